This design comes from an exercise in tuning for a short achievable clock period and few clock cycles per item on the open sky130 flow, not from production work. In this exercise RTL edits were held to simulation tests only and were not proved equivalent to the original. Runs are listed by start time; runs that overlapped did not see each other's results, and the first one shown may already differ from the original design. The series may have gaps, and a smaller design here may also do less where the tests do not look. Power is estimated from default activity; no workload was simulated.

<file path="design/flow/constraint.sdc">
create_clock -name core_clock -period 7.0 [get_ports {clk}]
set_input_delay 1.4000 -clock core_clock [delete_from_list [all_inputs] [get_ports {clk}]]
set_output_delay 1.4000 -clock core_clock [all_outputs]
set_load 0.01 [all_outputs]
</file>
<file path="design/flow/config.mk">
export PLATFORM = sky130hd
export DESIGN_NAME = rpc_frame_rx
export DESIGN_NICKNAME = rpc_frame_rx
export VERILOG_FILES = /design/flow/design.v
export SDC_FILE = /design/flow/constraint.sdc
export NUM_CORES = 4
export LEC_CHECK = 0
export CAP_MARGIN = 20
export CORE_MARGIN = 2
export CORE_UTILIZATION = 40
export SLEW_MARGIN = 20
</file>
<file path="design/flow/design.v">
module rpc_frame_rx (
    input  wire       clk,
    input  wire       rst,
    input  wire       in_valid,
    output wire       in_ready,
    input  wire [7:0] in_data,
    output wire       out_valid,
    input  wire       out_ready,
    output wire [1:0] out_kind,
    output wire [7:0] out_data,
    output wire       out_last
);
    localparam [7:0] QUOTE  = 8'h22;
    localparam [7:0] HS     = 8'h04;
    localparam [7:0] RBRACE = 8'h7d;
    localparam integer BUF_BYTES = 256;   
    localparam [1:0] K_MSG = 2'd0, K_HS = 2'd1, K_CRC = 2'd2, K_OVR = 2'd3;
    localparam [2:0] S_RECV  = 3'd0,      
                     S_FLUSH = 3'd1,      
                     S_DRAIN = 3'd2,      
                     S_EVENT = 3'd3;      
    reg [2:0]  state;
    reg [7:0]  mem [0:BUF_BYTES-1];
    reg [8:0]  span_len;
    reg [1:0]  q;                         
    reg [31:0] crc;                       
    reg [8:0]  brace_len;                 
    reg [31:0] brace_crc;                 
    reg [3:0]  meta_cnt;                  
    reg        meta_hex;                  
    reg [31:0] meta_val;                  
    reg [7:0]  hold;                      
    reg [8:0]  msg_len;
    reg [8:0]  rd;
    reg [1:0]  ev_kind;
    wire accept    = (state == S_RECV) && in_valid;
    wire is_quote  = (in_data == QUOTE);
    wire delim     = accept && is_quote && (q == 2'd2);
    wire oversize  = accept && !delim && ({7'd0, q} + span_len + 9'd1 > BUF_BYTES);
    reg        push;
    reg [7:0]  push_byte;
    always @(*) begin
        push      = 1'b0;
        push_byte = in_data;
        if (accept && !delim && !oversize && !is_quote && q == 2'd0) begin
            push = 1'b1;
        end else if (state == S_FLUSH) begin
            push      = 1'b1;
            push_byte = (q != 2'd0) ? QUOTE : hold;
        end
    end
    reg [31:0] crc_next;
    integer i;
    always @(*) begin
        crc_next = crc ^ {24'd0, push_byte};
        for (i = 0; i < 8; i = i + 1)
            crc_next = crc_next[0] ? ((crc_next >> 1) ^ 32'hEDB88320) : (crc_next >> 1);
    end
    reg       hex_ok;
    reg [3:0] hex_nib;
    always @(*) begin
        hex_ok  = 1'b1;
        hex_nib = 4'd0;
        if (push_byte >= 8'h30 && push_byte <= 8'h39)      hex_nib = push_byte[3:0];
        else if (push_byte >= 8'h61 && push_byte <= 8'h66) hex_nib = push_byte[3:0] + 4'd9;
        else if (push_byte >= 8'h41 && push_byte <= 8'h46) hex_nib = push_byte[3:0] + 4'd9;
        else                                               hex_ok  = 1'b0;
    end
    wire span_hs   = (span_len == 9'd1) && (mem[0] == HS);
    wire has_meta8 = (meta_cnt == 4'd8) && meta_hex;
    wire crc_bad   = has_meta8 && ((brace_crc ^ 32'hFFFFFFFF) != meta_val);
    always @(posedge clk) begin
        if (push) mem[span_len[7:0]] <= push_byte;
    end
    always @(posedge clk) begin
        if (rst) begin
            state     <= S_RECV;
            span_len  <= 9'd0;
            q         <= 2'd0;
            crc       <= 32'hFFFFFFFF;
            brace_len <= 9'd0;
            brace_crc <= 32'd0;
            meta_cnt  <= 4'd0;
            meta_hex  <= 1'b0;
            meta_val  <= 32'd0;
            hold      <= 8'd0;
            msg_len   <= 9'd0;
            rd        <= 9'd0;
            ev_kind   <= K_HS;
        end else begin
            if (push) begin
                span_len <= span_len + 9'd1;
                crc      <= crc_next;
                if (push_byte == RBRACE) begin
                    brace_len <= span_len + 9'd1;
                    brace_crc <= crc_next;
                    meta_cnt  <= 4'd0;
                    meta_hex  <= 1'b1;
                    meta_val  <= 32'd0;
                end else if (meta_cnt != 4'd8) begin
                    meta_cnt <= meta_cnt + 4'd1;
                    meta_val <= {meta_val[27:0], hex_nib};
                    if (!hex_ok) meta_hex <= 1'b0;
                end
            end
            case (state)
                S_RECV: begin
                    if (delim || oversize) begin
                        q         <= 2'd0;
                        span_len  <= 9'd0;
                        crc       <= 32'hFFFFFFFF;
                        brace_len <= 9'd0;
                        meta_cnt  <= 4'd0;
                        meta_hex  <= 1'b0;
                        if (oversize) begin
                            ev_kind <= K_OVR;
                            state   <= S_EVENT;
                        end else if (span_len == 9'd0) begin
                            state <= S_RECV;                   
                        end else if (span_hs) begin
                            ev_kind <= K_HS;
                            state   <= S_EVENT;
                        end else if (brace_len == 9'd0) begin
                            state <= S_RECV;                   
                        end else if (crc_bad) begin
                            ev_kind <= K_CRC;
                            state   <= S_EVENT;
                        end else begin
                            msg_len <= brace_len;
                            rd      <= 9'd0;
                            state   <= S_DRAIN;
                        end
                    end else if (accept && is_quote) begin
                        q <= q + 2'd1;
                    end else if (accept && q != 2'd0) begin
                        hold  <= in_data;
                        state <= S_FLUSH;
                    end
                end
                S_FLUSH: begin
                    if (q != 2'd0) q <= q - 2'd1;
                    else           state <= S_RECV;
                end
                S_DRAIN: begin
                    if (out_ready) begin
                        rd <= rd + 9'd1;
                        if (rd == msg_len - 9'd1) state <= S_RECV;
                    end
                end
                S_EVENT: begin
                    if (out_ready) state <= S_RECV;
                end
                default: state <= S_RECV;
            endcase
        end
    end
    assign in_ready  = (state == S_RECV);
    assign out_valid = (state == S_DRAIN) || (state == S_EVENT);
    assign out_kind  = (state == S_DRAIN) ? K_MSG : ev_kind;
    assign out_data  = (state == S_DRAIN) ? mem[rd[7:0]] : 8'd0;
    assign out_last  = (state == S_DRAIN) && (rd == msg_len - 9'd1);
endmodule
</file>
<file path="design/flow/run.sh">
#!/bin/bash
# synth_recipe.tcl (not shown) runs the flow's synth.tcl, then flattens the netlist and writes it again
# the make line also repeats each setting of config.mk as NAME=value (left out here)
make -C /OpenROAD-flow-scripts/flow DESIGN_CONFIG=/design/flow/config.mk WORK_HOME=/design/flow/orfs CLKGATE_MAP_FILE= SYNTH_SCRIPT=/design/flow/synth_recipe.tcl finish
</file>
==> flow_summary.yaml, run 1 <==
status:
  status: "no timing/DRC/antenna violations"
worst_setup_path:
  crit_fanout: 54
  slowest_delay_ns: 0.72
  path_cells: "buf_12 -> mux4_2 -> mux4_2 -> mux2i_1 -> o22ai_1 -> a211oi_1 -> nand3_1 -> clkdlybuf4s50_1"
  rr_worst_depth: 10
  r2r-start: "span_len[1]"
  critical_path.slowest_cell: "dfxtp_4"
  critical-path-top-delay-family: "multiplexers"
  start_kind: "flop"
  worstReg2RegEnd: "mem[85][3]"
  crit_buf_inv: 2
  criticalPathCategory: "flop to output pin"
  critPathRequiredTime_ns: 5.60
  ff2ff_setup_slack_ns: 1.86
  crit_path_frequent_cell: "mux4_2"
  critPathCaptureType: "output pin"
  crit_arrival_ns: 5.52
clocking:
  clk_pin_slew_ns: 0.06
  cts.sinks: 2207
  h-tree-depth: 4
  cts_tree: "built"
  cts_buffers: 218
  clkLatencyLatePin_ns: 0.89
  cts-root-buf: "clkbuf_16"
  clk_path_buf_depth: 3
  hold_buffers: 0
yosys:
  synth_compound_area_share_pct: 3.82
  async_flop_share_pct: 0
  synth_cells: 4482
  synth_xor_area_share_pct: 1.72
  synth_area_mm2: 0.0872
  synth_seq_cells: 2207
  synthAdderAreaFrac_pct: 0.238
  synthSimpleGateAreaFrac_pct: 3.93
  synth_comb_area_leader: "multiplexers"
  syn-num-nets: 4510
  muxShareOfSynthArea_pct: 14.6
  synth.avg_cell_area_um2: 19.4
  synth_edf_count: 2048
  yosysUniqueCellTypes: 81
  yosysWarnings: 1
  ys_seq_area_share_pct: 74.2
  synth_ff_type: "edfxtp_1"
floorplan:
  die_w_um: 471
  die_y_um: 471
  io_pins: 25
  start_util_pct: 40.2
  die_area_mm2: 0.222
  fp-row-count: 171
  core_mm2: 0.217
cells_and_area:
  nNetsFinal: 4623
  area_growth_pct: 12.7
  mostFrequentLayoutCell: "edfxtp_1"
  stdcell_count: 7626
  fin_util_pct: 45.3
  final_cell_mix: "2,048 x edfxtp_1, 545 x mux4_2, 383 x nor2_1, 222 x clkbuf_16, 177 x nand2_1"
  drive_gt1_share_pct: 22.2
grt:
  antenna_found_initial: 10
  grt_overflow_total: 0
  track_usage_pct: 20.2
  grt_pass1_wl_um: 325000
  grt_pass1_vias: 44400
  grt_max_degree: 209
job:
  cap_viol_max_count: 0
detailed_routing:
  ant_nets: 0
  num_vias: 44500
  wirelength_um: 226000
  drt-vias-per-instance: 5.84
  drtPass1Iterations: 6
  wl_per_cell_um: 29.6
  drc: 0
  drt_iter0_markers: 5741
power:
  leakagePower_nw: 29.8
  power.density_mw_per_mm2: 285
  finalPower_mw: 28.0
  ir_drop_v: 0.000312
sta:
  rsz0062_at_grt: "false"
  hold_viol: 0
  finalSetupViolations: 0
  min_period_ns: 6.92
  tightest_slew_ns: 1.27
  fin_crit_sh_pct: 98.9
  setup-tns-final_ns: 0
  maxSlewHeadroom_pct: 15.2
  final-max-slew-violation-count: 0
  clock.fmax_mhz: 144
  fin_skew_ns: 0.0534
min_path:
  hp-start: "brace_crc[16]"
  hold_path_depth: 2
  holdPathEnd: "brace_crc[16]"
  hp-class: "flop to flop"
placed_design:
  placed_cells: 7226
  dp_hpwl_um: 140000
  gp_congestion: 0.844
  io_buffers: 24
==> metal layers <==
| metal | part of all wire, % | wire [um] | vias up | global-route usage, % |
|---|---|---|---|---|
| met2 | 47 | 105000 | 1875 | 31.2 |
| met3 | 7.8 | 17500 | 298 | 3.66 |
| met5 | 0.011 | 24 | - | 0 |
| met1 | 43 | 96700 | 23800 | 29.3 |
| li1 | - | - | 18500 | - |
| met4 | 2.8 | 6420 | 4 | 6.11 |
==> worst max-delay path by stage <==
stage | to | slack, ns | cells past startpoint
finish | out_data[1] | 0.08 | 8
floorplan | meta_val[3] | 1.03 | 10
global placement | out_data[2] | 0.86 | 8
global route | out_data[1] | 0.05 | 8
CTS | out_data[1] | 0.02 | 8
detailed placement | out_data[2] | 0.74 | 8
==> cell type report <==
type	count	area, um2
Multi-Input combinational cell	1967	21200
Timing Repair Buffer	172	1580
Clock buffer	276	5820
Tap cell	2854	3570
Antenna cell	2	5.00
Fill cell	18400	119000
Sequential cell	2207	64700
Inverter	29	169
Clock inverter	119	1200
==> worst reg2reg max path: stages, from the launching register on <==
cell and delay, ns:
dfxtp_1 0.49, ha_1 0.28, nor2b_1 0.16, o2111ai_1 0.57, nor3b_1 0.67, nand3_1 0.18
buf_4 0.24, nand2_2 0.45, nand4_1 0.61, buf_4 0.39, nor2_1 0.73
==> where the power goes <==
| part | total [mW] | leakage (nW) | switching [mW] | internal [mW] |
|---|---|---|---|---|
| Sequential | 14.6 | 19.7 | 0.0818 | 14.5 |
| Combinational | 1.91 | 6.66 | 1.14 | 0.769 |
| Clock | 11.5 | 3.42 | 5.02 | 6.51 |
==> cell usage after synthesis, types with 31 or more instances <==
cell,n,area [um2]
o21ai_0,31,155
a211oi_1,31,233
a22oi_1,93,698
xnor2_1,80,701
nand2_1,178,668
buf_2,56,280
nand3_1,60,300
mux4_2,545,12300
a22o_1,41,359
a221oi_1,36,315
mux2i_1,38,380
a32oi_1,34,298
nor2_1,387,1450
dfxtp_1,159,3180
clkbuf_1,176,661
a21oi_1,95,475
edfxtp_1,2048,61500
==> logic make-up after synthesis <==
| family | after synthesis |
|---|---|
| and+or+nand+nor | 776 |
| xor gates and xnor gates | 128 |
| muxes | 586 |
| adders and majority gates | 16 |
| DFF | 2207 |
| buffers and inverters | 308 |
| AOI/OAI and AO/OA | 461 |
==> flip-flops by register name (all words and copies together) (netlist names), 4 cells and up, named ones only <==
register	count
hold	8
rd	9
msg_len	9
crc	32
mem	2048
meta_val	32
span_len	9
brace_crc	32
brace_len	9
meta_cnt	4
==> through the flow <==
step | instance area (um2) | setup slack [ns] | hold WS, ns
after detailed placement | 91200 | 0.744 | 0.460
final | 98300 | 0.0782 | 0.468
after global placement | 91200 | 0.855 | 0.454
after CTS | 98300 | 0.0172 | 0.468
after floorplan | 87200 | 1.03 | 0.440
after global routing | 98300 | 0.0455 | 0.484
==> repair_timing <==
action,4_1_cts,5_1_grt
gates resized for setup,2,0
setup buffers,1,0
hold endpoints to repair,0,0
endpoints found under the setup margin,3,0
Testbench counts, summed over its fixed seeds: cycles 421,211, bytes 196,798.
==> run 2: changes to the inputs <==
==> design/flow/design.v (replaced) <==
module rpc_frame_rx (
    input  wire       clk,
    input  wire       rst,
    input  wire       in_valid,
    output wire       in_ready,
    input  wire [7:0] in_data,
    output wire       out_valid,
    input  wire       out_ready,
    output wire [1:0] out_kind,
    output wire [7:0] out_data,
    output wire       out_last
);
    localparam [7:0] QUOTE  = 8'h22;
    localparam [7:0] HS     = 8'h04;
    localparam [7:0] RBRACE = 8'h7d;
    localparam [1:0] K_MSG = 2'd0, K_HS = 2'd1, K_CRC = 2'd2, K_OVR = 2'd3;
    localparam integer AW    = 9;             
    localparam integer NROW  = 17;            
    localparam integer SIZE  = NROW * 16;     
    localparam integer MARG  = 8;             
    localparam integer QD    = 8;             
    localparam integer FD    = 5;             
    function [AW-1:0] inc;
        input [AW-1:0] p;
        inc = (p == SIZE - 1) ? {AW{1'b0}} : p + 1'b1;
    endfunction
    reg        in_rdy_r;
    reg        v1;
    reg [7:0]  d1;
    always @(posedge clk) begin
        v1 <= in_valid & in_rdy_r & ~rst;
        d1 <= in_data;
    end
    assign in_ready = in_rdy_r;
    reg [AW-1:0] wp;                  
    reg [AW-1:0] span_start;          
    reg [8:0]    len;                 
    reg [1:0]    q;                   
    reg [7:0]    fb;                  
    reg [31:0]   crc;                 
    reg [7:0]    brace_len;           
    reg [31:0]   brace_crc;           
    reg [3:0]    meta_cnt;            
    reg          meta_hex;            
    reg [31:0]   meta_val;            
    wire is_quote = (d1 == QUOTE);
    wire delim    = v1 & is_quote & (q == 2'd2);
    wire oversize = v1 & ~(is_quote & (q == 2'd2)) & len[8];
    wire close    = delim | oversize;
    reg [31:0] crc_next;
    integer i;
    always @(*) begin
        crc_next = crc ^ {24'd0, d1};
        for (i = 0; i < 8; i = i + 1)
            crc_next = crc_next[0] ? ((crc_next >> 1) ^ 32'hEDB88320) : (crc_next >> 1);
    end
    reg       hex_ok;
    reg [3:0] hex_nib;
    always @(*) begin
        hex_ok  = 1'b1;
        hex_nib = 4'd0;
        if (d1 >= 8'h30 && d1 <= 8'h39)      hex_nib = d1[3:0];
        else if (d1 >= 8'h61 && d1 <= 8'h66) hex_nib = d1[3:0] + 4'd9;
        else if (d1 >= 8'h41 && d1 <= 8'h46) hex_nib = d1[3:0] + 4'd9;
        else                                 hex_ok  = 1'b0;
    end
    reg          s2_v;
    reg          s2_ovr;
    reg          s2_empty;
    reg          s2_hs;
    reg          s2_nobr;
    reg          s2_chk;
    reg [AW-1:0] s2_start;
    reg [7:0]    s2_m;
    always @(posedge clk) begin
        if (rst) begin
            wp         <= {AW{1'b0}};
            span_start <= {AW{1'b0}};
            len        <= 9'd0;
            q          <= 2'd0;
            crc        <= 32'hFFFFFFFF;
            brace_len  <= 8'd0;
            meta_cnt   <= 4'd8;
            meta_hex   <= 1'b0;
            s2_v       <= 1'b0;
        end else begin
            s2_v <= close;
            if (v1) begin
                wp <= inc(wp);
                if (len == 9'd0) fb <= d1;
                if (close) begin
                    span_start <= inc(wp);
                    len        <= 9'd0;
                    q          <= 2'd0;
                    crc        <= 32'hFFFFFFFF;
                    brace_len  <= 8'd0;
                    meta_cnt   <= 4'd8;
                end else begin
                    len <= len + 9'd1;
                    q   <= is_quote ? q + 2'd1 : 2'd0;
                    crc <= crc_next;
                    if (d1 == RBRACE) begin
                        brace_len <= len[7:0] + 8'd1;
                        brace_crc <= crc_next;
                        meta_cnt  <= 4'd0;
                        meta_hex  <= 1'b1;
                        meta_val  <= 32'd0;
                    end else if (meta_cnt != 4'd8) begin
                        meta_cnt <= meta_cnt + 4'd1;
                        meta_val <= {meta_val[27:0], hex_nib};
                        if (!hex_ok) meta_hex <= 1'b0;
                    end
                end
            end
        end
        if (close) begin
            s2_ovr   <= oversize;
            s2_empty <= (len == 9'd2);
            s2_hs    <= (len == 9'd3) && (fb == HS);
            s2_nobr  <= (brace_len == 8'd0);
            s2_chk   <= (meta_cnt == 4'd8) && meta_hex;
            s2_start <= span_start;
            s2_m     <= brace_len;
        end
    end
    reg [SIZE-1:0] wen;
    reg [7:0]      wd;
    wire [8*SIZE-1:0] mflat;
    genvar g;
    generate
        for (g = 0; g < SIZE; g = g + 1) begin : g_mem
            reg [7:0] b;
            always @(posedge clk) begin
                wen[g] <= v1 && (wp == g);
                if (wen[g]) b <= wd;
            end
            assign mflat[8*g +: 8] = b;
        end
    endgenerate
    always @(posedge clk) wd <= d1;
    wire       s2_crc_bad = s2_chk && ((brace_crc ^ 32'hFFFFFFFF) != meta_val);
    reg        s2_push;
    reg [1:0]  s2_kind;
    always @(*) begin
        s2_push = s2_v;
        s2_kind = K_MSG;
        if (s2_ovr)          s2_kind = K_OVR;
        else if (s2_empty)   s2_push = 1'b0;
        else if (s2_hs)      s2_kind = K_HS;
        else if (s2_nobr)    s2_push = 1'b0;
        else if (s2_crc_bad) s2_kind = K_CRC;
    end
    reg [QD-1:0] rq_v;
    reg [1:0]    rq_k [0:QD-1];
    reg [AW-1:0] rq_s [0:QD-1];
    reg [7:0]    rq_m [0:QD-1];
    wire         rq_pop;
    wire [QD-1:0] rq_vn = {1'b0, rq_v[QD-1:1]};      
    wire [QD-1:0] rq_vp = {rq_v[QD-2:0], 1'b1};      
    integer j;
    always @(posedge clk) begin
        if (rst) begin
            rq_v <= {QD{1'b0}};
        end else begin
            for (j = 0; j < QD; j = j + 1) begin
                if (rq_pop) begin
                    if (rq_vn[j]) begin
                        rq_v[j] <= 1'b1;
                        rq_k[j] <= rq_k[(j+1)%QD];
                        rq_s[j] <= rq_s[(j+1)%QD];
                        rq_m[j] <= rq_m[(j+1)%QD];
                    end else begin
                        rq_v[j] <= s2_push && rq_v[j];
                        rq_k[j] <= s2_kind;
                        rq_s[j] <= s2_start;
                        rq_m[j] <= s2_m;
                    end
                end else if (!rq_v[j] && rq_vp[j]) begin
                    rq_v[j] <= s2_push;
                    rq_k[j] <= s2_kind;
                    rq_s[j] <= s2_start;
                    rq_m[j] <= s2_m;
                end
            end
        end
    end
    reg [2:0]    cr;                  
    reg          busy;                
    reg [AW-1:0] rp;                  
    reg [7:0]    rem;                 
    wire         credit = (cr < FD);
    wire         issue  = credit && (busy || rq_v[0]);
    assign       rq_pop = credit && !busy && rq_v[0];
    wire [AW-1:0] iss_addr = busy ? rp : rq_s[0];
    wire [1:0]    iss_kind = busy ? K_MSG : rq_k[0];
    wire          iss_last = busy ? (rem == 8'd1) : (rq_m[0] == 8'd1);
    reg            ra_v;
    reg  [1:0]     ra_k;
    reg            ra_l;
    reg  [NROW-1:0] ra_row;
    reg  [3:0]     ra_lo;
    reg            rb_v;
    reg  [1:0]     rb_k;
    reg            rb_l;
    reg  [127:0]   rb_row;
    reg  [3:0]     rb_lo;
    integer r;
    reg [127:0] rowv;
    always @(*) begin
        rowv = 128'd0;
        for (r = 0; r < NROW; r = r + 1)
            rowv = rowv | ({128{ra_row[r]}} & mflat[128*r +: 128]);
    end
    always @(posedge clk) begin
        if (rst) begin
            busy <= 1'b0;
            ra_v <= 1'b0;
            rb_v <= 1'b0;
        end else begin
            if (issue) begin
                if (busy) begin
                    rp   <= inc(rp);
                    rem  <= rem - 8'd1;
                    if (rem == 8'd1) busy <= 1'b0;
                end else if (rq_k[0] == K_MSG) begin
                    rp   <= inc(rq_s[0]);
                    rem  <= rq_m[0] - 8'd1;
                    busy <= (rq_m[0] != 8'd1);
                end
            end
            ra_v <= issue;
            rb_v <= ra_v;
        end
        ra_k   <= iss_kind;
        ra_l   <= iss_last;
        ra_lo  <= iss_addr[3:0];
        for (r = 0; r < NROW; r = r + 1)
            ra_row[r] <= (iss_addr[AW-1:4] == r);
        rb_k   <= ra_k;
        rb_l   <= ra_l;
        rb_lo  <= ra_lo;
        rb_row <= rowv;
    end
    wire [7:0] rb_byte = rb_row[8*rb_lo +: 8];
    localparam integer FN = 8;
    reg [10:0]   of_e [0:FN-1];       
    reg [2:0]    of_wp;
    reg [2:0]    of_rp;
    reg [3:0]    of_n;
    reg          o_v;
    reg [10:0]   o_e;
    wire         of_pop = o_v & out_ready;
    wire [10:0]  rb_e   = {rb_k, rb_l, rb_byte};
    wire [10:0]  head0  = (of_n == 4'd0) ? rb_e : of_e[of_rp];
    wire [10:0]  head1  = (of_n == 4'd1) ? rb_e : of_e[of_rp + 3'd1];
    wire         hv0    = (of_n != 4'd0) | rb_v;
    wire         hv1    = (of_n[3:1] != 3'd0) | rb_v;
    always @(posedge clk) begin
        if (rb_v) of_e[of_wp] <= rb_e;
        o_e <= of_pop ? head1 : head0;
        if (rst) begin
            of_wp <= 3'd0;
            of_rp <= 3'd0;
            of_n  <= 4'd0;
            o_v   <= 1'b0;
            cr    <= 3'd0;
        end else begin
            of_wp <= of_wp + {2'd0, rb_v};
            of_rp <= of_rp + {2'd0, of_pop};
            of_n  <= of_n + {3'd0, rb_v} - {3'd0, of_pop};
            o_v   <= of_pop ? hv1 : hv0;
            cr    <= cr + {2'd0, issue} - {2'd0, of_pop};
        end
    end
    assign out_valid = o_v;
    assign out_kind  = o_e[10:9];
    assign out_last  = o_e[8];
    assign out_data  = o_e[7:0];
    reg [AW-1:0] tail;
    reg [AW-1:0] occ;
    always @(posedge clk) begin
        if (rst)           tail <= {AW{1'b0}};
        else if (busy)          tail <= rp;
        else if (rq_v[0])  tail <= rq_s[0];
        else if (s2_v)     tail <= s2_start;
        else               tail <= span_start;
        if (rst)              occ <= {AW{1'b0}};
        else if (wp >= tail)  occ <= wp - tail;
        else                  occ <= wp + SIZE - tail;
        if (rst) in_rdy_r <= 1'b0;
        else     in_rdy_r <= (occ < SIZE - MARG) && !rq_v[QD-3];
    end
endmodule
--- a/design/flow/config.mk
+++ b/design/flow/config.mk
@@ -6,6 +6,8 @@
 export NUM_CORES = 4
 export LEC_CHECK = 0
+export ABC_CLOCK_PERIOD_IN_PS = 2000
 export CAP_MARGIN = 20
 export CORE_MARGIN = 2
-export CORE_UTILIZATION = 40
+export CORE_UTILIZATION = 60
+export SETUP_SLACK_MARGIN = 4.5
 export SLEW_MARGIN = 20
==> flow_summary.yaml, run 2 <==
cells_and_area:
  area_growth_pct: 12.8
  multiInputGateArea_mm2: 0.0217
  stdcell_area_mm2: 0.124
  largest_reg_flops: 2176
  drive_gt1_share_pct: 14.1
  fill_cells: 12300
  top_regs: "g_mem.b x2176, wen x272, rb_row x128"
  mostFrequentLayoutCell: "edfxtp_1"
  fin_util_pct: 68.0
  regArea_mm2: 0.0875
  final_cell_mix: "2,527 x edfxtp_1, 856 x a22oi_1, 561 x nor2_1, 526 x dfxtp_1, 330 x clkbuf_16"
  nNetsFinal: 6742
clocking:
  cts_tree: "built"
  clk_pin_slew_ns: 0.06
  clkLatencyLatePin_ns: 0.94
  cts.sinks: 3102
  clk_path_buf_depth: 4
  h-tree-depth: 5
  cts-root-buf: "clkbuf_16"
  cts_buffers: 319
worst_setup_path:
  crit_fanout: 2
  worstReg2RegEnd: "o_e[2]"
  critPathRequiredTime_ns: 5.60
  startpoint: "in_rdy_r"
  start_kind: "flop"
  critical_path.slowest_cell: "dfxtp_4"
  critical-path-top-delay-family: "flip-flops"
  critPathCaptureType: "output pin"
  worstSetupPathDepth: 1
  rr_worst_depth: 7
  r2r-start: "rb_lo[0]"
  path_cells: "buf_6"
  crit_buf_inv: 1
  crit_arrival_ns: 1.38
  ff2ff_setup_slack_ns: 4.49
  slowest_delay_ns: 0.36
  criticalPathCategory: "flop to output pin"
  timing.critical_path.to: "in_ready"
power:
  power.density_mw_per_mm2: 306
  leakagePower_nw: 40.4
  ir_drop_v: 0.000247
grt:
  grt_pass1_vias: 59400
  antenna_found_initial: 6
  grt_overflow_total: 0
  grt_pass1_wl_um: 412000
  track_usage_pct: 30.5
  grt_max_degree: 182
sta:
  clock.fmax_mhz: 359
  setup-tns-final_ns: 0
  final-max-slew-violation-count: 0
  fin_skew_ns: 0.0535
  tightest_slew_ns: 1.13
  finalSetupViolations: 0
  rsz0062_at_grt: "true"
  maxSlewHeadroom_pct: 24.7
  min_period_ns: 2.78
  fin_crit_sh_pct: 39.7
  hold_viol: 0
yosys:
  synth_area_mm2: 0.110
  async_flop_share_pct: 0
  yosysWarnings: 4
  netlist.area_leader.share_pct: 68.8
  synth_seq_cells: 3102
  ys_seq_area_share_pct: 79.2
  yosysTopAreaCell: "edfxtp_1"
  synth_common_cells: "2,527 x edfxtp_1, 856 x a22oi_1, 575 x dfxtp_1"
  synth_ff_type: "edfxtp_1"
  synth.avg_cell_area_um2: 16.9
  syn-num-nets: 6613
  synth_edf_count: 2527
  synth.most_common_cell: "edfxtp_1"
  yosysUniqueCellTypes: 67
  synth_cells: 6541
  ys_top_cells_by_area: "edfxtp_1 69%, dfxtp_1 10%, a22oi_1 5.8%"
detailed_routing:
  wl_per_cell_um: 30.5
  num_vias: 60900
  wirelength_um: 286000
  ant_nets: 0
  drc: 0
  drtPass1Iterations: 9
  drt-vias-per-instance: 6.49
  drt_iter0_markers: 8180
floorplan:
  die_w_um: 433
  die_y_um: 433
  core_mm2: 0.183
  io_pins: 25
  fp-row-count: 157
  die_area_mm2: 0.187
  start_util_pct: 60.3
job:
  cap_viol_max_count: 0
status:
  status: "no timing/DRC/antenna violations"
placed_design:
  gp_congestion: 0.805
  io_buffers: 24
  dp_hpwl_um: 161000
  placed_cell_area_mm2: 0.113
min_path:
  hold_path_depth: 0
  hp-class: "flop to flop"
==> run 2: cell types whose count changed after synthesis, sizes merged, moves of 132 or more <==
cell | before | now
a22oi | 93 | 856
clkbuf | 179 | 320
edfxtp | 2048 | 2527
mux4 | 545 | 84
mux2 | 3 | 135
nor2 | 387 | 567
dfxtp | 159 | 575
==> run 2: area by class of cell <==
type,instances,area share [%]
diodes,2,0.00402
clock buffers,463,7.42
clock inverters,105,0.713
inverters,64,0.221
multi-input cells,3014,17.4
flip-flops and latches,3102,70.3
well taps,2464,2.48
repair buffers,167,1.38
repair inverters,2,0.0131
==> run 2: logic make-up after synthesis <==
family	count (synthesis)	share of synthesized area [%]
DFF	3102	79.2
AOI/OAI and AO/OA	1264	8.57
xor gates and xnor gates	160	1.45
and+or+nand+nor	1283	5.21
muxes	247	3.35
buffers and inverters	425	1.49
adders and majority gates	60	0.735
==> run 2: through the flow <==
| stage | total power [mW] | worst slack (ns) | instances | hold slack [ns] |
|---|---|---|---|---|
| global placement | 22.0 | 3.47 | 8755 | 0.312 |
| detailed placement | 22.0 | 3.48 | 8755 | 0.312 |
| global route | 39.1 | 4.18 | 9381 | 0.317 |
| floorplan | 21.4 | 4.07 | 6541 | 0.310 |
| finish | 38.1 | 4.22 | 9383 | 0.304 |
| CTS | 38.2 | 4.16 | 9367 | 0.315 |
==> run 2: how the worst min path moves through the flow <==
stage / from / to / slack, ns
6_report: ra_k[1] / rb_k[1] / 0.30
5_1_grt: ra_k[1] / rb_k[1] / 0.32
4_1_cts: ra_k[1] / rb_k[1] / 0.31
3_5_place_dp: ra_lo[0] / rb_lo[0] / 0.31
3_3_place_gp: ra_lo[1] / rb_lo[1] / 0.31
2_1_floorplan: ra_k[0] / rb_k[0] / 0.31
==> run 2: per-layer routing <==
metal / routed length [um] / track usage, % / up-vias
met5: 117 / 0.442 / -
met4: 7230 / 7.86 / 2
met3: 24200 / 5.09 / 416
met2: 137000 / 48.8 / 2768
met1: 118000 / 44.0 / 31600
li1: - / - / 26100
==> run 2: where the power goes <==
part,internal [mW],switching (mW),total (mW)
sequential,20.1,0.156,20.2
clock,9.65,6.79,16.4
combinational,0.562,0.872,1.43
total,30.3,7.82,38.1
==> run 2: repair_timing <==
| item | 4_1_cts | 5_1_grt |
|---|---|---|
| endpoints found under the setup margin | 649 | 283 |
| hold buffers | 0 | 0 |
| gates cloned | 3 | 0 |
| pin swaps | 11 | 6 |
| resized for setup | 126 | 29 |
| setup buffers | 41 | 14 |
| endpoints found under the hold margin | 0 | 0 |
Testbench counts for the RTL of run 2, summed over its fixed seeds: cycles 198,125, bytes 196,798.
==> run 3: changes to the inputs <==
--- a/design/flow/design.v
+++ b/design/flow/design.v
@@ -124,6 +124,15 @@
         end
     end
-    reg [SIZE-1:0] wen;
-    reg [7:0]      wd;
+    reg [NROW-1:0] w_row;
+    reg [15:0]     w_col;
+    always @(posedge clk) begin
+        if (rst) begin
+            w_row <= {{(NROW-1){1'b0}}, 1'b1};
+            w_col <= 16'd1;
+        end else if (v1) begin
+            w_col <= {w_col[14:0], w_col[15]};
+            if (w_col[15]) w_row <= {w_row[NROW-2:0], w_row[NROW-1]};
+        end
+    end
     wire [8*SIZE-1:0] mflat;
     genvar g;
@@ -131,12 +140,8 @@
         for (g = 0; g < SIZE; g = g + 1) begin : g_mem
             reg [7:0] b;
-            always @(posedge clk) begin
-                wen[g] <= v1 && (wp == g);
-                if (wen[g]) b <= wd;
-            end
+            always @(posedge clk) if (v1 && w_row[g/16] && w_col[g%16]) b <= d1;
             assign mflat[8*g +: 8] = b;
         end
     endgenerate
-    always @(posedge clk) wd <= d1;
     wire       s2_crc_bad = s2_chk && ((brace_crc ^ 32'hFFFFFFFF) != meta_val);
     reg        s2_push;
--- a/design/flow/config.mk
+++ b/design/flow/config.mk
@@ -10,4 +10,6 @@
 export CORE_MARGIN = 2
 export CORE_UTILIZATION = 60
+export CTS_CLUSTER_DIAMETER = 100
+export CTS_CLUSTER_SIZE = 25
 export SETUP_SLACK_MARGIN = 4.5
 export SLEW_MARGIN = 20
==> flow_summary.yaml, run 3 <==
clocking:
  cts_tree: "built"
  hold_buffers: 0
  cts-root-buf: "clkbuf_16"
  clkLatencyLatePin_ns: 0.84
  clk_path_buf_depth: 3
  h-tree-depth: 4
  clk_pin_slew_ns: 0.10
  cts_buffers: 132
  cts.sinks: 2855
detailed_routing:
  num_vias: 59200
  wl_per_cell_um: 32.5
  drt-vias-per-instance: 6.80
  drc: 0
  drtPass1Iterations: 9
  ant_nets: 0
  drt_iter0_markers: 8733
  wirelength_um: 283000
sta:
  hold_viol: 0
  clock.fmax_mhz: 367
  finalSetupViolations: 0
  hold_ws_ns: 0.321
  rsz0062_at_grt: "true"
  fin_skew_ns: 0.0335
  min_period_ns: 2.72
  final-max-slew-violation-count: 0
  maxSlewHeadroom_pct: 16.5
  fin_crit_sh_pct: 38.9
  setup-tns-final_ns: 0
  setup_ws_ns: 4.28
  tightest_slew_ns: 1.25
floorplan:
  die_area_mm2: 0.180
  io_pins: 25
  die_y_um: 425
  fp-row-count: 154
  start_util_pct: 60.3
  core_mm2: 0.176
  die_w_um: 425
cells_and_area:
  nNetsFinal: 6280
  final_cell_mix: "2,527 x edfxtp_1, 783 x a22oi_1, 318 x and3_1, 272 x nor2_1, 263 x dfxtp_1"
  drive_gt1_share_pct: 10.9
  top_regs: "g_mem.b x2176, rb_row x128, of_e x88"
  area_growth_pct: 7.77
  mostFrequentLayoutCell: "edfxtp_1"
  fin_util_pct: 65.0
  largest_reg_flops: 2176
  stdcell_area_mm2: 0.114
power:
  leakagePower_nw: 37.1
  power.density_mw_per_mm2: 256
  ir_drop_v: 0.000266
job:
  cap_viol_max_count: 0
min_path:
  hold_path_depth: 0
  holdPathEnd: "rb_lo[0]"
  hp-class: "flop to flop"
  hp-start: "ra_lo[0]"
worst_setup_path:
  ff2ff_setup_slack_ns: 4.43
  crit_buf_inv: 1
  crit_arrival_ns: 1.32
  start_kind: "flop"
  r2r-start: "rb_lo[0]"
  critPathRequiredTime_ns: 5.60
  rr_worst_depth: 7
  criticalPathCategory: "flop to output pin"
  path_cells: "buf_6"
  worstReg2RegEnd: "o_e[1]"
  critPathCaptureType: "output pin"
  crit_fanout: 2
  critical-path-top-delay-family: "flip-flops"
  critical_path.slowest_cell: "dfxtp_4"
  slowest_delay_ns: 0.40
yosys:
  synth_common_cells: "2,527 x edfxtp_1, 783 x a22oi_1, 331 x clkbuf_1"
  yosysUniqueCellTypes: 69
  synth_edf_count: 2527
  ys_top_cells_by_area: "edfxtp_1 71%, dfxtp_1 6.2%, a22oi_1 5.5%"
  yosysWarnings: 4
  synth_seq_cells: 2855
  netlist.area_leader.share_pct: 71.4
  synth.most_common_cell: "edfxtp_1"
  synth_cells: 6302
  ys_seq_area_share_pct: 77.6
  yosysTopAreaCell: "edfxtp_1"
  async_flop_share_pct: 0
  synth.avg_cell_area_um2: 16.9
  syn-num-nets: 6370
  synth_area_mm2: 0.106
  synth_ff_type: "edfxtp_1"
grt:
  antenna_found_initial: 28
  grt_max_degree: 190
  grt_overflow_total: 0
  grt_pass1_wl_um: 405000
  track_usage_pct: 31.2
  grt_pass1_vias: 56300
placed_design:
  io_buffers: 24
  placed_cell_area_mm2: 0.109
  dp_hpwl_um: 158000
  dp_slack_ns: 2.91
  gp_congestion: 0.812
status:
  status: "no timing/DRC/antenna violations"
[run 3: changes by cell type in the layout (fill, tap and decap cells not counted), sizes merged, moves of 73 or more]
cell	before	now
clkbuf	463	233
and3	29	318
dfxtp	575	328
nor2	567	283
a22oi	856	783
clkinv	82	1
[run 3: final cells by class]
type	count	area [um2]
Timing Repair inverter	1	7.51
Timing Repair Buffer	164	2040
Clock inverter	2	36.3
Clock buffer	232	3890
Tap cell	2340	2930
Sequential cell	2855	82600
Antenna cell	49	123
Multi-Input combinational cell	2978	22500
Inverter	80	315
Fill cell	12400	61600
[run 3: cell families (layout without fill, tap and decap cells)]
| logic type | Yosys count | count (layout) | synth area share [%] |
|---|---|---|---|
| XOR/XNOR | 162 | 162 | 1.49 |
| AND/OR/NAND/NOR | 1218 | 1220 | 5.75 |
| adder cells (fa/ha/maj) | 56 | 56 | 0.716 |
| buffers and inverters | 471 | 479 | 1.69 |
| flip-flops | 2855 | 2855 | 77.6 |
| multiplexers | 269 | 269 | 3.68 |
| AO/OA/AOI/OAI | 1271 | 1271 | 9.06 |
| other | 0 | 49 | 0 |
[run 3: power by group]
part / internal, mW / switching, mW / total, mW
clock: 3.84 / 5.12 / 8.96
sequential: 18.6 / 0.146 / 18.8
combinational: 0.611 / 0.952 / 1.56
[run 3: worst max-delay path by stage]
stage              start          end  slack, ns  depth (start not counted)
2_1_floorplan      d1[0]  meta_val[0]       3.70                          7
3_3_place_gp   out_ready      of_n[2]       2.92                         10
3_5_place_dp   out_ready      of_n[2]       2.91                         10
4_1_cts         in_rdy_r     in_ready       4.09                          1
5_1_grt           o_e[5]  out_data[5]       4.23                          1
6_report        in_rdy_r     in_ready       4.28                          1
[run 3: stage by stage]
stage / total power, mW / std cells
CTS: 29.3 / 8624
floorplan: 20.0 / 6302
detailed placement: 20.5 / 8349
finish: 29.3 / 8701
global placement: 20.5 / 8349
global route: 30.0 / 8656
[run 3: what timing repair did]
item,CTS,global route
endpoints found under the setup margin,1278,809
resized for setup,153,72
setup buffers,34,27
cloned,7,1
pin swaps,12,29
[run 3: layer usage]
layer,GRT usage [%],routed length (um),part of all wire [%]
met4,7.06,5760,2.0
met1,46.2,115000,41
met3,4.54,25600,9.0
met5,0,72,0.025
met2,49.9,136000,48
Testbench counts for the RTL of run 3, summed over its fixed seeds: cycles 198,125, bytes 196,798.
==> run 4: changes to the inputs <==
--- a/design/flow/design.v
+++ b/design/flow/design.v
@@ -203,17 +203,17 @@
     reg  [1:0]     ra_k;
     reg            ra_l;
-    reg  [NROW-1:0] ra_row;
-    reg  [3:0]     ra_lo;
+    reg  [4*NROW-1:0] ra_sel;         
+    reg  [1:0]     ra_lo;
     reg            rb_v;
     reg  [1:0]     rb_k;
     reg            rb_l;
-    reg  [127:0]   rb_row;
-    reg  [3:0]     rb_lo;
+    reg  [31:0]    rb_word;
+    reg  [1:0]     rb_lo;
     integer r;
-    reg [127:0] rowv;
+    reg [31:0] wordv;
     always @(*) begin
-        rowv = 128'd0;
-        for (r = 0; r < NROW; r = r + 1)
-            rowv = rowv | ({128{ra_row[r]}} & mflat[128*r +: 128]);
+        wordv = 32'd0;
+        for (r = 0; r < 4 * NROW; r = r + 1)
+            wordv = wordv | ({32{ra_sel[r]}} & mflat[32*r +: 32]);
     end
     always @(posedge clk) begin
@@ -239,13 +239,13 @@
         ra_k   <= iss_kind;
         ra_l   <= iss_last;
-        ra_lo  <= iss_addr[3:0];
-        for (r = 0; r < NROW; r = r + 1)
-            ra_row[r] <= (iss_addr[AW-1:4] == r);
+        ra_lo  <= iss_addr[1:0];
+        for (r = 0; r < 4 * NROW; r = r + 1)
+            ra_sel[r] <= (iss_addr[AW-1:2] == r);
         rb_k   <= ra_k;
         rb_l   <= ra_l;
         rb_lo  <= ra_lo;
-        rb_row <= rowv;
-    end
-    wire [7:0] rb_byte = rb_row[8*rb_lo +: 8];
+        rb_word <= wordv;
+    end
+    wire [7:0] rb_byte = rb_word[8*rb_lo +: 8];
     localparam integer FN = 8;
     reg [10:0]   of_e [0:FN-1];       
@@ -284,4 +284,5 @@
     reg [AW-1:0] tail;
     reg [AW-1:0] occ;
+    reg [AW:0]   occ_d;               
     always @(posedge clk) begin
         if (rst)           tail <= {AW{1'b0}};
@@ -290,7 +291,8 @@
         else if (s2_v)     tail <= s2_start;
         else               tail <= span_start;
+        occ_d <= {1'b0, wp} - {1'b0, tail};
         if (rst)              occ <= {AW{1'b0}};
-        else if (wp >= tail)  occ <= wp - tail;
-        else                  occ <= wp + SIZE - tail;
+        else if (!occ_d[AW])  occ <= occ_d[AW-1:0];
+        else                  occ <= occ_d[AW-1:0] + SIZE;
         if (rst) in_rdy_r <= 1'b0;
         else     in_rdy_r <= (occ < SIZE - MARG) && !rq_v[QD-3];
--- a/design/flow/config.mk
+++ b/design/flow/config.mk
@@ -11,5 +11,5 @@
 export CORE_UTILIZATION = 60
 export CTS_CLUSTER_DIAMETER = 100
-export CTS_CLUSTER_SIZE = 25
+export CTS_CLUSTER_SIZE = 30
 export SETUP_SLACK_MARGIN = 4.5
 export SLEW_MARGIN = 20
==> flow_summary.yaml, run 4 <==
cells_and_area:
  area_growth_pct: 8.22
  nNetsFinal: 6148
  fin_util_pct: 65.3
  top_regs: "g_mem.b x2176, of_e x88, rq_s x72"
  multiInputGateArea_mm2: 0.0226
  drive_gt1_share_pct: 13.4
  regArea_mm2: 0.0818
  mostFrequentLayoutCell: "edfxtp_1"
  stdcell_area_mm2: 0.113
  fill_cells: 12100
  final_cell_mix: "2,527 x edfxtp_1, 445 x a22o_1, 385 x a221oi_1, 252 x nor2_1, 241 x and3_1"
  largest_reg_flops: 2176
detailed_routing:
  ant_nets: 0
  wirelength_um: 383000
  drt_iter0_markers: 13300
  drtPass1Iterations: 6
  drt-vias-per-instance: 7.59
  wl_per_cell_um: 45.0
  drc: 0
  num_vias: 64700
placed_design:
  dp_slack_ns: 3.12
  gp_congestion: 0.955
  placed_cell_area_mm2: 0.108
  io_buffers: 24
  dp_hpwl_um: 236000
yosys:
  yosysUniqueCellTypes: 67
  synth_seq_cells: 2813
  synth_cells: 6098
  synth_ff_type: "edfxtp_1"
  ys_top_cells_by_area: "edfxtp_1 72%, dfxtp_1 5.5%, a22o_1 3.7%"
  synth.avg_cell_area_um2: 17.2
  syn-num-nets: 6153
  synth_area_mm2: 0.105
  async_flop_share_pct: 0
  netlist.area_leader.share_pct: 72.4
  synth_edf_count: 2527
  synth.most_common_cell: "edfxtp_1"
  ys_seq_area_share_pct: 77.9
  yosysTopAreaCell: "edfxtp_1"
  synth_common_cells: "2,527 x edfxtp_1, 446 x a22o_1, 445 x a221oi_1"
  yosysWarnings: 4
worst_setup_path:
  path_cells: "buf_6"
  ff2ff_setup_slack_ns: 4.31
  slowest_delay_ns: 0.40
  start_kind: "flop"
  crit_fanout: 2
  criticalPathCategory: "flop to output pin"
  critical-path-top-delay-family: "flip-flops"
  crit_arrival_ns: 1.34
  crit_buf_inv: 1
  critical_path.slowest_cell: "dfxtp_4"
  critPathCaptureType: "output pin"
  critPathRequiredTime_ns: 5.60
power:
  leakagePower_nw: 36.4
  ir_drop_v: 0.000206
  power.density_mw_per_mm2: 246
sta:
  fin_skew_ns: 0.0442
  maxSlewHeadroom_pct: 10.5
  fin_crit_sh_pct: 39.1
  setup_ws_ns: 4.26
  min_period_ns: 2.74
  rsz0062_at_grt: "true"
  setup-tns-final_ns: 0
  tightest_slew_ns: 1.34
  clock.fmax_mhz: 366
  finalSetupViolations: 0
  final-max-slew-violation-count: 0
  hold_viol: 0
floorplan:
  fp-row-count: 153
  io_pins: 25
  die_w_um: 422
  start_util_pct: 60.3
  die_area_mm2: 0.178
  die_y_um: 422
  core_mm2: 0.174
grt:
  grt_pass1_vias: 60100
  grt_max_degree: 141
  antenna_found_initial: 20
  track_usage_pct: 42.7
  grt_overflow_total: 0
  grt_pass1_wl_um: 514000
clocking:
  cts_tree: "built"
  cts-root-buf: "clkbuf_16"
  clk_path_buf_depth: 3
  cts.sinks: 2813
  clk_pin_slew_ns: 0.11
  clkLatencyLatePin_ns: 0.84
  h-tree-depth: 3
  cts_buffers: 103
job:
  cap_viol_max_count: 0
status:
  status: "no timing/DRC/antenna violations"
min_path:
  hp-class: "flop to flop"
## run 4: cell types whose count changed after synthesis, moves of 53 or more
| cell | previous run | this run |
|---|---|---|
| a222oi_1 | 133 | 0 |
| a22o_1 | 44 | 446 |
| a221oi_1 | 80 | 445 |
| a22oi_1 | 783 | 206 |
| and3_1 | 318 | 265 |
| nand2_1 | 252 | 164 |
| nand3_1 | 152 | 91 |
## run 4: layout make-up
class                           instances  area share [%]
Clock buffer                          192            2.64
Inverter                               62           0.256
Timing Repair inverter                  1         0.00662
Clock inverter                          4          0.0309
Timing Repair Buffer                  252            2.35
Sequential cell                      2813            72.2
Antenna cell                           16          0.0353
Multi-Input combinational cell       2860            19.9
Tap cell                             2325            2.57
## run 4: what timing repair did
item	CTS	global route
setup buffers	42	9
setup endpoints to repair	2752	567
hold buffers	0	0
gates resized for setup	306	90
hold endpoints to repair	0	0
cloned	4	0
pin swaps	35	35
## run 4: kinds of logic (layout without fill, tap and decap cells)
logic type / after synthesis / count (layout) / share of synthesized area, %
flops: 2813 / 2813 / 77.9
compound gates: 1357 / 1357 / 10.4
simple gates: 1081 / 1082 / 5.32
buf+inv: 426 / 511 / 1.54
mux: 221 / 221 / 2.89
xor+xnor: 157 / 157 / 1.46
fa+ha+maj: 43 / 43 / 0.528
other cells: 0 / 16 / 0
## run 4: where the power goes
group	internal (mW)	switching (mW)	total, mW
Combinational	0.533	0.900	1.43
Clock	2.95	5.04	7.99
Sequential	18.4	0.115	18.5
## run 4: metrics by stage
step	total power, mW	cells	hold WS (ns)
detailed placement	20.2	8257	0.312
floorplan	19.6	6098	0.310
CTS	27.8	8499	0.338
global placement	20.1	8256	0.317
global route	28.4	8509	0.353
finish	27.9	8525	0.343
## run 4: worst paths after layout
path | startpoint | endpoint | depth (start not counted)
setup / recovery | in_rdy_r | in_ready | 1
hold / removal | ra_lo[1] | rb_lo[1] | 0
setup reg to reg | w_row[8] | g_mem[139].b[2] | 1
hold reg to reg | ra_lo[1] | rb_lo[1] | 0
## run 4: metal layers
layer	vias up	GRT usage, %	routed length, um
met5	-	0	134
met2	5794	62.7	169000
met4	18	23.6	25300
met1	33000	57.0	131000
met3	1212	13.6	58000
li1	24800	-	-
Testbench counts for the RTL of run 4, summed over its fixed seeds: cycles 198,125, bytes 196,798.
==> run 5: changes to the inputs <==
--- a/design/flow/design.v
+++ b/design/flow/design.v
@@ -20,5 +20,5 @@
     localparam integer MARG  = 8;             
     localparam integer QD    = 8;             
-    localparam integer FD    = 5;             
+    localparam integer FD    = 6;             
     function [AW-1:0] inc;
         input [AW-1:0] p;
@@ -126,5 +126,8 @@
     reg [NROW-1:0] w_row;
     reg [15:0]     w_col;
+    reg [NROW-1:0] w_ren;             
+    wire [NROW-1:0] w_row_nx = (v1 && w_col[15]) ? {w_row[NROW-2:0], w_row[NROW-1]} : w_row;
     always @(posedge clk) begin
+        w_ren <= (in_valid & in_rdy_r & ~rst) ? w_row_nx : {NROW{1'b0}};
         if (rst) begin
             w_row <= {{(NROW-1){1'b0}}, 1'b1};
@@ -140,5 +143,5 @@
         for (g = 0; g < SIZE; g = g + 1) begin : g_mem
             reg [7:0] b;
-            always @(posedge clk) if (v1 && w_row[g/16] && w_col[g%16]) b <= d1;
+            always @(posedge clk) if (w_ren[g/16] && w_col[g%16]) b <= d1;
             assign mflat[8*g +: 8] = b;
         end
@@ -194,5 +197,5 @@
     reg [AW-1:0] rp;                  
     reg [7:0]    rem;                 
-    wire         credit = (cr < FD);
+    reg          credit;              
     wire         issue  = credit && (busy || rq_v[0]);
     assign       rq_pop = credit && !busy && rq_v[0];
@@ -248,32 +251,51 @@
     end
     wire [7:0] rb_byte = rb_word[8*rb_lo +: 8];
+    reg          rc_v;
+    reg [10:0]   rc_e;                
+    always @(posedge clk) begin
+        rc_v <= rb_v & ~rst;
+        rc_e <= {rb_k, rb_l, rb_byte};
+    end
     localparam integer FN = 8;
-    reg [10:0]   of_e [0:FN-1];       
-    reg [2:0]    of_wp;
-    reg [2:0]    of_rp;
+    reg [10:0]   of_e [0:FN-1];
+    reg [FN-1:0] of_wp;
+    reg [FN-1:0] of_rp;
     reg [3:0]    of_n;
     reg          o_v;
     reg [10:0]   o_e;
     wire         of_pop = o_v & out_ready;
-    wire [10:0]  rb_e   = {rb_k, rb_l, rb_byte};
-    wire [10:0]  head0  = (of_n == 4'd0) ? rb_e : of_e[of_rp];
-    wire [10:0]  head1  = (of_n == 4'd1) ? rb_e : of_e[of_rp + 3'd1];
-    wire         hv0    = (of_n != 4'd0) | rb_v;
-    wire         hv1    = (of_n[3:1] != 3'd0) | rb_v;
+    reg [10:0]   at0, at1;            
+    integer f;
+    always @(*) begin
+        at0 = 11'd0;
+        at1 = 11'd0;
+        for (f = 0; f < FN; f = f + 1) begin
+            at0 = at0 | ({11{of_rp[f]}} & of_e[f]);
+            at1 = at1 | ({11{of_rp[(f+FN-1)%FN]}} & of_e[f]);
+        end
+    end
+    wire [10:0]  head0  = (of_n == 4'd0) ? rc_e : at0;
+    wire [10:0]  head1  = (of_n == 4'd1) ? rc_e : at1;
+    wire         hv0    = (of_n != 4'd0) | rc_v;
+    wire         hv1    = (of_n[3:1] != 3'd0) | rc_v;
+    wire [2:0]   cr_nx  = cr + {2'd0, issue} - {2'd0, of_pop};
     always @(posedge clk) begin
-        if (rb_v) of_e[of_wp] <= rb_e;
+        for (f = 0; f < FN; f = f + 1)
+            if (rc_v && of_wp[f]) of_e[f] <= rc_e;
         o_e <= of_pop ? head1 : head0;
         if (rst) begin
-            of_wp <= 3'd0;
-            of_rp <= 3'd0;
-            of_n  <= 4'd0;
-            o_v   <= 1'b0;
-            cr    <= 3'd0;
+            of_wp  <= {{(FN-1){1'b0}}, 1'b1};
+            of_rp  <= {{(FN-1){1'b0}}, 1'b1};
+            of_n   <= 4'd0;
+            o_v    <= 1'b0;
+            cr     <= 3'd0;
+            credit <= 1'b1;
         end else begin
-            of_wp <= of_wp + {2'd0, rb_v};
-            of_rp <= of_rp + {2'd0, of_pop};
-            of_n  <= of_n + {3'd0, rb_v} - {3'd0, of_pop};
-            o_v   <= of_pop ? hv1 : hv0;
-            cr    <= cr + {2'd0, issue} - {2'd0, of_pop};
+            if (rc_v)   of_wp <= {of_wp[FN-2:0], of_wp[FN-1]};
+            if (of_pop) of_rp <= {of_rp[FN-2:0], of_rp[FN-1]};
+            of_n   <= of_n + {3'd0, rc_v} - {3'd0, of_pop};
+            o_v    <= of_pop ? hv1 : hv0;
+            cr     <= cr_nx;
+            credit <= (cr_nx < FD);
         end
     end
--- a/design/flow/config.mk
+++ b/design/flow/config.mk
@@ -7,9 +7,9 @@
 export LEC_CHECK = 0
 export ABC_CLOCK_PERIOD_IN_PS = 2000
-export CAP_MARGIN = 20
+export CAP_MARGIN = 50
 export CORE_MARGIN = 2
 export CORE_UTILIZATION = 60
 export CTS_CLUSTER_DIAMETER = 100
-export CTS_CLUSTER_SIZE = 30
+export CTS_CLUSTER_SIZE = 25
 export SETUP_SLACK_MARGIN = 4.5
-export SLEW_MARGIN = 20
+export SLEW_MARGIN = 70
==> flow_summary.yaml, run 5 <==
status:
  status: "no timing/DRC/antenna violations"
clocking:
  cts_buffers: 132
  h-tree-depth: 4
  cts.sinks: 2853
  cts-root-buf: "clkbuf_16"
  clk_pin_slew_ns: 0.10
  clk_path_buf_depth: 3
  clkLatencyLatePin_ns: 0.85
  cts_tree: "built"
  hold_buffers: 0
worst_setup_path:
  critical_path.slowest_cell: "clkdlybuf4s50_1"
  slowest_delay_ns: 0.57
  crit_arrival_ns: 3.39
  criticalPathCategory: "flop to flop"
  path_cells: "buf_6 -> a22o_1 -> a221oi_1 -> clkdlybuf4s50_1 -> nand4_1 -> nor3_2 -> nand4_1"
  startpoint: "ra_sel[31]"
  r2r-start: "ra_sel[31]"
  crit_fanout: 9
  ff2ff_setup_slack_ns: 4.20
  crit_path_frequent_cell: "nand4_1"
  rr_worst_depth: 7
  start_kind: "flop"
  critical-path-top-delay-family: "simple AND/OR/NAND/NOR gates"
  critPathRequiredTime_ns: 7.60
  critPathCaptureType: "flop"
  worstReg2RegEnd: "rb_word[5]"
  crit_buf_inv: 2
cells_and_area:
  mostFrequentLayoutCell: "edfxtp_1"
  largest_reg_flops: 2176
  nNetsFinal: 6308
  drive_gt1_share_pct: 18.5
  final_cell_mix: "2,527 x edfxtp_1, 488 x a22o_1, 436 x a221oi_1, 288 x nor2_1, 211 x a22oi_1"
  stdcell_area_mm2: 0.117
  top_regs: "g_mem.b x2176, of_e x88, rq_s x72"
  area_growth_pct: 11.0
yosys:
  synth_common_cells: "2,527 x edfxtp_1, 493 x a221oi_1, 488 x a22o_1"
  netlist.area_leader.share_pct: 72.1
  synth_edf_count: 2527
  muxShareOfSynthArea_pct: 1.90
  syn-num-nets: 6163
  synth_seq_cells: 2853
  synth_compound_area_share_pct: 11.0
  synth_ff_type: "edfxtp_1"
  ys_seq_area_share_pct: 78.3
  yosysTopAreaCell: "edfxtp_1"
  synth_comb_area_leader: "compound AO/OA/AOI/OAI gates"
  yosysUniqueCellTypes: 72
  synthSimpleGateAreaFrac_pct: 5.38
  synth.most_common_cell: "edfxtp_1"
  synthAdderAreaFrac_pct: 0.442
  ys_top_cells_by_area: "edfxtp_1 72%, dfxtp_1 6.2%, a221oi_1 4.1%"
  async_flop_share_pct: 0
  yosysWarnings: 5
  synth.avg_cell_area_um2: 17.2
  synth_xor_area_share_pct: 1.56
  synth_cells: 6115
  synth_area_mm2: 0.105
power:
  ir_drop_v: 0.000274
  power.density_mw_per_mm2: 248
  leakagePower_nw: 37.4
sta:
  clock.fmax_mhz: 357
  fin_crit_sh_pct: 40.0
  rsz0062_at_grt: "true"
  hold_viol: 0
  setup_ws_ns: 4.20
  final-max-slew-violation-count: 0
  setup-tns-final_ns: 0
  hold_ws_ns: 0.326
  fin_skew_ns: 0.0354
  tightest_slew_ns: 0.511
  maxSlewHeadroom_pct: 66.0
  min_period_ns: 2.80
  finalSetupViolations: 0
detailed_routing:
  drt_iter0_markers: 12100
  drt-vias-per-instance: 7.44
  num_vias: 64600
  wirelength_um: 374000
  drc: 0
  ant_nets: 0
  wl_per_cell_um: 43.1
  drtPass1Iterations: 8
floorplan:
  die_y_um: 423
  start_util_pct: 60.5
  die_area_mm2: 0.179
  io_pins: 25
  fp-row-count: 153
  core_mm2: 0.174
  die_w_um: 423
placed_design:
  placed_cell_area_mm2: 0.111
  io_buffers: 24
  dp_slack_ns: 3.26
  dp_hpwl_um: 230000
  gp_congestion: 0.957
grt:
  grt_use_met1_pct: 57.5
  met2_usage_pct: 59.6
  grt_pass1_wl_um: 501000
  grt_max_degree: 80
  antenna_found_initial: 15
  grt_overflow_total: 0
  top_usage_layer: "met2"
  grtUsageMet3_pct: 13.0
  track_usage_pct: 41.4
  grt_pass1_vias: 59400
min_path:
  holdPathEnd: "rc_e[9]"
  hold_path_depth: 0
  hp-start: "rb_k[0]"
  hp-class: "flop to flop"
job:
  cap_viol_max_count: 0
==> run 5: worst max-delay path by stage <==
| stage | cells past startpoint | to |
|---|---|---|
| 2_1_floorplan | 6 | meta_val[0] |
| 3_3_place_gp | 10 | credit |
| 3_5_place_dp | 10 | of_n[3] |
| 4_1_cts | 1 | in_ready |
| 5_1_grt | 1 | in_ready |
| 6_report | 7 | rb_word[5] |
==> run 5: cell type report <==
cell class / instances / area, um2
fillers: 11800 / 57200
multi-input cells: 2874 / 22800
clock buffers: 219 / 3820
repair buffers: 349 / 4190
well taps: 2325 / 2910
flip-flops and latches: 2853 / 82700
diodes: 5 / 12.5
inverters: 50 / 211
clock inverters: 5 / 43.8
==> run 5: what timing repair did <==
action / 4_1_cts / 5_1_grt
resized for setup: 113 / 50
setup buffers: 14 / 24
gates cloned: 4 / 5
pin swaps: 19 / 24
setup endpoints to repair: 167 / 132
==> run 5: metal layers <==
metal / share of wire, % / vias up / routed length [um]
li1: - / 25000 / -
met1: 35 / 32900 / 132000
met2: 43 / 5538 / 161000
met3: 15 / 1125 / 57500
met4: 6.3 / 14 / 23600
met5: 0.023 / - / 86
==> run 5: cells by family after synthesis <==
family	after synthesis
AOI/OAI and AO/OA	1416
xor gates and xnor gates	160
adders and majority gates	36
buffers and inverters	390
DFF	2853
muxes	174
and+or+nand+nor	1086
==> run 5: where the power goes <==
part | internal, mW | leakage (nW) | switching (mW)
Clock | 3.79 | 1.85 | 5.23
Sequential | 18.6 | 25.5 | 0.137
Combinational | 0.493 | 10.0 | 0.787
==> run 5: per-stage QoR <==
stage	util (%)	std cells	total power, mW
final	67.1	8680	29.0
after global routing	67.1	8675	29.6
after CTS	66.5	8612	28.9
after detailed placement	64.1	8370	20.3
after global placement	62.4	8281	20.2
after floorplan	-	6115	19.7
Testbench counts for the RTL of run 5, summed over its fixed seeds: cycles 198,133, bytes 196,798.
==> run 6: changes to the inputs <==
--- a/design/flow/config.mk
+++ b/design/flow/config.mk
@@ -7,5 +7,5 @@
 export LEC_CHECK = 0
 export ABC_CLOCK_PERIOD_IN_PS = 2000
-export CAP_MARGIN = 50
+export CAP_MARGIN = 20
 export CORE_MARGIN = 2
 export CORE_UTILIZATION = 60
@@ -13,3 +13,3 @@
 export CTS_CLUSTER_SIZE = 25
 export SETUP_SLACK_MARGIN = 4.5
-export SLEW_MARGIN = 70
+export SLEW_MARGIN = 20
==> flow_summary.yaml, run 6 <==
status:
  status: "no timing/DRC/antenna violations"
yosys:
  yosysTopAreaCell: "edfxtp_1"
  synth_seq_cells: 2853
  syn-num-nets: 6163
  netlist.area_leader.share_pct: 72.1
  synth.avg_cell_area_um2: 17.2
  synth_area_mm2: 0.105
  synth_cells: 6115
  synth.most_common_cell: "edfxtp_1"
  synth_common_cells: "2,527 x edfxtp_1, 493 x a221oi_1, 488 x a22o_1"
  ys_top_cells_by_area: "edfxtp_1 72%, dfxtp_1 6.2%, a221oi_1 4.1%"
  synth_ff_type: "edfxtp_1"
  async_flop_share_pct: 0
  yosysWarnings: 5
  synth_edf_count: 2527
  yosysUniqueCellTypes: 72
  ys_seq_area_share_pct: 78.3
power:
  switchingPower_mw: 6.15
  p_clk_share_pct: 31.1
  leakagePower_nw: 35.9
  ir_drop_v: 0.000302
  p_int_mw: 22.8
  power.density_mw_per_mm2: 254
  seqPwrFrac_pct: 64.8
  comb_power_share_pct: 4.1
  p_sw_share_pct: 21.3
detailed_routing:
  drt_iter0_markers: 12200
  drtPass1Iterations: 7
  ant_nets: 0
  wl_per_cell_um: 43.7
  num_vias: 63900
  drt-vias-per-instance: 7.47
  drc: 0
  wirelength_um: 374000
clocking:
  clk_path_buf_depth: 3
  cts.sinks: 2853
  cts_tree: "built"
  cts-root-buf: "clkbuf_16"
  hold_buffers: 0
  clk_pin_slew_ns: 0.10
  cts_buffers: 132
  clkLatencyLatePin_ns: 0.84
  h-tree-depth: 4
cells_and_area:
  final_cell_mix: "2,527 x edfxtp_1, 488 x a22o_1, 455 x a221oi_1, 313 x and2_1, 293 x nor2_1"
  drive_gt1_share_pct: 11.2
  mostFrequentLayoutCell: "edfxtp_1"
  nNetsFinal: 6175
  top_regs: "g_mem.b x2176, of_e x88, rq_s x72"
  largest_reg_flops: 2176
  area_growth_pct: 8.10
worst_setup_path:
  slowest_delay_ns: 0.40
  start_kind: "flop"
  crit_buf_inv: 1
  crit_fanout: 2
  crit_arrival_ns: 1.33
  critical-path-top-delay-family: "flip-flops"
  r2r-start: "ra_sel[48]"
  criticalPathCategory: "flop to output pin"
  rr_worst_depth: 6
  path_cells: "buf_6"
  critical_path.slowest_cell: "dfxtp_4"
  ff2ff_setup_slack_ns: 4.33
  critPathCaptureType: "output pin"
  critPathRequiredTime_ns: 5.60
  worstReg2RegEnd: "rb_word[28]"
grt:
  grt_pass1_wl_um: 500000
  track_usage_pct: 41.4
  antenna_found_initial: 20
  grt_max_degree: 174
  grt_overflow_total: 0
  grt_pass1_vias: 58800
placed_design:
  gp_congestion: 0.957
  io_buffers: 24
  dp_hpwl_um: 223000
floorplan:
  io_pins: 25
  die_y_um: 423
  core_mm2: 0.174
  die_area_mm2: 0.179
  start_util_pct: 60.5
  fp-row-count: 153
  die_w_um: 423
sta:
  final-max-slew-violation-count: 0
  rsz0062_at_grt: "true"
  hold_viol: 0
  setup-tns-final_ns: 0
  maxSlewHeadroom_pct: 5.98
  min_period_ns: 2.73
  hold_ws_ns: 0.337
  tightest_slew_ns: 1.41
  clock.fmax_mhz: 367
  fin_crit_sh_pct: 38.9
  fin_skew_ns: 0.0306
  finalSetupViolations: 0
min_path:
  hp-class: "flop to flop"
  holdPathEnd: "rb_l"
  hp-start: "ra_l"
  hold_path_depth: 0
job:
  cap_viol_max_count: 0
## run 6: final cells by class
cell class / count / area (um2)
diodes: 16 / 40.0
clock inverters: 5 / 50.0
flip-flops and latches: 2853 / 82600
clock buffers: 216 / 3770
well taps: 2325 / 2910
inverters: 50 / 199
repair inverters: 1 / 5.00
fillers: 12000 / 60300
multi-input cells: 2874 / 22000
repair buffers: 215 / 2170
## run 6: how the worst max path moves through the flow
stage               depth (start not counted)  slack [ns]           to  startpoint
global route                                1        4.23     in_ready    in_rdy_r
floorplan                                   6        3.18  meta_val[0]       d1[0]
global placement                           10        2.34       credit   out_ready
detailed placement                         10        2.36      of_n[2]   out_ready
finish                                      1        4.27     in_ready    in_rdy_r
CTS                                         1        4.23     in_ready    in_rdy_r
## run 6: stage by stage
step | area (um2) | setup WS [ns] | utilization, % | instances | total power, mW
after floorplan | 105000 | 3.18 | - | 6115 | 19.7
after global placement | 109000 | 2.34 | 62.4 | 8281 | 20.2
after detailed placement | 109000 | 2.36 | 62.4 | 8282 | 20.2
after CTS | 113000 | 4.23 | 65.1 | 8523 | 28.8
after global routing | 114000 | 4.23 | 65.3 | 8545 | 29.5
final | 114000 | 4.27 | 65.4 | 8555 | 28.9
## run 6: metal layers
| layer | vias to the layer above | track usage [%] | wire length (um) |
|---|---|---|---|
| li1 | 24700 | - | - |
| met1 | 32500 | 57.0 | 132000 |
| met2 | 5585 | 60.0 | 162000 |
| met3 | 1103 | 13.8 | 56900 |
| met4 | 23 | 19.8 | 22300 |
| met5 | - | 0 | 356 |
## run 6: cells by family (layout without fill, tap and decap cells)
| kind of cell | after synthesis | after routing | synth area share (%) |
|---|---|---|---|
| other | 0 | 16 | 0 |
| AOI/OAI and AO/OA | 1416 | 1416 | 11.0 |
| and+or+nand+nor | 1086 | 1088 | 5.38 |
| DFF | 2853 | 2853 | 78.3 |
| adders and majority gates | 36 | 36 | 0.442 |
| buffers and inverters | 390 | 487 | 1.43 |
| xor gates and xnor gates | 160 | 160 | 1.56 |
| muxes | 174 | 174 | 1.90 |
## run 6: timing repair
| action | in CTS | in global routing |
|---|---|---|
| gates cloned | 3 | 0 |
| gates resized for setup | 212 | 67 |
| setup buffers | 17 | 15 |
| endpoints found under the setup margin | 1166 | 746 |
| pin swaps | 19 | 30 |
## run 6: power by group through the flow
stage | clock network [mW] | registers, mW | logic [mW]
2_1_floorplan | 0 | 19.1 | 0.593
3_3_place_gp | 0 | 19.1 | 1.08
3_5_place_dp | 0 | 19.1 | 1.10
4_1_cts | 8.93 | 18.7 | 1.15
5_1_grt | 9.50 | 18.7 | 1.26
6_report | 8.98 | 18.7 | 1.19
==> run 7: changes to the inputs <==
--- a/design/flow/design.v
+++ b/design/flow/design.v
@@ -20,5 +20,5 @@
     localparam integer MARG  = 8;             
     localparam integer QD    = 8;             
-    localparam integer FD    = 6;             
+    localparam integer FD    = 7;             
     function [AW-1:0] inc;
         input [AW-1:0] p;
@@ -126,8 +126,12 @@
     reg [NROW-1:0] w_row;
     reg [15:0]     w_col;
-    reg [NROW-1:0] w_ren;             
+    reg [SIZE-1:0] w_en;              
     wire [NROW-1:0] w_row_nx = (v1 && w_col[15]) ? {w_row[NROW-2:0], w_row[NROW-1]} : w_row;
+    wire [15:0]     w_col_nx = v1 ? {w_col[14:0], w_col[15]} : w_col;
+    wire            w_acc    = in_valid & in_rdy_r & ~rst;
+    integer e;
     always @(posedge clk) begin
-        w_ren <= (in_valid & in_rdy_r & ~rst) ? w_row_nx : {NROW{1'b0}};
+        for (e = 0; e < SIZE; e = e + 1)
+            w_en[e] <= w_acc & w_row_nx[e/16] & w_col_nx[e%16];
         if (rst) begin
             w_row <= {{(NROW-1){1'b0}}, 1'b1};
@@ -143,5 +147,5 @@
         for (g = 0; g < SIZE; g = g + 1) begin : g_mem
             reg [7:0] b;
-            always @(posedge clk) if (w_ren[g/16] && w_col[g%16]) b <= d1;
+            always @(posedge clk) if (w_en[g]) b <= d1;
             assign mflat[8*g +: 8] = b;
         end
@@ -211,12 +215,17 @@
     reg  [1:0]     rb_k;
     reg            rb_l;
-    reg  [31:0]    rb_word;
+    reg  [127:0]   rb_quad;           
     reg  [1:0]     rb_lo;
+    reg            rb2_v;
+    reg  [1:0]     rb2_k;
+    reg            rb2_l;
+    reg  [31:0]    rb2_word;
+    reg  [1:0]     rb2_lo;
     integer r;
-    reg [31:0] wordv;
+    reg [127:0] quadv;
     always @(*) begin
-        wordv = 32'd0;
+        quadv = 128'd0;
         for (r = 0; r < 4 * NROW; r = r + 1)
-            wordv = wordv | ({32{ra_sel[r]}} & mflat[32*r +: 32]);
+            quadv[32*(r/NROW) +: 32] = quadv[32*(r/NROW) +: 32] | ({32{ra_sel[r]}} & mflat[32*r +: 32]);
     end
     always @(posedge clk) begin
@@ -225,4 +234,5 @@
             ra_v <= 1'b0;
             rb_v <= 1'b0;
+            rb2_v <= 1'b0;
         end else begin
             if (issue) begin
@@ -239,4 +249,5 @@
             ra_v <= issue;
             rb_v <= ra_v;
+            rb2_v <= rb_v;
         end
         ra_k   <= iss_kind;
@@ -248,12 +259,16 @@
         rb_l   <= ra_l;
         rb_lo  <= ra_lo;
-        rb_word <= wordv;
+        rb_quad <= quadv;
+        rb2_k   <= rb_k;
+        rb2_l   <= rb_l;
+        rb2_lo  <= rb_lo;
+        rb2_word <= rb_quad[31:0] | rb_quad[63:32] | rb_quad[95:64] | rb_quad[127:96];
     end
-    wire [7:0] rb_byte = rb_word[8*rb_lo +: 8];
+    wire [7:0] rb_byte = rb2_word[8*rb2_lo +: 8];
     reg          rc_v;
     reg [10:0]   rc_e;                
     always @(posedge clk) begin
-        rc_v <= rb_v & ~rst;
-        rc_e <= {rb_k, rb_l, rb_byte};
+        rc_v <= rb2_v & ~rst;
+        rc_e <= {rb2_k, rb2_l, rb_byte};
     end
     localparam integer FN = 8;
==> flow_summary.yaml, run 7 <==
yosys:
  yosysWarnings: 5
  ys_seq_area_share_pct: 80.4
  yosysTopAreaCell: "edfxtp_1"
  synth_cells: 6727
  synth.avg_cell_area_um2: 16.7
  netlist.area_leader.share_pct: 67.7
  yosysUniqueCellTypes: 68
  syn-num-nets: 6775
  synth.most_common_cell: "edfxtp_1"
  async_flop_share_pct: 0
  synth_ff_type: "edfxtp_1"
  ys_top_cells_by_area: "edfxtp_1 68%, dfxtp_1 13%, a22oi_1 5.3%"
  synth_common_cells: "2,527 x edfxtp_1, 797 x a22oi_1, 715 x dfxtp_1"
  synth_edf_count: 2527
  synth_area_mm2: 0.112
  synth_seq_cells: 3242
worst_setup_path:
  ff2ff_setup_slack_ns: 4.53
  critPathRequiredTime_ns: 5.60
  worstReg2RegEnd: "w_en[93]"
  start_kind: "flop"
  criticalPathCategory: "flop to output pin"
  crit_buf_inv: 1
  critical_path.slowest_cell: "dfxtp_2"
  crit_fanout: 1
  startpoint: "o_e[4]"
  critPathCaptureType: "output pin"
  crit_arrival_ns: 1.32
  rr_worst_depth: 4
  slowest_delay_ns: 0.36
  path_cells: "buf_6"
  r2r-start: "v1"
  critical-path-top-delay-family: "flip-flops"
placed_design:
  dp_hpwl_um: 177000
  gp_congestion: 0.891
  io_buffers: 24
  placed_cells: 9014
  dp_slack_ns: 2.81
sta:
  clock.fmax_mhz: 368
  setup_ws_ns: 4.28
  fin_crit_sh_pct: 38.8
  hold_viol: 0
  setup-tns-final_ns: 0
  final-max-slew-violation-count: 0
  maxSlewHeadroom_pct: 18.7
  tightest_slew_ns: 1.21
  rsz0062_at_grt: "true"
  min_period_ns: 2.72
  fin_skew_ns: 0.0321
  finalSetupViolations: 0
floorplan:
  die_w_um: 436
  io_pins: 25
  die_area_mm2: 0.190
  core_mm2: 0.186
  fp-row-count: 158
  start_util_pct: 60.4
  die_y_um: 436
grt:
  grt_pass1_wl_um: 427000
  grt_max_degree: 218
  grt_pass1_vias: 58300
  antenna_found_initial: 12
  track_usage_pct: 31.2
  grt_overflow_total: 0
detailed_routing:
  wirelength_um: 300000
  drt-vias-per-instance: 6.63
  num_vias: 61800
  ant_nets: 0
  wl_per_cell_um: 32.2
  drtPass1Iterations: 8
  drc: 0
  drt_iter0_markers: 8470
cells_and_area:
  nNetsFinal: 6761
  largest_reg_flops: 2176
  top_regs: "g_mem.b x2176, w_en x272, rb_quad x128"
  mostFrequentLayoutCell: "edfxtp_1"
  drive_gt1_share_pct: 8.49
  stdcell_count: 9318
  final_cell_mix: "2,527 x edfxtp_1, 797 x a22oi_1, 688 x dfxtp_1, 614 x nor2_1, 261 x nand2_1"
  area_growth_pct: 7.63
clocking:
  cts.sinks: 3242
  clk_path_buf_depth: 3
  clk_pin_slew_ns: 0.10
  clkLatencyLatePin_ns: 0.85
  h-tree-depth: 4
  cts_tree: "built"
  cts-root-buf: "clkbuf_16"
  cts_buffers: 147
  hold_buffers: 0
min_path:
  holdPathEnd: "rc_e[9]"
  hold_path_depth: 0
  hp-class: "flop to flop"
  hp-start: "rb2_k[0]"
power:
  ir_drop_v: 0.000236
  power.density_mw_per_mm2: 265
  leakagePower_nw: 38.4
  finalPower_mw: 32.0
job:
  cap_viol_max_count: 0
status:
  status: "no timing/DRC/antenna violations"
[run 7: cell count changes after synthesis, moves of 33 or more]
cell,before,now
a221oi_1,493,128
a222oi_1,0,128
a22o_1,488,74
a22oi_1,211,797
and2_1,313,12
and3_1,11,51
dfxtp_1,326,715
nand2_1,102,281
nand3_1,87,148
nand4_1,143,102
nor2_1,297,619
nor3_1,62,19
or4_1,3,36
[run 7: cell families after synthesis]
kind of cell	after synthesis	synth area share [%]
compound gates	1373	9.36
buf+inv	395	1.33
fa+ha+maj	36	0.415
mux	159	1.65
xor+xnor	160	1.34
flops	3242	80.4
simple gates	1362	5.47
[run 7: final cells by class]
class	instances	area, um2
flip-flops and latches	3242	90300
fillers	12900	65000
multi-input cells	3093	21100
clock buffers	262	4260
well taps	2480	3100
repair buffers	177	1710
inverters	52	205
clock inverters	4	42.5
diodes	8	20.0
[run 7: worst max path at each step]
stage          slack, ns     endpoint  cells after the start
3_3_place_gp        2.77       credit                     12
2_1_floorplan       3.57  meta_val[0]                      7
4_1_cts             4.23  out_data[4]                      1
6_report            4.28  out_data[4]                      1
3_5_place_dp        2.81       credit                     12
5_1_grt             4.23  out_data[4]                      1
[run 7: power by group]
group,switching (mW),internal (mW),leakage (nW)
Clock,5.69,4.19,2.05
Combinational,0.739,0.445,7.75
Sequential,0.151,20.8,28.6
Total,6.58,25.5,38.4
[run 7: timing repair]
| action | 4_1_cts | 5_1_grt |
|---|---|---|
| gates cloned | 5 | 0 |
| endpoints found under the setup margin | 932 | 599 |
| setup buffers | 19 | 4 |
| pin swaps | 7 | 9 |
| gates resized for setup | 136 | 32 |
[run 7: through the flow]
step / utilization, % / cell area, um2 / hold WS, ns
2_1_floorplan: - / 112000 / 0.310
3_3_place_gp: 62.2 / 116000 / 0.313
3_5_place_dp: 62.2 / 116000 / 0.314
4_1_cts: 64.8 / 120000 / 0.336
5_1_grt: 65.0 / 121000 / 0.344
6_report: 65.0 / 121000 / 0.337
[run 7: per-layer routing]
layer	vias up	routed length, um	track usage, %
met5	-	27	0
met4	4	7840	7.77
met3	369	26900	4.21
met2	3048	142000	49.5
met1	32100	123000	46.5
li1	26300	-	-
Testbench counts for the RTL of run 7, summed over its fixed seeds: cycles 198,141, bytes 196,798.
==> run 8: changes to the inputs <==
--- a/design/flow/config.mk
+++ b/design/flow/config.mk
@@ -9,5 +9,5 @@
 export CAP_MARGIN = 20
 export CORE_MARGIN = 2
-export CORE_UTILIZATION = 60
+export CORE_UTILIZATION = 50
 export CTS_CLUSTER_DIAMETER = 100
 export CTS_CLUSTER_SIZE = 25
==> flow_summary.yaml, run 8 <==
clocking:
  cts_tree: "built"
  clk_path_buf_depth: 3
  cts.sinks: 3242
  hold_buffers: 0
  cts-root-buf: "clkbuf_16"
  clk_pin_slew_ns: 0.10
  cts_buffers: 148
  h-tree-depth: 4
  clkLatencyLatePin_ns: 0.87
yosys:
  synth.most_common_cell: "edfxtp_1"
  netlist.area_leader.share_pct: 67.7
  synth_edf_count: 2527
  yosysTopAreaCell: "edfxtp_1"
  async_flop_share_pct: 0
  ys_seq_area_share_pct: 80.4
  synth_cells: 6727
  yosysWarnings: 5
  synth_ff_type: "edfxtp_1"
  synth.avg_cell_area_um2: 16.7
  yosysUniqueCellTypes: 68
  syn-num-nets: 6775
  synth_seq_cells: 3242
  synth_area_mm2: 0.112
  ys_top_cells_by_area: "edfxtp_1 68%, dfxtp_1 13%, a22oi_1 5.3%"
  synth_common_cells: "2,527 x edfxtp_1, 797 x a22oi_1, 715 x dfxtp_1"
worst_setup_path:
  critPathRequiredTime_ns: 5.60
  critical-path-top-delay-family: "flip-flops"
  slowest_delay_ns: 0.41
  crit_arrival_ns: 1.40
  critical_path.slowest_cell: "dfxtp_4"
  criticalPathCategory: "flop to output pin"
  crit_fanout: 1
  critPathCaptureType: "output pin"
  start_kind: "flop"
  worstSetupPathDepth: 1
  ff2ff_setup_slack_ns: 4.36
  rr_worst_depth: 8
  path_cells: "buf_6"
  crit_buf_inv: 1
  worstReg2RegEnd: "credit"
  r2r-start: "rq_v[0]"
sta:
  tightest_slew_ns: 1.18
  rsz0062_at_grt: "true"
  final-max-slew-violation-count: 0
  setup_ws_ns: 4.20
  maxSlewHeadroom_pct: 21.4
  hold_viol: 0
  clock.fmax_mhz: 357
  min_period_ns: 2.80
  finalSetupViolations: 0
  fin_skew_ns: 0.0587
  fin_crit_sh_pct: 40.0
  setup-tns-final_ns: 0
status:
  status: "no timing/DRC/antenna violations"
grt:
  grt_pass1_wl_um: 427000
  grt_overflow_total: 0
  track_usage_pct: 25.8
  antenna_found_initial: 24
  grt_max_degree: 205
  grt_pass1_vias: 58400
placed_design:
  dp_slack_ns: 2.55
  dp_hpwl_um: 173000
  gp_congestion: 0.873
  placed_cell_area_mm2: 0.116
  io_buffers: 24
detailed_routing:
  drtPass1Iterations: 6
  drt_iter0_markers: 8817
  wl_per_cell_um: 30.5
  num_vias: 61400
  drt-vias-per-instance: 6.24
  wirelength_um: 300000
  drc: 0
  ant_nets: 0
cells_and_area:
  nNetsFinal: 6779
  stdcell_area_mm2: 0.122
  final_cell_mix: "2,527 x edfxtp_1, 797 x a22oi_1, 690 x dfxtp_1, 614 x nor2_1, 261 x nand2_1"
  largest_reg_flops: 2176
  area_growth_pct: 8.42
  top_regs: "g_mem.b x2176, w_en x272, rb_quad x128"
  drive_gt1_share_pct: 8.76
  mostFrequentLayoutCell: "edfxtp_1"
floorplan:
  die_area_mm2: 0.228
  die_w_um: 478
  core_mm2: 0.223
  fp-row-count: 173
  die_y_um: 478
  io_pins: 25
  start_util_pct: 50.4
min_path:
  hold_path_depth: 0
  hp-class: "flop to flop"
  holdPathEnd: "rb_lo[1]"
  hp-start: "ra_lo[1]"
job:
  cap_viol_max_count: 0
power:
  finalPower_mw: 32.2
  power.density_mw_per_mm2: 265
  leakagePower_nw: 38.6
  ir_drop_v: 0.000270
run 8: per-stage QoR:
stage	utilization, %	std cells	hold slack (ns)
2_1_floorplan	-	6727	0.310
3_3_place_gp	52.2	9497	0.314
3_5_place_dp	52.2	9500	0.313
4_1_cts	54.4	9800	0.339
5_1_grt	54.6	9826	0.350
6_report	54.6	9828	0.332
run 8: power by group:
part           switching [mW]  leakage (nW)  total, mW  internal (mW)
Clock                    5.82          2.05       9.93           4.11
Sequential              0.190          28.6       21.0           20.8
Combinational           0.761          7.94       1.20          0.440
run 8: cell families (layout without fill, tap and decap cells):
family	count (synthesis)	in the layout	synth area share, %
AO/OA/AOI/OAI	1373	1373	9.36
flip-flops	3242	3242	80.4
adder cells (fa/ha/maj)	36	36	0.415
XOR/XNOR	160	160	1.34
AND/OR/NAND/NOR	1362	1366	5.47
buffers and inverters	395	514	1.33
other	0	3	0
multiplexers	159	159	1.65
run 8: what timing repair did:
item / in CTS / in global routing
setup buffers: 27 / 22
gates cloned: 4 / 1
setup endpoints to repair: 1517 / 584
hold endpoints to repair: 0 / 0
pin swaps: 5 / 6
resized for setup: 153 / 33
run 8: worst max path at each step:
stage               slack [ns]       from          end
CTS                       4.15     o_e[8]     out_last
floorplan                 3.57      d1[0]  meta_val[0]
finish                    4.20    o_e[10]  out_kind[1]
global route              4.16    o_e[10]  out_kind[1]
detailed placement        2.55  out_ready       credit
global placement          2.53  out_ready      of_n[2]
run 8: layout make-up:
type	count	area (um2)
Antenna cell	3	7.51
Tap cell	2975	3720
Sequential cell	3242	90300
Inverter	52	203
Clock buffer	255	4130
Clock inverter	14	176
Multi-Input combinational cell	3094	21100
Fill cell	17700	101000
Timing Repair Buffer	193	1950
run 8: per-layer routing:
layer / up-vias / share of wire (%) / GRT usage (%) / routed length, um
met5: - / 0.0077 / 0 / 23
met4: 4 / 2.4 / 6.42 / 7140
met3: 351 / 8.5 / 3.82 / 25600
met2: 2783 / 46 / 40.1 / 139000
met1: 31900 / 43 / 38.5 / 128000
li1: 26300 / - / - / -
==> run 9: changes to the inputs <==
--- a/design/flow/config.mk
+++ b/design/flow/config.mk
@@ -9,5 +9,5 @@
 export CAP_MARGIN = 20
 export CORE_MARGIN = 2
-export CORE_UTILIZATION = 50
+export CORE_UTILIZATION = 70
 export CTS_CLUSTER_DIAMETER = 100
 export CTS_CLUSTER_SIZE = 25
==> flow_summary.yaml, run 9 <==
yosys:
  synth.avg_cell_area_um2: 16.7
  ys_seq_area_share_pct: 80.4
  synth_cells: 6727
  ys_top_cells_by_area: "edfxtp_1 68%, dfxtp_1 13%, a22oi_1 5.3%"
  synth_common_cells: "2,527 x edfxtp_1, 797 x a22oi_1, 715 x dfxtp_1"
  synth_area_mm2: 0.112
  async_flop_share_pct: 0
  synth_edf_count: 2527
  yosysUniqueCellTypes: 68
  synth_seq_cells: 3242
  synth.most_common_cell: "edfxtp_1"
  netlist.area_leader.share_pct: 67.7
  syn-num-nets: 6775
  yosysWarnings: 5
  synth_ff_type: "edfxtp_1"
  yosysTopAreaCell: "edfxtp_1"
worst_setup_path:
  path_cells: "buf_6"
  criticalPathCategory: "flop to output pin"
  start_kind: "flop"
  crit_arrival_ns: 1.32
  critical-path-top-delay-family: "flip-flops"
  crit_fanout: 1
  critPathCaptureType: "output pin"
  critPathRequiredTime_ns: 5.60
  critical_path.slowest_cell: "dfxtp_4"
  crit_buf_inv: 1
  slowest_delay_ns: 0.38
clocking:
  clkLatencyLatePin_ns: 0.82
  cts_buffers: 147
  cts_tree: "built"
  hold_buffers: 0
  h-tree-depth: 4
  cts.sinks: 3242
  clk_path_buf_depth: 3
  clk_pin_slew_ns: 0.10
  cts-root-buf: "clkbuf_16"
cells_and_area:
  nNetsFinal: 6754
  final_cell_mix: "2,527 x edfxtp_1, 797 x a22oi_1, 682 x dfxtp_1, 614 x nor2_1, 271 x nand2_1"
  drive_gt1_share_pct: 8.39
  mostFrequentLayoutCell: "edfxtp_1"
  multiInputGateArea_mm2: 0.0210
  largest_reg_flops: 2176
  regArea_mm2: 0.0903
  area_growth_pct: 7.16
  top_regs: "g_mem.b x2176, w_en x272, rb_quad x128"
  fill_cells: 9334
floorplan:
  die_y_um: 404
  die_area_mm2: 0.163
  die_w_um: 404
  start_util_pct: 70.6
  fp-row-count: 146
  core_mm2: 0.159
  io_pins: 25
sta:
  maxSlewHeadroom_pct: 17.5
  setup-tns-final_ns: 0
  fin_skew_ns: 0.0299
  finalSetupViolations: 0
  min_period_ns: 2.72
  rsz0062_at_grt: "true"
  clock.fmax_mhz: 368
  fin_crit_sh_pct: 38.8
  final-max-slew-violation-count: 0
  hold_viol: 0
  tightest_slew_ns: 1.23
job:
  cap_viol_max_count: 0
detailed_routing:
  drt_iter0_markers: 9149
  ant_nets: 0
  drt-vias-per-instance: 6.97
  wirelength_um: 286000
  num_vias: 62100
  wl_per_cell_um: 32.1
  drtPass1Iterations: 9
  drc: 0
power:
  comb_power_share_pct: 3.7
  p_clk_share_pct: 30.7
  leakagePower_nw: 38.4
  p_sw_share_pct: 20.5
  power.density_mw_per_mm2: 266
  finalPower_mw: 32.0
  seqPwrFrac_pct: 65.6
  ir_drop_v: 0.000290
  p_int_mw: 25.4
  switchingPower_mw: 6.55
status:
  status: "no timing/DRC/antenna violations"
grt:
  antenna_found_initial: 15
  grt_overflow_total: 0
  grt_max_degree: 129
  grt_pass1_vias: 59100
  track_usage_pct: 34.9
  grt_pass1_wl_um: 408000
placed_design:
  gp_congestion: 0.902
  io_buffers: 24
  dp_hpwl_um: 168000
min_path:
  hp-class: "flop to flop"
run 9: logic make-up (layout without fill, tap and decap cells):
| family | after synthesis | in the layout | synth area share, % |
|---|---|---|---|
| flops | 3242 | 3242 | 80.4 |
| fa+ha+maj | 36 | 36 | 0.415 |
| xor+xnor | 160 | 160 | 1.34 |
| mux | 159 | 159 | 1.65 |
| simple gates | 1362 | 1366 | 5.47 |
| other cells | 0 | 6 | 0 |
| compound gates | 1373 | 1373 | 9.36 |
| buf+inv | 395 | 494 | 1.33 |
run 9: through the flow:
stage / hold slack [ns] / cells / area [um2] / setup slack, ns / util [%]
floorplan: 0.310 / 6727 / 112000 / 3.57 / -
global placement: 0.315 / 8589 / 115000 / 3.13 / 72.4
detailed placement: 0.313 / 8592 / 115000 / 3.06 / 72.4
CTS: 0.334 / 8893 / 120000 / 4.24 / 75.5
global route: 0.344 / 8902 / 120000 / 4.24 / 75.7
finish: 0.332 / 8908 / 120000 / 4.28 / 75.7
run 9: worst paths after layout:
check | startpoint | slack (ns) | depth (start not counted) | end
worst min register to register | rb_lo[1] | 0.33 | 0 | rb2_lo[1]
worst min-delay path | rb_lo[1] | 0.33 | 0 | rb2_lo[1]
worst max-delay path | o_e[9] | 4.28 | 1 | out_kind[0]
worst max register to register | rq_s[0][3] | 4.54 | 4 | ra_sel[38]
run 9: power by group through the flow:
stage | sequential, mW | combinational, mW | clock [mW]
detailed placement | 21.4 | 1.08 | 0
finish | 21.0 | 1.18 | 9.81
global route | 21.0 | 1.27 | 10.5
floorplan | 21.4 | 0.566 | 0
global placement | 21.4 | 1.05 | 0
CTS | 21.0 | 1.15 | 9.86
run 9: final cells by class:
class,instances,area share [%]
inverters,52,0.170
repair buffers,169,1.41
clock inverters,11,0.108
flip-flops and latches,3242,75.1
clock buffers,262,3.51
multi-input cells,3094,17.5
diodes,6,0.0125
well taps,2072,2.16
run 9: timing repair:
item                                    CTS  global route
endpoints found under the setup margin  934           432
pin swaps                                 8             3
cloned                                    5             1
setup buffers                            23             7
resized for setup                       141            16
run 9: per-layer routing:
layer	up-vias	wire [um]	global-route usage (%)
met2	3704	139000	56.8
met1	31600	105000	48.0
li1	26300	-	-
met3	534	30800	6.60
met4	20	11400	12.1
met5	-	124	0
==> run 10: changes to the inputs <==
--- a/design/flow/config.mk
+++ b/design/flow/config.mk
@@ -9,5 +9,5 @@
 export CAP_MARGIN = 20
 export CORE_MARGIN = 2
-export CORE_UTILIZATION = 70
+export CORE_UTILIZATION = 75
 export CTS_CLUSTER_DIAMETER = 100
 export CTS_CLUSTER_SIZE = 25
==> flow_summary.yaml, run 10 <==
power:
  p_sw_share_pct: 20.2
  ir_drop_v: 0.000325
  seqPwrFrac_pct: 65.7
  leakagePower_nw: 38.4
  finalPower_mw: 31.9
  p_clk_share_pct: 30.6
  switchingPower_mw: 6.45
  p_int_mw: 25.4
  power.density_mw_per_mm2: 266
  comb_power_share_pct: 3.7
yosys:
  async_flop_share_pct: 0
  synth.most_common_cell: "edfxtp_1"
  ys_seq_area_share_pct: 80.4
  yosysTopAreaCell: "edfxtp_1"
  yosysUniqueCellTypes: 68
  synth_edf_count: 2527
  synth.avg_cell_area_um2: 16.7
  syn-num-nets: 6775
  synth_area_mm2: 0.112
  yosysWarnings: 5
  ys_top_cells_by_area: "edfxtp_1 68%, dfxtp_1 13%, a22oi_1 5.3%"
  synth_seq_cells: 3242
  synth_ff_type: "edfxtp_1"
  netlist.area_leader.share_pct: 67.7
  synth_cells: 6727
  synth_common_cells: "2,527 x edfxtp_1, 797 x a22oi_1, 715 x dfxtp_1"
floorplan:
  die_w_um: 391
  io_pins: 25
  die_area_mm2: 0.153
  start_util_pct: 75.8
  fp-row-count: 141
  core_mm2: 0.148
  die_y_um: 391
sta:
  final-max-slew-violation-count: 0
  clock.fmax_mhz: 370
  fin_crit_sh_pct: 38.6
  min_period_ns: 2.70
  fin_skew_ns: 0.0230
  setup-tns-final_ns: 0
  maxSlewHeadroom_pct: 23.4
  tightest_slew_ns: 1.12
  finalSetupViolations: 0
  hold_viol: 0
  rsz0062_at_grt: "true"
clocking:
  cts.sinks: 3242
  cts_buffers: 147
  h-tree-depth: 4
  clkLatencyLatePin_ns: 0.81
  clk_pin_slew_ns: 0.09
  cts-root-buf: "clkbuf_16"
  clk_path_buf_depth: 3
  cts_tree: "built"
grt:
  grt_pass1_wl_um: 408000
  grt_max_degree: 178
  antenna_found_initial: 10
  track_usage_pct: 37.3
  grt_pass1_vias: 60300
  grt_overflow_total: 0
cells_and_area:
  mostFrequentLayoutCell: "edfxtp_1"
  drive_gt1_share_pct: 8.59
  fill_cells: 7509
  largest_reg_flops: 2176
  fin_util_pct: 81.1
  area_growth_pct: 7.07
  final_cell_mix: "2,527 x edfxtp_1, 797 x a22oi_1, 686 x dfxtp_1, 614 x nor2_1, 258 x nand2_1"
  stdcell_count: 8773
  top_regs: "g_mem.b x2176, w_en x272, rb_quad x128"
  nNetsFinal: 6766
worst_setup_path:
  start_kind: "flop"
  critical_path.slowest_cell: "dfxtp_4"
  crit_fanout: 2
  critPathCaptureType: "output pin"
  critical-path-top-delay-family: "flip-flops"
  criticalPathCategory: "flop to output pin"
  crit_buf_inv: 1
  critPathRequiredTime_ns: 5.60
  path_cells: "buf_6"
  slowest_delay_ns: 0.38
  crit_arrival_ns: 1.30
detailed_routing:
  drtPass1Iterations: 8
  drc: 0
  drt-vias-per-instance: 7.21
  wl_per_cell_um: 32.5
  num_vias: 63300
  drt_iter0_markers: 9980
  ant_nets: 0
  wirelength_um: 285000
placed_design:
  placed_cells: 8451
  gp_congestion: 0.896
  io_buffers: 24
  dp_hpwl_um: 166000
status:
  status: "no timing/DRC/antenna violations"
job:
  cap_viol_max_count: 0
min_path:
  hp-class: "flop to flop"
## run 10: worst paths after layout
check | from | depth (start not counted) | slack (ns) | to
max | in_rdy_r | 1 | 4.30 | in_ready
min reg2reg | rb2_l | 0 | 0.33 | rc_e[8]
max reg2reg | busy | 10 | 4.34 | credit
min | rb2_l | 0 | 0.33 | rc_e[8]
## run 10: power by group through the flow
stage / sequential [mW] / combinational, mW / clock (mW)
after floorplan: 21.4 / 0.566 / 0
after CTS: 21.0 / 1.12 / 9.76
after detailed placement: 21.4 / 1.06 / 0
final: 21.0 / 1.18 / 9.75
after global routing: 21.0 / 1.26 / 10.4
after global placement: 21.4 / 1.03 / 0
## run 10: cell families after synthesis
group	share of synthesized area [%]
AOI/OAI and AO/OA	9.36
buffers and inverters	1.33
xor gates and xnor gates	1.34
muxes	1.65
DFF	80.4
adders and majority gates	0.415
and+or+nand+nor	5.47
## run 10: what timing repair did
action                      CTS  global route
pin swaps                     9             4
hold buffers                  0             0
setup buffers                24            16
cloned                        6             2
setup endpoints to repair  1295           672
resized for setup           132            37
## run 10: cell type report
| type | instances | area (um2) | area share, % |
|---|---|---|---|
| diodes | 8 | 20.0 | 0.0167 |
| clock inverters | 4 | 35.0 | 0.0292 |
| inverters | 52 | 205 | 0.171 |
| multi-input cells | 3094 | 21000 | 17.5 |
| repair inverters | 1 | 5.00 | 0.00417 |
| repair buffers | 180 | 1790 | 1.49 |
| clock buffers | 262 | 4280 | 3.57 |
| well taps | 1930 | 2410 | 2.01 |
| flip-flops and latches | 3242 | 90300 | 75.2 |
## run 10: layer usage
layer  wire [um]  track usage (%)  vias up
met4       13800             14.9       10
met3       36800             7.04      665
li1            -                -    26300
met5          47                0        -
met1      101000             53.1    31600
met2      133000             58.5     4652
## run 10: through the flow
stage               setup slack (ns)  area [um2]  hold WS [ns]
detailed placement              2.09      115000         0.312
global placement                2.09      115000         0.310
finish                          4.30      120000         0.333
CTS                             4.24      120000         0.332
global route                    4.25      120000         0.338
floorplan                       3.57      112000         0.310
==> run 11: changes to the inputs <==
--- a/design/flow/config.mk
+++ b/design/flow/config.mk
@@ -9,7 +9,8 @@
 export CAP_MARGIN = 20
 export CORE_MARGIN = 2
-export CORE_UTILIZATION = 75
+export CORE_UTILIZATION = 60
 export CTS_CLUSTER_DIAMETER = 100
 export CTS_CLUSTER_SIZE = 25
+export PLACE_DENSITY = 0.72
 export SETUP_SLACK_MARGIN = 4.5
 export SLEW_MARGIN = 20
==> flow_summary.yaml, run 11 <==
yosys:
  netlist.area_leader.share_pct: 67.7
  syn-num-nets: 6775
  synth_common_cells: "2,527 x edfxtp_1, 797 x a22oi_1, 715 x dfxtp_1"
  synth_ff_type: "edfxtp_1"
  synth_edf_count: 2527
  synth_seq_cells: 3242
  synth.avg_cell_area_um2: 16.7
  synth_cells: 6727
  synth_area_mm2: 0.112
  yosysWarnings: 5
  ys_seq_area_share_pct: 80.4
  yosysTopAreaCell: "edfxtp_1"
  ys_top_cells_by_area: "edfxtp_1 68%, dfxtp_1 13%, a22oi_1 5.3%"
  synth.most_common_cell: "edfxtp_1"
  yosysUniqueCellTypes: 68
  async_flop_share_pct: 0
grt:
  grt_overflow_total: 0
  antenna_found_initial: 30
  grt_pass1_wl_um: 411000
  grt_pass1_vias: 59400
  grt_max_degree: 185
  track_usage_pct: 29.7
cells_and_area:
  area_growth_pct: 7.93
  fill_cells: 12300
  largest_reg_flops: 2176
  top_regs: "g_mem.b x2176, w_en x272, rb_quad x128"
  final_cell_mix: "2,527 x edfxtp_1, 797 x a22oi_1, 680 x dfxtp_1, 614 x nor2_1, 257 x nand2_1"
  nNetsFinal: 6779
  regArea_mm2: 0.0903
  mostFrequentLayoutCell: "edfxtp_1"
  drive_gt1_share_pct: 8.87
  stdcell_area_mm2: 0.121
  multiInputGateArea_mm2: 0.0210
power:
  leakagePower_nw: 38.6
  power.density_mw_per_mm2: 265
  ir_drop_v: 0.000228
placed_design:
  dp_hpwl_um: 168000
  gp_congestion: 0.930
  placed_cell_area_mm2: 0.116
  io_buffers: 24
clocking:
  clk_pin_slew_ns: 0.09
  cts.sinks: 3242
  clk_path_buf_depth: 3
  h-tree-depth: 4
  cts-root-buf: "clkbuf_16"
  hold_buffers: 0
  cts_buffers: 148
  clkLatencyLatePin_ns: 0.84
  cts_tree: "built"
worst_setup_path:
  slowest_delay_ns: 0.46
  ff2ff_setup_slack_ns: 4.37
  worstReg2RegEnd: "ra_sel[38]"
  critical-path-top-delay-family: "flip-flops"
  rr_worst_depth: 4
  r2r-start: "busy"
  crit_buf_inv: 1
  critPathRequiredTime_ns: 5.60
  start_kind: "flop"
  path_cells: "buf_6"
  criticalPathCategory: "flop to output pin"
  critical_path.slowest_cell: "dfxtp_4"
  critPathCaptureType: "output pin"
  crit_arrival_ns: 1.43
  crit_fanout: 1
detailed_routing:
  num_vias: 62600
  drt-vias-per-instance: 6.70
  drt_iter0_markers: 9874
  drtPass1Iterations: 7
  drc: 0
  ant_nets: 0
  wirelength_um: 287000
  wl_per_cell_um: 30.7
floorplan:
  fp-row-count: 158
  core_mm2: 0.186
  die_y_um: 436
  die_area_mm2: 0.190
  start_util_pct: 60.4
  io_pins: 25
  die_w_um: 436
sta:
  finalSetupViolations: 0
  fin_skew_ns: 0.0354
  tightest_slew_ns: 1.25
  setup-tns-final_ns: 0
  rsz0062_at_grt: "true"
  maxSlewHeadroom_pct: 16.4
  hold_viol: 0
  min_period_ns: 2.83
  fin_crit_sh_pct: 40.4
  clock.fmax_mhz: 354
  final-max-slew-violation-count: 0
status:
  status: "no timing/DRC/antenna violations"
min_path:
  hold_path_depth: 0
  hp-class: "flop to flop"
  hp-start: "rb_k[1]"
  holdPathEnd: "rb2_k[1]"
job:
  cap_viol_max_count: 0
[run 11: cell counts after synthesis]
No cell type changed its count.
[run 11: cell families (layout without fill, tap and decap cells)]
| family | after synthesis | in the layout | synth area share, % |
|---|---|---|---|
| AO/OA/AOI/OAI | 1373 | 1373 | 9.36 |
| XOR/XNOR | 160 | 160 | 1.34 |
| adder cells (fa/ha/maj) | 36 | 36 | 0.415 |
| buffers and inverters | 395 | 521 | 1.33 |
| flip-flops | 3242 | 3242 | 80.4 |
| multiplexers | 159 | 159 | 1.65 |
| other | 0 | 9 | 0 |
| AND/OR/NAND/NOR | 1362 | 1366 | 5.47 |
[run 11: cell type report]
class                   count  share of cell area (%)
flip-flops and latches   3242                    74.6
clock buffers             264                    3.49
clock inverters            12                   0.138
multi-input cells        3094                    17.4
repair buffers            193                    1.64
diodes                      9                  0.0186
inverters                  52                   0.170
well taps                2480                    2.56
[run 11: worst reg2reg max path: stages (launching register included)]
cell     delay, ns
dfxtp_2       0.35
buf_6         0.23
o32ai_1       1.12
nand2_1       0.63
nor2_1        0.25
[run 11: power by group]
group | internal [mW] | switching [mW]
combinational | 0.443 | 0.761
sequential | 20.8 | 0.190
clock | 4.18 | 5.68
[run 11: per-layer routing]
layer  vias to the layer above  GRT usage, %  routed length [um]
met1                     31800          42.4              108000
met2                      3969          46.1              133000
met5                         -             0                 103
met3                       540          6.23               34800
li1                      26300             -                   -
met4                        16          9.94               10600
[run 11: per-stage QoR]
stage | cells | setup slack [ns] | util (%) | hold slack (ns) | power (mW)
floorplan | 6727 | 3.57 | - | 0.310 | 22.0
global placement | 8994 | 2.41 | 62.1 | 0.314 | 22.5
detailed placement | 9002 | 2.40 | 62.2 | 0.312 | 22.5
CTS | 9305 | 4.12 | 64.9 | 0.336 | 32.1
global route | 9339 | 4.13 | 65.2 | 0.338 | 32.9
finish | 9346 | 4.17 | 65.2 | 0.338 | 32.1
[run 11: what timing repair did]
action                     CTS  global route
resized for setup          159            26
setup endpoints to repair  977           630
gates cloned                 4             1
pin swaps                    5             8
setup buffers               23            29
[run 11: how the worst max path moves through the flow]
stage | start | to | slack, ns | cells past startpoint
3_5_place_dp | out_ready | credit | 2.40 | 11
6_report | o_e[1] | out_data[1] | 4.17 | 1
2_1_floorplan | d1[0] | meta_val[0] | 3.57 | 7
3_3_place_gp | out_ready | credit | 2.41 | 11
4_1_cts | o_e[7] | out_data[7] | 4.12 | 1
5_1_grt | o_e[7] | out_data[7] | 4.13 | 1

[port drivers added, routing unchanged]
The results above use ideal ports. As a check the final layouts listed here were re-extracted and re-timed, cells and wires unchanged. Step 1 sets driving cells, clkbuf_16 on the clock port and buf_2 on the other inputs (assumed; they add their load-dependent delay and slew). Step 2, shift: input delay + t, output delay - t, t = (earliest + latest rising clock arrival at the registers) / 2. This alone moves slack from input paths to output paths. Three values: ideal ports, drivers, drivers and shift; two values: the first two.
| run | t, ns | setup WS [ns] | worst setup path at the end | latest minus earliest clock arrival (ns) | worst register clock-pin slew, ns |
|---|---|---|---|---|---|
| run 1 | 0.945 | 0.078 / -0.007 / 0.938 | register to output | 0.061 / 0.060 | 0.07 / 0.07 |
| run 2 | 1.008 | 4.218 / 4.125 / 3.842 | input to register | 0.061 / 0.062 | 0.07 / 0.07 |
| run 3 | 0.910 | 4.277 / 4.185 / 3.696 | input to register | 0.039 / 0.038 | 0.11 / 0.11 |
| run 4 | 0.912 | 4.265 / 4.167 / 3.758 | input to register | 0.050 / 0.050 | 0.12 / 0.12 |
| run 5 | 0.923 | 4.202 / 4.171 / 3.733 | input to register | 0.043 / 0.043 | 0.11 / 0.11 |
| run 6 | 0.930 | 4.274 / 4.170 / 3.728 | input to register | 0.040 / 0.040 | 0.11 / 0.11 |
| run 7 | 0.935 | 4.284 / 4.187 / 3.628 | input to register | 0.036 / 0.036 | 0.10 / 0.10 |
| run 8 | 0.922 | 4.197 / 4.117 / 3.615 | input to register | 0.064 / 0.064 | 0.11 / 0.11 |
| run 9 | 0.881 | 4.284 / 4.205 / 3.644 | input to register | 0.031 / 0.031 | 0.11 / 0.11 |
| run 10 | 0.876 | 4.297 / 4.220 / 3.567 | input to register | 0.028 / 0.028 | 0.10 / 0.10 |
| run 11 | 0.920 | 4.172 / 4.074 / 3.650 | input to register | 0.044 / 0.044 | 0.11 / 0.11 |
After both steps setup and hold are still met in every run listed. The setup slack of run 10, which loses most, moves by -0.077 ns with the drivers and by -0.730 ns with both steps.
